Background: an optimization exercise with open tools, aiming at small area, a short achievable clock period and few clock cycles per item. Do not read the settings as production practice. RTL that was checked went through simulation tests only; none was proved equivalent to the original. Runs are listed by start time; runs that overlapped did not see each other's results, and the first one shown may already differ from the original design. Not every run is shown, and edits may drop behaviour that the tests do not exercise. For run 3, only the layout was checked, not whether the RTL still works. No activity file was given, so power comes from the tool's default toggle rates.

[constraint.sdc]
create_clock -name core_clock -period 8.0 [get_ports {clk}]
set_input_delay 1.6000 -clock core_clock [delete_from_list [all_inputs] [get_ports {clk}]]
set_output_delay 1.6000 -clock core_clock [all_outputs]
set_load 0.01 [all_outputs]
[config.mk]
export PLATFORM = sky130hd
export DESIGN_NAME = prio_derive
export DESIGN_NICKNAME = prio_derive
export VERILOG_FILES = /design/flow/design.v
export SDC_FILE = /design/flow/constraint.sdc
export NUM_CORES = 4
export LEC_CHECK = 0
export CAP_MARGIN = 20
export CORE_MARGIN = 2
export CORE_UTILIZATION = 40
export PLACE_DENSITY = 0.6
export SLEW_MARGIN = 20
[design.v]
module prio_derive (
    input  wire        clk,
    input  wire        rst,
    input  wire        in_valid,
    output wire        in_ready,
    input  wire [63:0] in_table,
    output reg         out_valid,
    input  wire        out_ready,
    output reg  [19:0] out_order,
    output reg  [2:0]  out_diag
);
    localparam [2:0] D_NONE   = 3'd0,
                     D_OPAQUE = 3'd1,
                     D_AMBIG  = 3'd2,
                     D_MERGE  = 3'd3,
                     D_VERIFY = 3'd4;
    function [1:0] suborder;
        input [31:0] q;
        integer a, b, c, s;
        reg [3:0] o1, t1, f1;           
        reg [3:0] o2 [0:3];             
        reg [3:0] t2f [0:3];
        reg [3:0] f2 [0:3];
        reg [3:0] o3 [0:15];            
        reg [3:0] t3f [0:15];
        reg [3:0] f3 [0:15];
        reg [3:0] A2, A3, B;
        reg [1:0] p1, p2, p3;
        reg       opq, at, af;
        begin
            for (a = 0; a < 4; a = a + 1) begin
                o1[a] = 1'b1; t1[a] = 1'b0; f1[a] = 1'b0;
                for (s = 0; s < 15; s = s + 1)
                    if (s[a]) o1[a] = o1[a] & (q[2*s +: 2] == a);
                    else begin
                        t1[a] = t1[a] | (q[2*s +: 2] == a);
                        f1[a] = f1[a] | (q[2*s +: 2] != a);
                    end
            end
            for (a = 0; a < 4; a = a + 1) begin
                A2 = 4'hf & ~(4'd1 << a);
                o2[a] = 4'hf; t2f[a] = 4'h0; f2[a] = 4'h0;
                for (b = 0; b < 4; b = b + 1)
                    if (b != a)
                        for (s = 0; s < 16; s = s + 1)
                            if ((s & ~A2) == 0 && s != A2) begin
                                if (s[b]) o2[a][b] = o2[a][b] & (q[2*s +: 2] == b);
                                else begin
                                    t2f[a][b] = t2f[a][b] | (q[2*s +: 2] == b);
                                    f2[a][b]  = f2[a][b]  | (q[2*s +: 2] != b);
                                end
                            end
            end
            for (a = 0; a < 16; a = a + 1) begin
                o3[a] = 4'hf; t3f[a] = 4'h0; f3[a] = 4'h0;
                for (c = 0; c < 4; c = c + 1)
                    if (a[c])
                        for (s = 0; s < 16; s = s + 1)
                            if ((s & ~a) == 0 && s != a) begin
                                if (s[c]) o3[a][c] = o3[a][c] & (q[2*s +: 2] == c);
                                else begin
                                    t3f[a][c] = t3f[a][c] | (q[2*s +: 2] == c);
                                    f3[a][c]  = f3[a][c]  | (q[2*s +: 2] != c);
                                end
                            end
            end
            p1 = q[31:30];
            A2 = 4'hf & ~(4'd1 << p1);
            p2 = q[2*A2 +: 2];
            A3 = A2 & ~(4'd1 << p2);
            p3 = q[2*A3 +: 2];
            if (!o1[p1])                suborder = 2'd1;
            else if (t1[p1] && f1[p1])  suborder = 2'd2;
            else if (t1[p1])            suborder = 2'd0;
            else if (!o2[p1][p2])       suborder = 2'd1;
            else if (t2f[p1][p2] && f2[p1][p2]) suborder = 2'd2;
            else if (t2f[p1][p2])       suborder = 2'd0;
            else if (!o3[A3][p3])       suborder = 2'd1;
            else if (t3f[A3][p3] && f3[A3][p3]) suborder = 2'd2;
            else                        suborder = 2'd0;
        end
    endfunction
    wire [31:0] q0, q1;              
    genvar g;
    generate
        for (g = 0; g < 16; g = g + 1) begin : g_split
            assign q0[2*g +: 2] = in_table[4*g     +: 2];
            assign q1[2*g +: 2] = in_table[4*g + 2 +: 2];
        end
    endgenerate
    wire [1:0] f0 = suborder(q0);
    wire [1:0] f1 = suborder(q1);
    reg  [3:0] pr0, pr1;
    reg  [3:0] ab0 [0:3];
    reg  [3:0] ab1 [0:3];
    reg        mok, same, vfail;
    reg  [2:0] pos [0:4];            
    reg  [4:0] here;
    reg  [3:0] code [0:4];
    reg  [3:0] slot [0:4];
    reg  [19:0] order;
    reg  [2:0]  diag;
    integer x, y, k;
    always @* begin
        for (x = 0; x < 4; x = x + 1) begin
            pr0[x] = (q0[2*(1 << x) +: 2] == x);
            pr1[x] = (q1[2*(1 << x) +: 2] == x);
            for (y = 0; y < 4; y = y + 1) begin
                ab0[x][y] = (q0[2*((1 << x) | (1 << y)) +: 2] == x);
                ab1[x][y] = (q1[2*((1 << x) | (1 << y)) +: 2] == x);
            end
        end
        mok = 1'b1;
        for (x = 0; x < 3; x = x + 1) begin
            if (pr0[x] != pr1[x]) mok = 1'b0;
            for (y = x + 1; y < 3; y = y + 1)
                if (ab0[x][y] != ab1[x][y]) mok = 1'b0;
            if (pr0[3] && pr1[3] && pr0[x] && ab0[3][x] && !ab1[3][x]) mok = 1'b0;
        end
        vfail = (q0[1:0] == 2'd3) != (q1[1:0] == 2'd3);
        same = pr0[3] & pr1[3];
        for (x = 0; x < 3; x = x + 1)
            if (pr0[x] && ab0[3][x] != ab1[3][x]) same = 1'b0;
        for (x = 0; x < 3; x = x + 1) begin
            pos[x] = 3'd0;
            for (y = 0; y < 3; y = y + 1)
                if (y != x && pr0[y] && ab0[x][y]) pos[x] = pos[x] + 3'd1;
            if (pr0[3] && ab0[x][3]) pos[x] = pos[x] + 3'd1;
            if (pr1[3] && !same && ab1[x][3]) pos[x] = pos[x] + 3'd1;
            here[x] = pr0[x];
            code[x] = x;
        end
        pos[3] = 3'd0;
        pos[4] = {2'd0, pr0[3]};
        for (x = 0; x < 3; x = x + 1) begin
            if (pr0[x] && ab0[3][x]) pos[3] = pos[3] + 3'd1;
            if (pr0[x] && ab1[3][x]) pos[4] = pos[4] + 3'd1;
        end
        here[3] = pr0[3];
        code[3] = same ? 4'd3 : 4'd4;
        here[4] = pr1[3] & !same;
        code[4] = 4'd5;
        for (k = 0; k < 5; k = k + 1) begin
            slot[k] = 4'hf;
            for (x = 0; x < 5; x = x + 1)
                if (here[x] && pos[x] == k) slot[k] = code[x];
        end
        order = {slot[0], slot[1], slot[2], slot[3], slot[4]};
        if (f0 != 2'd0)      diag = {1'b0, f0};
        else if (f1 != 2'd0) diag = {1'b0, f1};
        else if (!mok)       diag = D_MERGE;
        else if (vfail)      diag = D_VERIFY;
        else                 diag = D_NONE;
        if (diag != D_NONE) order = 20'hfffff;
    end
    assign in_ready = !out_valid || out_ready;
    always @(posedge clk) begin
        if (rst)
            out_valid <= 1'b0;
        else if (in_ready)
            out_valid <= in_valid;
    end
    always @(posedge clk) begin
        if (in_ready) begin
            out_order <= order;
            out_diag  <= diag;
        end
    end
endmodule
[run.sh]
#!/bin/bash
# synth_recipe.tcl (not shown) runs the flow's synth.tcl, then flattens the netlist and writes it again
# the make line also repeats each setting of config.mk as NAME=value (left out here)
make -C /OpenROAD-flow-scripts/flow DESIGN_CONFIG=/design/flow/config.mk WORK_HOME=/design/flow/orfs CLKGATE_MAP_FILE= SYNTH_SCRIPT=/design/flow/synth_recipe.tcl finish
==> results.sh, run 1 <==
export IMPL_outcome="finished clean"
export IMPL_tightest_slew_ns=1.128
export IMPL_post_cts_buffers=0
export IMPL_combPwrFrac_pct=65.6
export IMPL_hold_depth=2
export IMPL_cts_hold_buf=0
export IMPL_rr_startpoint="out_valid$_SDFFE_PP0P_"
export IMPL_max_slew_margin_pct=22.68
export IMPL_ys_ff_latch=24
export IMPL_grt_pass1_wl_microns=52740
export IMPL_rsz0062_at_grt="no"
export IMPL_mostFrequentLayoutCells="nor2_1, nand2_1, clkdlybuf4s50_1"
export IMPL_clkPwrFrac_pct=15.0
export IMPL_slew_violations=0
export IMPL_cts_resized=0
export IMPL_setup_viol=0
export IMPL_remaining_drc_errors=0
export IMPL_drtIter0Drc=1232
export IMPL_hp_class="flip-flop to flip-flop"
export IMPL_min_period_over_period_pct=80.72
export IMPL_hpwl_microns=26010
export IMPL_dieHeight_microns=141.4
export IMPL_worstSkewPairLatency_ns=0.26
export IMPL_hold_violations=0
export IMPL_drive_above_1_share_pct=5.501
export IMPL_nets=1210
export IMPL_vias=10010
export IMPL_maxCapViolations=0
export IMPL_ant_nets=0
export IMPL_fmax_mhz=154.9
export IMPL_tns_ns=0
export IMPL_synth_edf_count=23
export IMPL_die_x_microns=141.4
export IMPL_cp_required_ns=7.96
export IMPL_worstReg2RegEnd="out_order[10]$_SDFFCE_PP1P_"
export IMPL_synth_nets=1191
export IMPL_grt_max_degree=55
export IMPL_crit_chain="clkdlybuf4s50_1, nor2b_1, nand2_1, ha_1, xor2_1, ha_1, inv_1, a2111oi_0, xor2_1, nor4b_1, nand2b_1, and3_1, o21ai_0, nand3_1"
export IMPL_grt_pass1_vias=8869
export IMPL_critical_path_depth=14
export IMPL_clock_sinks=24
export IMPL_crit_path_max_incr_delay_ns=0.90
export IMPL_ff2ff_path_depth=2
export IMPL_yosys_warnings=18
export IMPL_leakage_nw=2.793
export IMPL_ir_drop_mv=0.06328
export IMPL_grt_remaining_overflow=0
export IMPL_p_int_mw=0.3711
export IMPL_clk_pin_slew_ns=0.06
export IMPL_track_usage_pct=33.46
export IMPL_cts_tree="done"
export IMPL_rrSetupSlack_ns=6.99
export IMPL_cts_buffers=3
export IMPL_fin_util_pct=45.77
export IMPL_path_delay_family="simple AND/OR/NAND/NOR gates"
export IMPL_cp_num_buf_inv=2
export IMPL_wl_per_cell_microns=25.97
export IMPL_switching_share_pct=48.43
export IMPL_startpoint_type="input port"
export IMPL_h_tree_depth=1
export IMPL_root_buffer="clkbuf_16"
export IMPL_cp_slowest_cell="nor2b_1"
export IMPL_critical_path_class="input port to flip-flop"
export IMPL_clockBufferDepth=2
export IMPL_synth_ff_type="edfxtp_1"
export IMPL_io_buffers=92
export IMPL_row_count=50
export IMPL_antenna_found_initial=0
export IMPL_synth_area_sq_um=7552
export IMPL_hold_end="out_order[19]$_SDFFCE_PP1P_"
export IMPL_drt_first_pass_iters=6
export IMPL_crit_path_max_fanout=11
export IMPL_postSynthCellCount=1109
export IMPL_drt_vias_per_instance=7.350
export IMPL_worstHoldStart="out_valid$_SDFFE_PP0P_"
export IMPL_start_util_pct=40.51
export IMPL_worst_ep_arrival_time_ns=6.42
export IMPL_avgSynthCellArea_sq_um=6.810
export IMPL_die_area_sq_um=20000
export IMPL_gp_congestion=1.072
export IMPL_wl_microns=35370
export IMPL_layout_min_cycle_time_ns=6.457
export IMPL_syn_to_final_growth_pct=12.99
export IMPL_yosysUniqueCellTypes=91
export IMPL_yosysSeqAreaShare_pct=9.410
export IMPL_core_area_sq_um=18640
export IMPL_skew_ns=0.006685
export IMPL_num_io_pins=93
export IMPL_netSwitchingPower_mw=0.3486
export IMPL_seqPwrFrac_pct=19.4
export IMPL_end_kind="flip-flop"
export IMPL_power_density_nw_per_um2=84.35
export IMPL_async_flop_share_pct=0
export IMPL_layout_commonest_cell="nor2_1"
==> worst max path at each step <==
stage / from / to
floorplan: in_table[4] / out_order[0]$_SDFFCE_PP1P_
global placement: in_table[63] / out_order[1]$_SDFFCE_PP1P_
detailed placement: in_table[17] / out_order[7]$_SDFFCE_PP1P_
CTS: in_table[17] / out_order[7]$_SDFFCE_PP1P_
global route: in_table[17] / out_order[6]$_SDFFCE_PP1P_
finish: in_table[17] / out_order[7]$_SDFFCE_PP1P_
==> tightest hold or removal path: stages, from the launching register on <==
cell and delay (ns):
dfxtp_1 0.33, nand2b_1 0.06, buf_4 0.23
==> flip-flops by register name, summed over array words and instances, names as in the netlist <==
signal	cells
out_diag	3
out_order	20
out_valid	1
==> through the flow <==
step | setup WS (ns) | total power, mW | hold WS (ns) | area, sq um | cells
after global placement | 1.479 | 0.5990 | 0.7967 | 8443 | 1357
final | 1.543 | 0.7198 | 0.8195 | 8533 | 1362
after global routing | 1.320 | 0.7483 | 0.8663 | 8531 | 1361
after floorplan | 3.206 | 0.4408 | 1.158 | 7552 | 1109
after CTS | 1.727 | 0.6982 | 0.8286 | 8522 | 1361
after detailed placement | 1.479 | 0.5909 | 0.8152 | 8443 | 1357
==> layout make-up <==
type / instances / area [sq um]
Fill cell: 1955 / 10110
Multi-Input combinational cell: 958 / 6297
Timing Repair Buffer: 107 / 1023
Sequential cell: 24 / 710.7
Tap cell: 234 / 292.8
Inverter: 34 / 127.6
Clock buffer: 3 / 75.07
Clock inverter: 1 / 3.754
Antenna cell: 1 / 2.502
==> power by group through the flow <==
stage | registers [mW] | logic, mW | clock network, mW
5_1_grt | 0.140 | 0.494 | 0.115
3_3_place_gp | 0.142 | 0.457 | 0
6_report | 0.139 | 0.472 | 0.108
3_5_place_dp | 0.142 | 0.449 | 0
2_1_floorplan | 0.143 | 0.298 | 0
4_1_cts | 0.140 | 0.451 | 0.108
==> synthesized netlist by cell type (10+ instances only) <==
master,number,area (sq um)
a211oi_1,18,135.1
o221ai_1,13,113.9
a21oi_1,56,280.3
nor4_1,24,150.1
mux2i_1,20,200.2
o31ai_1,13,97.59
or3_1,15,93.84
nand3_1,53,265.3
a31oi_1,20,125.1
clkbuf_1,63,236.5
o22ai_1,25,156.4
nor2_1,93,349.1
ha_1,14,175.2
edfxtp_1,23,690.7
xnor2_1,17,148.9
nor2b_1,32,200.2
o311ai_0,10,87.58
or4_1,11,82.58
mux2_2,11,123.9
o211ai_1,16,120.1
nand2b_1,60,375.4
o21ai_0,54,270.3
a221oi_1,14,122.6
a22oi_1,12,90.09
or2_2,11,68.82
nor3_1,40,200.2
inv_1,33,123.9
nand4_1,24,150.1
nand2_1,92,345.3
buf_2,16,80.08
nor4bb_1,10,100.1
==> cell families (layout without fill, tap and decap cells) <==
logic type	after synthesis	count (layout)	share of synthesized area, %
mux	36	36	5.782
fa+ha+maj	14	14	2.319
flops	24	24	9.410
xor+xnor	24	24	2.783
buf+inv	127	145	7.323
other cells	0	1	0
compound gates	362	362	34.24
simple gates	522	522	38.14
==> layer usage <==
metal / global-route usage [%] / part of all wire, % / routed length, microns / vias to the layer above
met5: 0 / 0 / 0 / -
met4: 15.05 / 5.5 / 1928 / 0
met3: 4.590 / 11 / 4053 / 179
met2: 53.50 / 44 / 15500 / 810
met1: 44.92 / 39 / 13890 / 4631
li1: - / - / - / 4391
Testbench counts, summed over its fixed seeds: cycles 2,056, items 2,048.
==> inputs of run 2 (changes only) <==
==> design.v (replaced) <==
module prio_derive (
    input  wire        clk,
    input  wire        rst,
    input  wire        in_valid,
    output wire        in_ready,
    input  wire [63:0] in_table,
    output reg         out_valid,
    input  wire        out_ready,
    output reg  [19:0] out_order,
    output reg  [2:0]  out_diag
);
    localparam [2:0] D_NONE   = 3'd0,
                     D_OPAQUE = 3'd1,
                     D_AMBIG  = 3'd2,
                     D_MERGE  = 3'd3,
                     D_VERIFY = 3'd4;
    function req;                    
        input [1:0] v;
        input [1:0] t;
        input [3:0] A;
        integer u;
        reg d0, d1;
        begin
            d0 = 1'b1; d1 = 1'b1;    
            for (u = 0; u < 4; u = u + 1)
                if (A[u] && u != t) begin
                    if (u[0] == t[0]) d0 = 1'b0;
                    if (u[1] == t[1]) d1 = 1'b0;
                end
            if (d0)      req = (v[0] == t[0]);
            else if (d1) req = (v[1] == t[1]);
            else         req = (v == t);
        end
    endfunction
    function [1:0] level;
        input [31:0] q;
        input [3:0]  A;
        input [1:0]  t;
        integer s;
        reg o, at, af, e;
        begin
            o = 1'b1; at = 1'b0; af = 1'b0;
            for (s = 0; s < 16; s = s + 1)
                if ((s & ~A) == 0 && s != A) begin
                    e = req(q[2*s +: 2], t, A);
                    if (s[t]) o = o & e;
                    else begin
                        at = at | e;
                        af = af | !e;
                    end
                end
            if (!o)            level = 2'd1;
            else if (at && af) level = 2'd2;
            else if (at)       level = 2'd0;
            else               level = 2'd3;
        end
    endfunction
    function [1:0] sub2;
        input [31:0] q;
        input [3:0]  A;
        reg [1:0] p, r, res;
        integer c;
        begin
            p = q[2*A +: 2];
            res = 2'd0;
            for (c = 0; c < 4; c = c + 1)
                if (A[c] && req(p, c, A)) begin
                    r = level(q, A, c);
                    res = (r == 2'd3) ? 2'd0 : r;
                end
            sub2 = res;
        end
    endfunction
    function [1:0] sub3;
        input [31:0] q;
        input [3:0]  A;
        reg [1:0] p, r, res;
        integer c;
        begin
            p = q[2*A +: 2];
            res = 2'd0;
            for (c = 0; c < 4; c = c + 1)
                if (A[c] && req(p, c, A)) begin
                    r = level(q, A, c);
                    res = (r == 2'd3) ? sub2(q, A & ~(4'd1 << c)) : r;
                end
            sub3 = res;
        end
    endfunction
    function [1:0] suborder;
        input [31:0] q;
        reg [1:0] p, r, res;
        integer c;
        begin
            p = q[31:30];
            res = 2'd0;
            for (c = 0; c < 4; c = c + 1)
                if (p == c) begin
                    r = level(q, 4'hf, c);
                    res = (r == 2'd3) ? sub3(q, 4'hf & ~(4'd1 << c)) : r;
                end
            suborder = res;
        end
    endfunction
    wire [31:0] q0, q1;              
    genvar g;
    generate
        for (g = 0; g < 16; g = g + 1) begin : g_split
            assign q0[2*g +: 2] = in_table[4*g     +: 2];
            assign q1[2*g +: 2] = in_table[4*g + 2 +: 2];
        end
    endgenerate
    reg [19:0] order;
    wire [1:0] f0 = suborder(q0);
    wire [1:0] f1 = suborder(q1);
    reg  [3:0] pr0, pr1;
    reg  [3:0] ab0 [0:3];
    reg  [3:0] ab1 [0:3];
    reg        mok, same, vfail, s0, s1;
    reg  [3:0] bel [0:4];            
    reg  [4:0] here;
    reg  [4:0] at [0:4];             
    reg  [3:0] nib [0:4];
    reg        emp, fail;
    reg  [2:0] diag;
    integer x, y, k, e;
    function [4:0] onehot_cnt;       
        input [3:0] b;
        integer i;
        reg [2:0] c;
        begin
            c = 3'd0;
            for (i = 0; i < 4; i = i + 1) c = c + b[i];
            onehot_cnt = 5'd1 << c;
        end
    endfunction
    always @* begin
        for (x = 0; x < 4; x = x + 1) begin
            pr0[x] = (q0[2*(1 << x) +: 2] == x);
            pr1[x] = (q1[2*(1 << x) +: 2] == x);
            for (y = 0; y < 4; y = y + 1) begin
                ab0[x][y] = (q0[2*((1 << x) | (1 << y)) +: 2] == x);
                ab1[x][y] = (q1[2*((1 << x) | (1 << y)) +: 2] == x);
            end
        end
        s0 = pr0[3];
        s1 = pr1[3];
        mok = 1'b1;
        for (x = 0; x < 3; x = x + 1) begin
            if (pr0[x] != pr1[x]) mok = 1'b0;
            for (y = x + 1; y < 3; y = y + 1)
                if (ab0[x][y] != ab1[x][y]) mok = 1'b0;
            if (s0 && s1 && pr0[x] && ab0[3][x] && !ab1[3][x]) mok = 1'b0;
        end
        vfail = (q0[1:0] == 2'd3) != (q1[1:0] == 2'd3);
        same = s0 & s1;
        for (x = 0; x < 3; x = x + 1)
            if (pr0[x] && ab0[3][x] != ab1[3][x]) same = 1'b0;
        for (x = 0; x < 3; x = x + 1) begin
            bel[x] = 4'd0;
            for (y = 0; y < 3; y = y + 1)
                if (y != x) bel[x][y < x ? y : y - 1] = pr0[y] & ab0[x][y];
            bel[x][2] = s0 & ab0[x][3];
            bel[x][3] = s1 & !same & ab1[x][3];
            here[x] = pr0[x];
        end
        bel[3] = {1'b0, pr0[2] & ab0[3][2], pr0[1] & ab0[3][1], pr0[0] & ab0[3][0]};
        bel[4] = {s0,   pr0[2] & ab1[3][2], pr0[1] & ab1[3][1], pr0[0] & ab1[3][0]};
        here[3] = s0;
        here[4] = s1 & !same;
        for (e = 0; e < 5; e = e + 1)
            at[e] = here[e] ? onehot_cnt(bel[e]) : 5'd0;
        if (f0 != 2'd0)      diag = {1'b0, f0};
        else if (f1 != 2'd0) diag = {1'b0, f1};
        else if (!mok)       diag = D_MERGE;
        else if (vfail)      diag = D_VERIFY;
        else                 diag = D_NONE;
        fail = (diag != D_NONE);
        for (k = 0; k < 5; k = k + 1) begin
            emp = fail | !(at[0][k] | at[1][k] | at[2][k] | at[3][k] | at[4][k]);
            nib[k][3] = emp;
            nib[k][2] = emp | (at[3][k] & !same) | at[4][k];
            nib[k][1] = emp | at[2][k] | (at[3][k] & same);
            nib[k][0] = emp | at[1][k] | (at[3][k] & same) | at[4][k];
        end
        order = {nib[0], nib[1], nib[2], nib[3], nib[4]};
    end
    assign in_ready = !out_valid || out_ready;
    always @(posedge clk) begin
        if (rst)
            out_valid <= 1'b0;
        else if (in_ready)
            out_valid <= in_valid;
    end
    always @(posedge clk) begin
        if (in_ready) begin
            out_order <= order;
            out_diag  <= diag;
        end
    end
endmodule
==> run 2 against run 1 <==
Routed wire length is 46% lower. Area after synthesis is 34% lower. Synthesized cell count is 40% lower. Sequential cell count unchanged. Final cell count down 35%. Clock power up about 30%. Fmax increased by 6.4%. Die area is 33% lower.
==> results.sh, run 2 <==
export IMPL_slew_violations=0
export IMPL_top_regs="out_order x20, out_diag x3, out_valid x1"
export IMPL_core_area_sq_um=12060
export IMPL_synthMostInstantiatedCell="nand2_1"
export IMPL_leakage_nw=1.910
export IMPL_ant_nets=0
export IMPL_synth_area_leader_cell="edfxtp_1"
export IMPL_multi_input_area_sq_um=3870
export IMPL_power_density_nw_per_um2=85.04
export IMPL_num_antenna_cells=0
export IMPL_drive_above_1_share_pct=7.843
export IMPL_ys_ff_latch=24
export IMPL_end_kind="flip-flop"
export IMPL_fmax_mhz=164.7
export IMPL_startpoint_type="input port"
export IMPL_vias=5799
export IMPL_die_x_microns=115.5
export IMPL_synth_common_cells="nand2_1, nor2_1, nand2b_1, inv_1, nor3_1"
export IMPL_syn_to_final_growth_pct=20.02
export IMPL_finalPower_mw=0.5071
export IMPL_mostFrequentLayoutCells="clkdlybuf4s50_1, nand2_1, nor2_1"
export IMPL_wl_microns=19260
export IMPL_yosysUniqueCellTypes=90
export IMPL_hp_class="flip-flop to flip-flop"
export IMPL_outcome="finished clean"
export IMPL_worstSkewPairLatency_ns=0.26
export IMPL_grt_remaining_overflow=0
export IMPL_largest_register_ffs=20
export IMPL_max_slew_margin_pct=33.79
export IMPL_remaining_drc_errors=0
export IMPL_ir_drop_mv=0.07090
export IMPL_yosys_warnings=6
export IMPL_start_util_pct=41.19
export IMPL_h_tree_depth=1
export IMPL_fillCellCount=1213
export IMPL_clockBufferDepth=2
export IMPL_tns_ns=0
export IMPL_antenna_found_initial=0
export IMPL_nets=796
export IMPL_rsz0062_at_grt="no"
export IMPL_layout_min_cycle_time_ns=6.071
export IMPL_regMostFlops="out_order"
export IMPL_drt_first_pass_iters=5
export IMPL_synth_edf_count=23
export IMPL_hpwl_microns=15000
export IMPL_skew_ns=0.004994
export IMPL_cts_resized=0
export IMPL_drt_vias_per_instance=6.575
export IMPL_avgSynthCellArea_sq_um=7.494
export IMPL_clock_sinks=24
export IMPL_yosysSeqAreaShare_pct=14.30
export IMPL_seq_area_sq_um=710.7
export IMPL_grt_pass1_vias=5492
export IMPL_wl_per_cell_microns=21.83
export IMPL_setup_viol=0
export IMPL_grt_max_degree=26
export IMPL_rrSetupSlack_ns=6.89
export IMPL_postSynthCellCount=663
export IMPL_layout_commonest_cell="clkdlybuf4s50_1"
export IMPL_synth_top_area_share_pct=13.90
export IMPL_cp_required_ns=7.96
export IMPL_maxCapViolations=0
export IMPL_min_period_over_period_pct=75.88
export IMPL_crit_path_max_fanout=15
export IMPL_tightest_slew_ns=0.9921
export IMPL_io_buffers=92
export IMPL_cts_hold_buf=0
export IMPL_track_usage_pct=28.57
export IMPL_critical_path_class="input port to flip-flop"
export IMPL_synth_ff_type="edfxtp_1"
export IMPL_grt_pass1_wl_microns=29980
export IMPL_row_count=40
export IMPL_dieHeight_microns=115.5
export IMPL_root_buffer="clkbuf_16"
export IMPL_drtIter0Drc=656
export IMPL_worst_ep_arrival_time_ns=6.04
export IMPL_cts_tree="done"
export IMPL_num_io_pins=93
export IMPL_synth_nets=744
export IMPL_gp_congestion=1.022
export IMPL_die_area_sq_um=13330
export IMPL_post_cts_buffers=0
export IMPL_hold_violations=0
export IMPL_async_flop_share_pct=0
export IMPL_cts_buffers=3
export IMPL_synthTopCellsByArea="edfxtp_1, nand2_1, nand2b_1"
export IMPL_clk_pin_slew_ns=0.06
export IMPL_synth_area_sq_um=4969
-- run 2: cells by family (layout without fill, tap and decap cells) --
logic type	Yosys count	after routing	synth area share (%)
buffers and inverters	78	129	7.857
flip-flops	24	24	14.30
AO/OA/AOI/OAI	155	155	25.64
multiplexers	1	1	0.2015
AND/OR/NAND/NOR	371	371	44.27
XOR/XNOR	21	21	3.702
adder cells (fa/ha/maj)	13	13	4.029
-- run 2: final timing paths --
| kind | to | depth (start not counted) | start |
|---|---|---|---|
| max | out_order[8]$_DFFE_PP_ | 16 | in_table[5] |
| min | out_valid$_SDFFE_PP0P_ | 2 | out_valid$_SDFFE_PP0P_ |
| max reg2reg | out_order[12]$_DFFE_PP_ | 1 | out_valid$_SDFFE_PP0P_ |
| min reg2reg | out_valid$_SDFFE_PP0P_ | 2 | out_valid$_SDFFE_PP0P_ |
-- run 2: per-stage QoR --
step	cells	cell area, sq um	setup WS (ns)	utilization [%]	hold slack (ns)
finish	882	5963	1.929	49.44	0.9226
global route	882	5963	1.674	49.44	1.023
CTS	881	5953	2.012	49.36	1.302
detailed placement	877	5848	1.787	48.49	1.290
global placement	877	5848	1.903	48.49	1.254
floorplan	663	4969	2.951	-	1.158
-- run 2: layout make-up --
cell class,instances,share of cell area (%)
clock buffer,3,1.259
timing repair buffer,98,16.20
clock inverter,1,0.5036
inverter,27,1.700
tap,168,3.525
multi-input combinational,561,64.90
sequential,24,11.92
-- run 2: critical path, cell delays in order --
cell	delay (ns)
clkdlybuf4s50_1	0.77
nor2_1	0.61
a22oi_1	0.29
nand2_1	0.28
nand3_1	0.16
or3_1	0.37
fa_1	0.49
inv_1	0.04
ha_1	0.19
ha_1	0.19
nor2_1	0.26
nand2_1	0.09
nor2_1	0.14
nor2_1	0.10
nor4_1	0.37
nand3_2	0.10
-- run 2: layer usage --
layer	wire length, microns	global-route usage (%)	part of all wire [%]
met1	8424	40.41	44
met2	8810	45.54	46
met3	1741	5.387	9.0
met4	280	5.863	1.5
met5	0	0	0
-- run 2: power breakdown --
part	internal (mW)	switching, mW	leakage [nW]
clock network	0.0994	0.0404	0.0511
logic	0.0877	0.141	1.67
registers	0.139	0.000494	0.193
Testbench counts for the RTL of run 2, summed over its fixed seeds: cycles 2,056, items 2,048.
==> inputs of run 3 (changes only) <==
--- a/design.v
+++ b/design.v
@@ -112,3 +112,2 @@
     endgenerate
-    reg [19:0] order;
     wire [1:0] f0 = suborder(q0);
@@ -118,20 +117,4 @@
     reg  [3:0] ab1 [0:3];
-    reg        mok, same, vfail, s0, s1;
-    reg  [3:0] bel [0:4];            
-    reg  [4:0] here;
-    reg  [4:0] at [0:4];             
-    reg  [3:0] nib [0:4];
-    reg        emp, fail;
-    reg  [2:0] diag;
-    integer x, y, k, e;
-    function [4:0] onehot_cnt;       
-        input [3:0] b;
-        integer i;
-        reg [2:0] c;
-        begin
-            c = 3'd0;
-            for (i = 0; i < 4; i = i + 1) c = c + b[i];
-            onehot_cnt = 5'd1 << c;
-        end
-    endfunction
+    reg        mok, vfail;
+    integer x, y;
     always @* begin
@@ -145,4 +128,2 @@
         end
-        s0 = pr0[3];
-        s1 = pr1[3];
         mok = 1'b1;
@@ -152,8 +133,65 @@
                 if (ab0[x][y] != ab1[x][y]) mok = 1'b0;
-            if (s0 && s1 && pr0[x] && ab0[3][x] && !ab1[3][x]) mok = 1'b0;
+            if (pr0[3] && pr1[3] && pr0[x] && ab0[3][x] && !ab1[3][x]) mok = 1'b0;
         end
         vfail = (q0[1:0] == 2'd3) != (q1[1:0] == 2'd3);
-        same = s0 & s1;
+    end
+    assign in_ready = !out_valid || out_ready;
+    reg  [1:0] r_f0, r_f1;
+    reg        r_mok, r_vf;
+    reg  [2:0] r_pr;                 
+    reg        r_s0, r_s1;           
+    reg  [2:0] r_tt;                 
+    reg  [2:0] r_a0, r_a1;           
+    always @(posedge clk) begin
+        if (rst)
+            out_valid <= 1'b0;
+        else if (in_ready)
+            out_valid <= in_valid;
+    end
+    always @(posedge clk) begin
+        if (in_ready) begin
+            r_f0  <= f0;
+            r_f1  <= f1;
+            r_mok <= mok;
+            r_vf  <= vfail;
+            r_pr  <= pr0[2:0];
+            r_s0  <= pr0[3];
+            r_s1  <= pr1[3];
+            r_tt  <= {ab0[1][2], ab0[0][2], ab0[0][1]};
+            r_a0  <= {ab0[3][2], ab0[3][1], ab0[3][0]};
+            r_a1  <= {ab1[3][2], ab1[3][1], ab1[3][0]};
+        end
+    end
+    reg        same, fail;
+    reg  [3:0] bel [0:4];            
+    reg  [4:0] here;
+    reg  [4:0] at [0:4];             
+    reg  [3:0] nib [0:4];
+    reg        emp;
+    reg        ov [0:2][0:2];        
+    integer e, k;
+    function [4:0] onehot_cnt;       
+        input [3:0] b;
+        integer i;
+        reg [2:0] c;
+        begin
+            c = 3'd0;
+            for (i = 0; i < 4; i = i + 1) c = c + b[i];
+            onehot_cnt = 5'd1 << c;
+        end
+    endfunction
+    always @* begin
+        if (r_f0 != 2'd0)      out_diag = {1'b0, r_f0};
+        else if (r_f1 != 2'd0) out_diag = {1'b0, r_f1};
+        else if (!r_mok)       out_diag = D_MERGE;
+        else if (r_vf)         out_diag = D_VERIFY;
+        else                   out_diag = D_NONE;
+        fail = (r_f0 != 2'd0) | (r_f1 != 2'd0) | !r_mok | r_vf;
+        ov[0][1] = r_tt[0]; ov[1][0] = !r_tt[0];
+        ov[0][2] = r_tt[1]; ov[2][0] = !r_tt[1];
+        ov[1][2] = r_tt[2]; ov[2][1] = !r_tt[2];
+        ov[0][0] = 1'b0; ov[1][1] = 1'b0; ov[2][2] = 1'b0;
+        same = r_s0 & r_s1;
         for (x = 0; x < 3; x = x + 1)
-            if (pr0[x] && ab0[3][x] != ab1[3][x]) same = 1'b0;
+            if (r_pr[x] && r_a0[x] != r_a1[x]) same = 1'b0;
         for (x = 0; x < 3; x = x + 1) begin
@@ -161,19 +199,13 @@
             for (y = 0; y < 3; y = y + 1)
-                if (y != x) bel[x][y < x ? y : y - 1] = pr0[y] & ab0[x][y];
-            bel[x][2] = s0 & ab0[x][3];
-            bel[x][3] = s1 & !same & ab1[x][3];
-            here[x] = pr0[x];
-        end
-        bel[3] = {1'b0, pr0[2] & ab0[3][2], pr0[1] & ab0[3][1], pr0[0] & ab0[3][0]};
-        bel[4] = {s0,   pr0[2] & ab1[3][2], pr0[1] & ab1[3][1], pr0[0] & ab1[3][0]};
-        here[3] = s0;
-        here[4] = s1 & !same;
+                if (y != x) bel[x][y < x ? y : y - 1] = r_pr[y] & ov[x][y];
+            bel[x][2] = r_s0 & !r_a0[x];
+            bel[x][3] = r_s1 & !same & !r_a1[x];
+            here[x] = r_pr[x];
+        end
+        bel[3] = {1'b0, r_pr & r_a0};
+        bel[4] = {r_s0, r_pr & r_a1};
+        here[3] = r_s0;
+        here[4] = r_s1 & !same;
         for (e = 0; e < 5; e = e + 1)
             at[e] = here[e] ? onehot_cnt(bel[e]) : 5'd0;
-        if (f0 != 2'd0)      diag = {1'b0, f0};
-        else if (f1 != 2'd0) diag = {1'b0, f1};
-        else if (!mok)       diag = D_MERGE;
-        else if (vfail)      diag = D_VERIFY;
-        else                 diag = D_NONE;
-        fail = (diag != D_NONE);
         for (k = 0; k < 5; k = k + 1) begin
@@ -185,16 +217,3 @@
         end
-        order = {nib[0], nib[1], nib[2], nib[3], nib[4]};
-    end
-    assign in_ready = !out_valid || out_ready;
-    always @(posedge clk) begin
-        if (rst)
-            out_valid <= 1'b0;
-        else if (in_ready)
-            out_valid <= in_valid;
-    end
-    always @(posedge clk) begin
-        if (in_ready) begin
-            out_order <= order;
-            out_diag  <= diag;
-        end
+        out_order = {nib[0], nib[1], nib[2], nib[3], nib[4]};
     end
--- a/config.mk
+++ b/config.mk
@@ -11,2 +11,3 @@
 export PLACE_DENSITY = 0.6
+export SETUP_SLACK_MARGIN = 4
 export SLEW_MARGIN = 20
==> run 3 against run 2 <==
Still clean. Sequential share of layout area down 1.2 points. Non-clock buffer count up 26. Clock power down about 50%. Fmax up 23%. Area after synthesis down 14%. Global-route usage up 0.62 points. Combinational power up 16%. Sequential power about the same. Routed wire length down 11%. Sequential cell count down 3. Die area down 14%. Register-to-register slack better by 0.13 ns. Critical endpoint is now out_order[4].
==> results.sh, run 3 <==
export IMPL_mostFrequentLayoutCells="nor2_1, nand2_1, clkdlybuf4s50_1"
export IMPL_die_area_sq_um=11520
export IMPL_synth_simple_gate_area_share_pct=44.10
export IMPL_yosysUniqueCellTypes=79
export IMPL_grt_max_degree=22
export IMPL_rsz0062_at_grt="yes"
export IMPL_synth_edf_count=20
export IMPL_h_tree_depth=1
export IMPL_fmax_mhz=202.5
export IMPL_slew_violations=0
export IMPL_leakage_nw=2.102
export IMPL_vias=5348
export IMPL_yosysSeqAreaShare_pct=14.53
export IMPL_num_antenna_cells=0
export IMPL_wl_per_cell_microns=20.74
export IMPL_io_buffers=92
export IMPL_finalPower_mw=0.4715
export IMPL_track_usage_pct=29.19
export IMPL_synthMostInstantiatedCell="nor2_1"
export IMPL_clock_sinks=21
export IMPL_setup_viol=0
export IMPL_ys_ff_latch=21
export IMPL_clk_pin_slew_ns=0.07
export IMPL_avgSynthCellArea_sq_um=7.082
export IMPL_grt_remaining_overflow=0
export IMPL_grt_pass1_wl_microns=26900
export IMPL_core_area_sq_um=10320
export IMPL_wl_met1_microns=6885
export IMPL_synthTopCellsByArea="edfxtp_1, nor2_1, nand2_1"
export IMPL_drt_first_pass_iters=5
export IMPL_dpl_cell_area_sq_um=5283
export IMPL_startpoint_type="flip-flop"
export IMPL_fin_util_pct=55.86
export IMPL_layout_commonest_cell="nor2_1"
export IMPL_cp_slowest_cell="fa_2"
export IMPL_drt_vias_per_instance=6.443
export IMPL_ant_nets=0
export IMPL_clockBufferDepth=2
export IMPL_synth_xor_area_share_pct=4.512
export IMPL_synth_ff_type="edfxtp_1"
export IMPL_async_flop_share_pct=0
export IMPL_tightest_slew_ns=0.8429
export IMPL_hp_class="flip-flop to flip-flop"
export IMPL_hpwl_microns=12850
export IMPL_syn_to_final_growth_pct=35.04
export IMPL_hold_violations=0
export IMPL_min_period_over_period_pct=61.73
export IMPL_yosys_warnings=7
export IMPL_end_kind="primary output"
export IMPL_drive_above_1_share_pct=18.01
export IMPL_synth_top_area_share_pct=14.06
export IMPL_row_count=37
export IMPL_synth_comb_area_leader="simple AND/OR/NAND/NOR gates"
export IMPL_wl_microns=17220
export IMPL_num_io_pins=93
export IMPL_tns_ns=0
export IMPL_synthMuxAreaShare_pct=1.231
export IMPL_gp_congestion=0.9870
export IMPL_stdcell_area_sq_um=5767
export IMPL_drtIter0Drc=434
export IMPL_start_util_pct=41.36
export IMPL_ir_drop_mv=0.06341
export IMPL_wl_met3_microns=1223
export IMPL_grt_pass1_vias=5172
export IMPL_cp_required_ns=6.40
export IMPL_synth_area_leader_cell="edfxtp_1"
export IMPL_synth_compound_area_share_pct=23.32
export IMPL_postSynthCellCount=603
export IMPL_synth_nets=686
export IMPL_cp_num_buf_inv=1
export IMPL_die_x_microns=107.3
export IMPL_wl_met2_microns=8408
export IMPL_outcome="finished clean"
export IMPL_layout_min_cycle_time_ns=4.938
export IMPL_crit_path_max_fanout=3
export IMPL_top_layer="met4"
export IMPL_antenna_found_initial=0
export IMPL_cts_tree="done"
export IMPL_critical_path_class="flip-flop to primary output"
export IMPL_synth_area_sq_um=4270
export IMPL_dieHeight_microns=107.3
export IMPL_cp_common_cell="ha_4"
export IMPL_crit_path_max_incr_delay_ns=0.46
export IMPL_worst_ep_arrival_time_ns=3.34
export IMPL_synth_common_cells="nor2_1, nand2_1, inv_1, nand4_1, nor2b_1"
export IMPL_cts_buffers=3
export IMPL_nets=778
export IMPL_power_density_nw_per_um2=81.77
export IMPL_synth_fa_ha_area_share_pct=5.274
export IMPL_max_slew_margin_pct=43.81
export IMPL_worstSkewPairLatency_ns=0.26
export IMPL_fillCellCount=972
export IMPL_remaining_drc_errors=0
export IMPL_root_buffer="clkbuf_8"
export IMPL_path_delay_family="simple AND/OR/NAND/NOR gates"
export IMPL_skew_ns=0.0009489
export IMPL_maxCapViolations=0
export IMPL_crit_chain="xor2_1, a22oi_2, nand2_2, nand2_4, nor2_2, fa_2, ha_4, ha_4, and3b_1, nand2_1, nand3_2, o31a_1, o21ai_1, or3_4, buf_6"
-- run 3: cell count changes after synthesis, moves of 6 or more --
| cell | previous run | this run |
|---|---|---|
| a211oi_1 | 19 | 9 |
| a31oi_1 | 13 | 6 |
| and2_1 | 7 | 18 |
| and4b_1 | 8 | 2 |
| buf_2 | 21 | 11 |
| nand2_1 | 62 | 54 |
| nand2b_1 | 32 | 16 |
| nand3_2 | 10 | 0 |
| nor2_1 | 50 | 64 |
| nor2b_1 | 19 | 28 |
| nor3_1 | 27 | 19 |
| nor4b_1 | 9 | 3 |
| or4_1 | 16 | 5 |
-- run 3: layer usage --
| metal | track usage [%] | vias to the layer above |
|---|---|---|
| met5 | 0 | - |
| met4 | 8.998 | 0 |
| met3 | 2.482 | 51 |
| met2 | 52.44 | 291 |
| met1 | 36.87 | 2520 |
| li1 | - | 2486 |
-- run 3: power by group --
part           switching (mW)  leakage, nW  total, mW  internal [mW]
Sequential            0.00818        0.226      0.137          0.129
Clock                  0.0351       0.0255     0.0698         0.0348
Combinational           0.149         1.85      0.264          0.115
-- run 3: cell families after synthesis --
logic type / Yosys count
xor gates and xnor gates: 22
buffers and inverters: 68
DFF: 21
muxes: 5
AOI/OAI and AO/OA: 133
adders and majority gates: 15
and+or+nand+nor: 339
-- run 3: final timing paths --
| check | end | slack, ns | cells after the start | from |
|---|---|---|---|---|
| setup / recovery | out_order[4] | 3.06 | 15 | r_a1[0]$_DFFE_PP_ |
| hold / removal | out_valid$_SDFFE_PP0P_ | 0.79 | 2 | out_valid$_SDFFE_PP0P_ |
| setup reg to reg | r_a1[0]$_DFFE_PP_ | 7.02 | 1 | out_valid$_SDFFE_PP0P_ |
| hold reg to reg | out_valid$_SDFFE_PP0P_ | 0.79 | 2 | out_valid$_SDFFE_PP0P_ |
-- run 3: through the flow --
| stage | cells | setup slack [ns] | hold slack, ns |
|---|---|---|---|
| 5_1_grt | 830 | 2.957 | 0.8318 |
| 2_1_floorplan | 603 | 3.461 | 1.089 |
| 3_5_place_dp | 793 | 2.602 | 1.191 |
| 6_report | 830 | 3.062 | 0.7886 |
| 4_1_cts | 822 | 3.139 | 0.7958 |
| 3_3_place_gp | 793 | 2.709 | 1.178 |
-- run 3: cell type report --
class	instances	area [sq um]	share of cell area [%]
flip-flops and latches	21	620.6	10.76
repair buffers	124	1094	18.96
well taps	136	170.2	2.951
inverters	30	112.6	1.953
clock inverters	1	5.005	0.08679
clock buffers	3	41.29	0.7160
multi-input cells	515	3724	64.57
-- run 3: repair_timing --
item / 4_1_cts / 5_1_grt
setup buffers: 24 / 8
setup endpoints to repair: 24 / 23
gates cloned: 1 / 0
hold buffers: 0 / 0
pin swaps: 19 / 15
hold endpoints to repair: 0 / 0
resized for setup: 132 / 26
==> inputs of run 4 (changes only) <==
--- a/design.v
+++ b/design.v
@@ -117,3 +117,3 @@
     reg  [3:0] ab1 [0:3];
-    reg        mok, vfail;
+    reg        mok, vfail, same;
     integer x, y;
@@ -136,2 +136,5 @@
         vfail = (q0[1:0] == 2'd3) != (q1[1:0] == 2'd3);
+        same = pr0[3] & pr1[3];
+        for (x = 0; x < 3; x = x + 1)
+            if (pr0[x] && ab0[3][x] != ab1[3][x]) same = 1'b0;
     end
@@ -144,2 +147,3 @@
     reg  [2:0] r_a0, r_a1;           
+    reg        r_same;               
     always @(posedge clk) begin
@@ -162,5 +166,6 @@
             r_a1  <= {ab1[3][2], ab1[3][1], ab1[3][0]};
-        end
-    end
-    reg        same, fail;
+            r_same <= same;
+        end
+    end
+    reg        fail;
     reg  [3:0] bel [0:4];            
@@ -174,8 +179,11 @@
         input [3:0] b;
-        integer i;
-        reg [2:0] c;
-        begin
-            c = 3'd0;
-            for (i = 0; i < 4; i = i + 1) c = c + b[i];
-            onehot_cnt = 5'd1 << c;
+        begin
+            case (b)
+                4'b0000:                                     onehot_cnt = 5'b00001;
+                4'b0001, 4'b0010, 4'b0100, 4'b1000:          onehot_cnt = 5'b00010;
+                4'b0011, 4'b0101, 4'b0110, 4'b1001,
+                4'b1010, 4'b1100:                            onehot_cnt = 5'b00100;
+                4'b0111, 4'b1011, 4'b1101, 4'b1110:          onehot_cnt = 5'b01000;
+                default:                                     onehot_cnt = 5'b10000;
+            endcase
         end
@@ -193,5 +201,2 @@
         ov[0][0] = 1'b0; ov[1][1] = 1'b0; ov[2][2] = 1'b0;
-        same = r_s0 & r_s1;
-        for (x = 0; x < 3; x = x + 1)
-            if (r_pr[x] && r_a0[x] != r_a1[x]) same = 1'b0;
         for (x = 0; x < 3; x = x + 1) begin
@@ -201,3 +206,3 @@
             bel[x][2] = r_s0 & !r_a0[x];
-            bel[x][3] = r_s1 & !same & !r_a1[x];
+            bel[x][3] = r_s1 & !r_same & !r_a1[x];
             here[x] = r_pr[x];
@@ -207,3 +212,3 @@
         here[3] = r_s0;
-        here[4] = r_s1 & !same;
+        here[4] = r_s1 & !r_same;
         for (e = 0; e < 5; e = e + 1)
@@ -213,5 +218,5 @@
             nib[k][3] = emp;
-            nib[k][2] = emp | (at[3][k] & !same) | at[4][k];
-            nib[k][1] = emp | at[2][k] | (at[3][k] & same);
-            nib[k][0] = emp | at[1][k] | (at[3][k] & same) | at[4][k];
+            nib[k][2] = emp | (at[3][k] & !r_same) | at[4][k];
+            nib[k][1] = emp | at[2][k] | (at[3][k] & r_same);
+            nib[k][0] = emp | at[1][k] | (at[3][k] & r_same) | at[4][k];
         end
==> run 4 against run 3 <==
Critical path depth decreased by 4. First-iteration DRC count is 23% higher. Via count is 3.2% higher. Synthesized cell count up 9.0%. Critical path type unchanged. Largest cell class unchanged. Largest power group unchanged.
==> results.sh, run 4 <==
export IMPL_mostFrequentLayoutCells="nand2_1, clkdlybuf4s50_1, nor2_1"
export IMPL_power_density_nw_per_um2=84.30
export IMPL_setup_viol=0
export IMPL_grt_pass1_vias=4988
export IMPL_root_buffer="clkbuf_8"
export IMPL_postSynthCellCount=657
export IMPL_num_antenna_cells=0
export IMPL_wl_met2_microns=7819
export IMPL_synth_edf_count=21
export IMPL_vias=5520
export IMPL_worst_ep_arrival_time_ns=2.44
export IMPL_drt_vias_per_instance=6.287
export IMPL_yosysUniqueCellTypes=72
export IMPL_hold_violations=0
export IMPL_max_slew_margin_pct=55.45
export IMPL_synth_area_sq_um=4370
export IMPL_crit_path_max_fanout=4
export IMPL_rsz0062_at_grt="yes"
export IMPL_drtIter0Drc=532
export IMPL_wl_met3_microns=1715
export IMPL_die_area_sq_um=11780
export IMPL_synthMostInstantiatedCell="nand2_1"
export IMPL_clockBufferDepth=2
export IMPL_hp_class="flip-flop to flip-flop"
export IMPL_io_buffers=92
export IMPL_end_kind="primary output"
export IMPL_critical_path_class="flip-flop to primary output"
export IMPL_synth_top_area_share_pct=14.43
export IMPL_num_io_pins=93
export IMPL_fmax_mhz=247.4
export IMPL_clock_sinks=22
export IMPL_skew_ns=0.01021
export IMPL_hpwl_microns=12970
export IMPL_wl_met1_microns=7766
export IMPL_yosys_warnings=7
export IMPL_synthTopCellsByArea="edfxtp_1, nand2_1, nor2_1"
export IMPL_synth_area_leader_cell="edfxtp_1"
export IMPL_ys_ff_latch=22
export IMPL_gp_congestion=1.039
export IMPL_worstSkewPairLatency_ns=0.26
export IMPL_grt_pass1_wl_microns=26480
export IMPL_track_usage_pct=28.50
export IMPL_min_period_over_period_pct=50.52
export IMPL_ir_drop_mv=0.06901
export IMPL_place_inst=846
export IMPL_leakage_nw=2.175
export IMPL_clk_pin_slew_ns=0.08
export IMPL_maxCapViolations=0
export IMPL_top_layer="met4"
export IMPL_nets=817
export IMPL_antenna_found_initial=0
export IMPL_wl_microns=17610
export IMPL_ant_nets=0
export IMPL_outcome="finished clean"
export IMPL_synth_ff_type="edfxtp_1"
export IMPL_fin_util_pct=53.55
export IMPL_h_tree_depth=1
export IMPL_dieHeight_microns=108.5
export IMPL_tightest_slew_ns=0.6683
export IMPL_syn_to_final_growth_pct=31.66
export IMPL_slew_violations=0
export IMPL_wl_per_cell_microns=20.06
export IMPL_cts_buffers=3
export IMPL_cp_required_ns=6.40
export IMPL_async_flop_share_pct=0
export IMPL_layout_commonest_cell="nand2_1"
export IMPL_synth_nets=735
export IMPL_fillCellCount=1071
export IMPL_avgSynthCellArea_sq_um=6.652
export IMPL_core_area_sq_um=10750
export IMPL_layout_min_cycle_time_ns=4.041
export IMPL_start_util_pct=40.67
export IMPL_die_x_microns=108.5
export IMPL_final_cells=878
export IMPL_cts_tree="done"
export IMPL_pre_cts_ws_ns=2.758
export IMPL_drt_first_pass_iters=5
export IMPL_startpoint_type="flip-flop"
export IMPL_row_count=38
export IMPL_tns_ns=0
export IMPL_layout_setup_ws_ns=3.959
export IMPL_synth_common_cells="nand2_1, nor2_1, inv_1, nor4_1, o21ai_0"
export IMPL_drive_above_1_share_pct=13.01
export IMPL_remaining_drc_errors=0
export IMPL_cts_hold_buf=0
export IMPL_grt_max_degree=23
export IMPL_hold_slack_ns=0.7705
export IMPL_yosysSeqAreaShare_pct=14.89
export IMPL_grt_remaining_overflow=0
## run 4: changes by cell type in the layout (fill, tap and decap cells not counted), moves of 9 or more
cell     before  now
nand4_1      29   16
inv_1        28   41
and2_1       18    8
nand2_1      51   81
buf_2        16    1
nand3_1      21   30
o21ai_0      12   26
nor4_1       20   31
## run 4: stage by stage
| stage | instance area (sq um) | power (mW) |
|---|---|---|
| finish | 5754 | 0.4851 |
| global route | 5754 | 0.5112 |
| CTS | 5553 | 0.4654 |
| detailed placement | 5266 | 0.3503 |
| global placement | 5266 | 0.3480 |
| floorplan | 4370 | 0.2680 |
## run 4: cells by family (layout without fill, tap and decap cells)
logic type,count (synthesis),count (layout),share of synthesized area (%)
and+or+nand+nor,350,351,42.17
xor gates and xnor gates,21,21,4.208
muxes,12,12,2.834
AOI/OAI and AO/OA,156,156,24.76
DFF,22,22,14.89
buffers and inverters,86,166,8.273
adders and majority gates,10,10,2.863
## run 4: what timing repair did
| action | in CTS | in global routing |
|---|---|---|
| setup buffers | 21 | 6 |
| setup endpoints to repair | 25 | 24 |
| resized for setup | 47 | 71 |
| gates cloned | 1 | 0 |
| pin swaps | 4 | 13 |
## run 4: path summary, 6_finish.rpt
| check | startpoint | to | slack, ns | depth (start not counted) |
|---|---|---|---|---|
| hold reg to reg | out_valid$_SDFFE_PP0P_ | out_valid$_SDFFE_PP0P_ | 0.77 | 2 |
| hold / removal | out_valid$_SDFFE_PP0P_ | out_valid$_SDFFE_PP0P_ | 0.77 | 2 |
| setup / recovery | r_pr[1]$_DFFE_PP_ | out_order[5] | 3.96 | 11 |
| setup reg to reg | out_valid$_SDFFE_PP0P_ | r_s0$_DFFE_PP_ | 7.01 | 2 |
## run 4: routing by layer
layer  up-vias  track usage [%]
met4         0            5.128
met1      2572            41.52
met5         -                0
met2       299            44.38
li1       2619                -
met3        30            4.882
## run 4: area by class of cell
class	count	area, sq um	area share (%)
clock buffer	3	41.29	0.7175
clock inverter	1	30.03	0.5219
tap	140	175.2	3.044
timing repair buffer	119	1100	19.11
inverter	43	161.4	2.805
multi-input combinational	550	3596	62.49
sequential	22	650.6	11.31
## run 4: worst max-delay path, stage by stage, from the launching register on
cell and delay, ns:
edfxtp_1 0.50, buf_6 0.18, inv_1 0.09, nor2_1 0.07, ha_1 0.31, mux2i_1 0.22
nor3_1 0.07, o21ai_1 0.19, buf_4 0.14, buf_4 0.09, nand3_1 0.05, dlygate4sd2_1 0.28
## run 4: where the power goes
group,switching [mW],total (mW),internal (mW)
logic,0.141,0.240,0.0989
clock network,0.0340,0.101,0.0667
registers,0.00950,0.145,0.135
Testbench counts for the RTL of run 4, summed over its fixed seeds: cycles 2,056, items 2,048.
==> inputs of run 5 (changes only) <==
--- a/config.mk
+++ b/config.mk
@@ -11,3 +11,3 @@
 export PLACE_DENSITY = 0.6
-export SETUP_SLACK_MARGIN = 4
+export SETUP_SLACK_MARGIN = 5
 export SLEW_MARGIN = 20
==> run 5 against run 4 <==
Worst hold slack better by 0.0044 ns. Sequential share of layout area down 1.5 points. First-iteration DRC count up 33%. Setup slack better by 0.11 ns. Die area unchanged. Critical path depth unchanged. Register-to-register slack worse by 0.08 ns. Utilization up 8.2 points. Routed wire length up 10%. Fmax up 2.7%. Critical path type unchanged. Largest power group unchanged.
==> results.sh, run 5 <==
export IMPL_synth_nets=735
export IMPL_critical_path_class="flip-flop to primary output"
export IMPL_tns_ns=0
export IMPL_row_count=38
export IMPL_core_area_sq_um=10750
export IMPL_rr_startpoint="out_valid$_SDFFE_PP0P_"
export IMPL_crit_path_max_fanout=4
export IMPL_outcome="finished clean"
export IMPL_grt_max_degree=21
export IMPL_startpoint="r_pr[0]$_DFFE_PP_"
export IMPL_cts_buffers=3
export IMPL_worstReg2RegEnd="r_a0[2]$_DFFE_PP_"
export IMPL_cts_hold_buf=0
export IMPL_antenna_found_initial=0
export IMPL_dieHeight_microns=108.5
export IMPL_worstSkewPairLatency_ns=0.26
export IMPL_clockBufferDepth=2
export IMPL_fmax_mhz=254.1
export IMPL_slew_violations=0
export IMPL_leakage_nw=2.568
export IMPL_netSwitchingPower_mw=0.2109
export IMPL_avgSynthCellArea_sq_um=6.652
export IMPL_track_usage_pct=30.57
export IMPL_ys_ff_latch=22
export IMPL_layout_min_cycle_time_ns=3.935
export IMPL_io_buffers=92
export IMPL_yosys_warnings=7
export IMPL_rsz0062_at_grt="yes"
export IMPL_dpl_cell_area_sq_um=5484
export IMPL_async_flop_share_pct=0
export IMPL_drt_vias_per_instance=6.437
export IMPL_combPwrFrac_pct=53.4
export IMPL_fin_util_pct=61.76
export IMPL_hold_violations=0
export IMPL_setup_viol=0
export IMPL_wl_per_cell_microns=20.93
export IMPL_skew_ns=0.005135
export IMPL_drive_above_1_share_pct=36.39
export IMPL_maxCapViolations=0
export IMPL_wl_microns=19380
export IMPL_hpwl_microns=13120
export IMPL_rrSetupSlack_ns=6.93
export IMPL_seqPwrFrac_pct=27.4
export IMPL_place_inst=846
export IMPL_hp_class="flip-flop to flip-flop"
export IMPL_nets=865
export IMPL_synth_top_area_share_pct=14.43
export IMPL_end_kind="primary output"
export IMPL_synth_edf_count=21
export IMPL_layout_commonest_cell="buf_4"
export IMPL_power_density_nw_per_um2=80.73
export IMPL_syn_to_final_growth_pct=51.85
export IMPL_root_buffer="clkbuf_8"
export IMPL_synthTopCellsByArea="edfxtp_1, nand2_1, nor2_1"
export IMPL_drt_first_pass_iters=7
export IMPL_ff2ff_path_depth=3
export IMPL_drtIter0Drc=709
export IMPL_yosysUniqueCellTypes=72
export IMPL_remaining_drc_errors=0
export IMPL_endpoint="out_order[14]"
export IMPL_die_area_sq_um=11780
export IMPL_gp_congestion=1.003
export IMPL_startpoint_type="flip-flop"
export IMPL_synth_area_leader_cell="edfxtp_1"
export IMPL_clock_sinks=22
export IMPL_min_period_over_period_pct=49.19
export IMPL_ant_nets=0
export IMPL_die_x_microns=108.5
export IMPL_worst_ep_arrival_time_ns=2.34
export IMPL_p_int_mw=0.3248
export IMPL_synth_ff_type="edfxtp_1"
export IMPL_synthMostInstantiatedCell="nand2_1"
export IMPL_grt_remaining_overflow=0
export IMPL_ir_drop_mv=0.05929
export IMPL_grt_pass1_wl_microns=28370
export IMPL_tightest_slew_ns=0.6563
export IMPL_cts_tree="done"
export IMPL_yosysSeqAreaShare_pct=14.89
export IMPL_postSynthCellCount=657
export IMPL_cp_required_ns=6.40
export IMPL_vias=5961
export IMPL_h_tree_depth=1
export IMPL_switching_share_pct=39.37
export IMPL_final_cells=926
export IMPL_start_util_pct=40.67
export IMPL_grt_pass1_vias=5348
export IMPL_stdcell_area_sq_um=6636
export IMPL_synth_area_sq_um=4370
export IMPL_num_io_pins=93
export IMPL_mostFrequentLayoutCells="buf_4, nand2_1, nor2_1"
export IMPL_max_slew_margin_pct=55.84
export IMPL_hold_depth=2
export IMPL_num_antenna_cells=0
export IMPL_clkPwrFrac_pct=19.2
export IMPL_clk_pin_slew_ns=0.08
export IMPL_synth_common_cells="nand2_1, nor2_1, inv_1, nor4_1, o21ai_0"
[run 5: cell counts after synthesis]
Identical to the previous run, type by type.
[run 5: layout make-up]
type	instances	area [sq um]
Multi-Input combinational cell	550	4139
Fill cell	986	4109
Timing Repair Buffer	167	1436
Sequential cell	22	650.6
Tap cell	140	175.2
Inverter	43	163.9
Clock buffer	3	41.29
Clock inverter	1	30.03
[run 5: timing repair]
item	CTS	global route
endpoints found under the setup margin	31	27
pin swaps	47	27
gates cloned	3	0
setup buffers	49	24
resized for setup	418	86
[run 5: cell families after synthesis]
group	after synthesis	synth area share (%)
adders and majority gates	10	2.863
DFF	22	14.89
AOI/OAI and AO/OA	156	24.76
xor gates and xnor gates	21	4.208
and+or+nand+nor	350	42.17
buffers and inverters	86	8.273
muxes	12	2.834
[run 5: per-stage QoR]
| step | setup WS (ns) | hold slack [ns] | power, mW |
|---|---|---|---|
| final | 4.065 | 0.7749 | 0.5358 |
| after global routing | 3.996 | 0.8281 | 0.5612 |
| after CTS | 4.076 | 0.7728 | 0.5013 |
| after detailed placement | 3.435 | 0.7559 | 0.3650 |
| after global placement | 3.435 | 0.7338 | 0.3623 |
| after floorplan | 4.546 | 0.7217 | 0.2853 |
[run 5: worst min-delay path by stage]
stage                                 startpoint                      to  slack [ns]
after detailed placement  out_valid$_SDFFE_PP0P_  out_valid$_SDFFE_PP0P_        0.76
final                     out_valid$_SDFFE_PP0P_  out_valid$_SDFFE_PP0P_        0.77
after global routing      out_valid$_SDFFE_PP0P_  out_valid$_SDFFE_PP0P_        0.83
after floorplan           out_valid$_SDFFE_PP0P_  out_valid$_SDFFE_PP0P_        0.72
after CTS                 out_valid$_SDFFE_PP0P_  out_valid$_SDFFE_PP0P_        0.77
after global placement    out_valid$_SDFFE_PP0P_  out_valid$_SDFFE_PP0P_        0.73
[run 5: layer usage]
metal | wire length [microns] | vias to the layer above | track usage, %
li1 | - | 2722 | -
met1 | 7871 | 2811 | 42.38
met2 | 8933 | 383 | 48.39
met3 | 2053 | 45 | 6.811
met4 | 524 | 0 | 6.868
met5 | 0 | - | 0
[run 5: power groups by stage]
stage / Combinational [mW] / Sequential (mW) / Clock (mW)
after global routing: 0.304 / 0.148 / 0.109
after global placement: 0.212 / 0.151 / 0
after CTS: 0.251 / 0.145 / 0.105
final: 0.286 / 0.147 / 0.103
after detailed placement: 0.214 / 0.151 / 0
after floorplan: 0.141 / 0.145 / 0
[run 5: worst max-delay path: stages (launching register included)]
cell,delay (ns)
edfxtp_1,0.50
nand2_2,0.15
ha_4,0.21
mux2_4,0.26
o211ai_1,0.18
buf_4,0.17
o21ai_4,0.06
buf_6,0.12
nor2b_4,0.10
nand2_2,0.08
o2111ai_2,0.06
buf_2,0.16
==> inputs of run 6 (changes only) <==
==> flow/run.sh (new file) <==
#!/bin/bash
# Layout flow: the standard layout, with the ports buffered by small
# plain buffers (sky130_fd_sc_hd__buf_1) instead of the delay-cell buffers
# buffer_ports picks on its own; repair_design and repair_timing size them
# from there. Every port still gets its own buffer.
set -euo pipefail
export BUFFER_PORTS_ARGS="-buffer_cell sky130_fd_sc_hd__buf_1"
bash standard.sh finish > standard_flow.log 2>&1
==> standard.sh (new file) <==
#!/bin/bash
# synth_recipe.tcl (not shown) runs the flow's synth.tcl, then flattens the netlist and writes it again
# the make line also repeats each setting of config.mk as NAME=value (left out here)
make -C /OpenROAD-flow-scripts/flow DESIGN_CONFIG=/design/flow/config.mk WORK_HOME=/design/flow/orfs CLKGATE_MAP_FILE= SYNTH_SCRIPT=/design/flow/synth_recipe.tcl "${@:-finish}"
--- a/config.mk
+++ b/config.mk
@@ -11,3 +11,3 @@
 export PLACE_DENSITY = 0.6
-export SETUP_SLACK_MARGIN = 5
+export SETUP_SLACK_MARGIN = 4
 export SLEW_MARGIN = 20
removed: run.sh
==> run 6 against run 5 <==
Still clean on timing, DRC and antenna. Area after synthesis is the same. Critical path type unchanged. Clock-buffer cell count is 1 higher. Sequential cell count did not move. Sequential power is essentially flat. Register-to-register slack improved by 0.11 ns. Total power decreased by 21%. Utilization fell by 16 points. Critical endpoint is now out_order[13]. Via count down 7.3%.
==> results.sh, run 6 <==
export IMPL_outcome="finished clean"
export IMPL_die_area_sq_um=11780
export IMPL_cp_required_ns=6.40
export IMPL_leakage_nw=1.723
export IMPL_antenna_found_initial=0
export IMPL_postSynthCellCount=657
export IMPL_wl_per_cell_microns=18.69
export IMPL_layout_min_cycle_time_ns=3.918
export IMPL_crit_path_max_fanout=5
export IMPL_hpwl_microns=12370
export IMPL_mostFrequentLayoutCells="buf_1, nand2_1, nor2_1"
export IMPL_core_area_sq_um=10750
export IMPL_grt_remaining_overflow=0
export IMPL_power_density_nw_per_um2=85.45
export IMPL_yosysSeqAreaShare_pct=14.89
export IMPL_fin_util_pct=45.92
export IMPL_die_x_microns=108.5
export IMPL_track_usage_pct=26.63
export IMPL_combPwrFrac_pct=47.0
export IMPL_num_antenna_cells=0
export IMPL_rrSetupSlack_ns=7.04
export IMPL_maxCapViolations=0
export IMPL_grt_pass1_vias=4823
export IMPL_ant_nets=0
export IMPL_clkPwrFrac_pct=18.8
export IMPL_synthTopCellsByArea="edfxtp_1, nand2_1, nor2_1"
export IMPL_nets=802
export IMPL_hold_end="out_valid$_SDFFE_PP0P_"
export IMPL_gp_congestion=0.9965
export IMPL_grt_pass1_wl_microns=25150
export IMPL_worst_ep_arrival_time_ns=2.32
export IMPL_h_tree_depth=1
export IMPL_fmax_mhz=255.2
export IMPL_synth_area_leader_cell="edfxtp_1"
export IMPL_vias=5525
export IMPL_hold_depth=2
export IMPL_ys_ff_latch=22
export IMPL_tns_ns=0
export IMPL_rsz0062_at_grt="yes"
export IMPL_grt_max_degree=24
export IMPL_end_kind="primary output"
export IMPL_drive_above_1_share_pct=7.607
export IMPL_synth_edf_count=21
export IMPL_max_slew_margin_pct=30.22
export IMPL_num_io_pins=93
export IMPL_drt_first_pass_iters=6
export IMPL_remaining_drc_errors=0
export IMPL_start_util_pct=40.67
export IMPL_hp_class="flip-flop to flip-flop"
export IMPL_hold_slack_ns=0.7807
export IMPL_cts_tree="done"
export IMPL_p_int_mw=0.2468
export IMPL_root_buffer="clkbuf_8"
export IMPL_slew_violations=0
export IMPL_syn_to_final_growth_pct=12.91
export IMPL_synth_ff_type="edfxtp_1"
export IMPL_clk_pin_slew_ns=0.08
export IMPL_avgSynthCellArea_sq_um=6.652
export IMPL_drt_vias_per_instance=6.402
export IMPL_netSwitchingPower_mw=0.1748
export IMPL_cts_hold_buf=0
export IMPL_yosysUniqueCellTypes=72
export IMPL_synth_common_cells="nand2_1, nor2_1, inv_1, nor4_1, o21ai_0"
export IMPL_rr_startpoint="out_valid$_SDFFE_PP0P_"
export IMPL_synthMostInstantiatedCell="nand2_1"
export IMPL_synth_top_area_share_pct=14.43
export IMPL_synth_area_sq_um=4370
export IMPL_skew_ns=0.007034
export IMPL_startpoint_type="flip-flop"
export IMPL_ir_drop_mv=0.06341
export IMPL_dpl_cell_area_sq_um=4698
export IMPL_drtIter0Drc=531
export IMPL_switching_share_pct=41.47
export IMPL_clock_sinks=22
export IMPL_dieHeight_microns=108.5
export IMPL_yosys_warnings=7
export IMPL_synth_nets=735
export IMPL_seqPwrFrac_pct=34.2
export IMPL_cts_buffers=3
export IMPL_row_count=38
export IMPL_worstReg2RegEnd="r_a0[1]$_DFFE_PP_"
export IMPL_ff2ff_path_depth=1
export IMPL_worstHoldStart="out_valid$_SDFFE_PP0P_"
export IMPL_min_period_over_period_pct=48.98
export IMPL_stdcell_area_sq_um=4935
export IMPL_layout_commonest_cell="buf_1"
export IMPL_tightest_slew_ns=1.047
export IMPL_worstSkewPairLatency_ns=0.26
export IMPL_wl_microns=16130
export IMPL_hold_violations=0
export IMPL_async_flop_share_pct=0
export IMPL_setup_viol=0
export IMPL_critical_path_class="flip-flop to primary output"
export IMPL_io_buffers=92
export IMPL_clockBufferDepth=2
-- run 6: cell types whose count changed in the layout (fill, tap and decap cells not counted), sizes merged, moves of 3 or more --
cell / previous run / this run
buf: 131 / 103
dlygate4sd2: 11 / 0
clkdlybuf4s50: 8 / 0
clkdlybuf4s15: 4 / 0
clkbuf: 12 / 6
dlymetal6s2s: 3 / 0
-- run 6: cell families after synthesis --
logic type / share of synthesized area (%)
and+or+nand+nor: 42.17
AOI/OAI and AO/OA: 24.76
buffers and inverters: 8.273
DFF: 14.89
xor gates and xnor gates: 4.208
muxes: 2.834
adders and majority gates: 2.863
-- run 6: area by class of cell --
cell class / instances / area, sq um
inverter: 43 / 161.4
sequential: 22 / 650.6
clock buffer: 4 / 55.05
multi-input combinational: 549 / 3445
tap: 140 / 175.2
fill: 1141 / 5811
timing repair buffer: 105 / 447.9
-- run 6: power by group through the flow --
stage	clock (mW)	sequential [mW]	combinational, mW
after floorplan	0	0.143	0.125
final	0.0795	0.144	0.198
after global routing	0.0850	0.146	0.216
after detailed placement	0	0.149	0.177
after CTS	0.0813	0.143	0.188
after global placement	0	0.149	0.176
-- run 6: timing repair --
| item | CTS | global route |
|---|---|---|
| gates cloned | 0 | 0 |
| resized for setup | 6 | 26 |
| pin swaps | 0 | 3 |
| endpoints found under the setup margin | 8 | 14 |
| setup buffers | 10 | 2 |
-- run 6: critical path: stages (launching register included) --
cell and delay [ns]:
edfxtp_1 0.47, buf_4 0.18, nand2_1 0.07, ha_1 0.24, mux2_2 0.28, nand2_2 0.10, o21ai_0 0.10, or3b_2 0.48
clkbuf_2 0.14
-- run 6: how the worst max path moves through the flow --
stage | startpoint | to | depth (start not counted)
floorplan | out_ready | in_ready | 1
detailed placement | out_ready | in_ready | 3
finish | r_pr[0]$_DFFE_PP_ | out_order[13] | 8
global route | r_pr[1]$_DFFE_PP_ | out_order[13] | 9
CTS | out_ready | in_ready | 3
global placement | out_ready | in_ready | 3
-- run 6: stage by stage --
step / setup slack [ns] / total power [mW] / cells
CTS: 4.020 / 0.4122 / 861
global placement: 3.695 / 0.3247 / 847
global route: 3.947 / 0.4467 / 863
floorplan: 4.160 / 0.2680 / 657
detailed placement: 3.652 / 0.3266 / 847
finish: 4.082 / 0.4217 / 863
-- run 6: routing by layer --
layer  share of wire, %  wire length (microns)  GRT usage, %
met5                  0                      0             0
met4                2.5                    408         7.051
met3                9.9                   1591         2.532
met2                 44                   7137         42.41
met1                 43                   6994         38.34
==> inputs of run 7 (changes only) <==
--- a/config.mk
+++ b/config.mk
@@ -11,3 +11,3 @@
 export PLACE_DENSITY = 0.6
-export SETUP_SLACK_MARGIN = 4
+export SETUP_SLACK_MARGIN = 4.4
 export SLEW_MARGIN = 20
==> run 7 against run 6 <==
Sequential share of layout area fell by 1.2 points. Fmax fell by 0.92%. Synthesized cell count did not move. First-iteration DRC count fell by 0.56%. Clock-buffer cell count fell by 1. Routed wire length rose by 14%. Global-route usage rose by 3.0 points. Total power rose by 7.6%.
==> results.sh, run 7 <==
export IMPL_layout_min_cycle_time_ns=3.955
export IMPL_synth_area_sq_um=4370
export IMPL_grt_remaining_overflow=0
export IMPL_yosysUniqueCellTypes=72
export IMPL_cts_tree="done"
export IMPL_ir_drop_mv=0.06217
export IMPL_synth_comb_area_leader="simple AND/OR/NAND/NOR gates"
export IMPL_hold_slack_ns=0.7979
export IMPL_drive_above_1_share_pct=19.19
export IMPL_synth_ff_type="edfxtp_1"
export IMPL_cts_buffers=3
export IMPL_synth_top_area_share_pct=14.43
export IMPL_die_x_microns=108.5
export IMPL_avgSynthCellArea_sq_um=6.652
export IMPL_start_util_pct=40.67
export IMPL_ant_nets=0
export IMPL_wl_microns=18330
export IMPL_cp_num_buf_inv=3
export IMPL_path_delay_family="compound AO/OA/AOI/OAI gates"
export IMPL_row_count=38
export IMPL_power_density_nw_per_um2=83.48
export IMPL_clk_pin_slew_ns=0.09
export IMPL_maxCapViolations=0
export IMPL_worst_ep_arrival_time_ns=2.35
export IMPL_hpwl_microns=13100
export IMPL_synth_simple_gate_area_share_pct=42.17
export IMPL_antenna_found_initial=0
export IMPL_end_kind="primary output"
export IMPL_num_io_pins=93
export IMPL_io_buffers=92
export IMPL_layout_commonest_cell="nand2_1"
export IMPL_fin_util_pct=50.56
export IMPL_clock_sinks=22
export IMPL_combPwrFrac_pct=51.9
export IMPL_max_slew_margin_pct=55.29
export IMPL_synth_edf_count=21
export IMPL_dpl_cell_area_sq_um=4701
export IMPL_synth_compound_area_share_pct=24.76
export IMPL_hp_class="flip-flop to flip-flop"
export IMPL_yosysSeqAreaShare_pct=14.89
export IMPL_grt_max_degree=23
export IMPL_rsz0062_at_grt="yes"
export IMPL_die_area_sq_um=11780
export IMPL_h_tree_depth=1
export IMPL_worstSkewPairLatency_ns=0.27
export IMPL_track_usage_pct=29.60
export IMPL_crit_path_max_incr_delay_ns=0.44
export IMPL_postSynthCellCount=657
export IMPL_vias=5761
export IMPL_setup_viol=0
export IMPL_clockBufferDepth=2
export IMPL_critical_path_class="flip-flop to primary output"
export IMPL_fillCellCount=1071
export IMPL_grt_pass1_wl_microns=27530
export IMPL_skew_ns=0.01191
export IMPL_crit_path_max_fanout=3
export IMPL_grt_met2_usage_pct=46.83
export IMPL_clkPwrFrac_pct=15.8
export IMPL_fmax_mhz=252.9
export IMPL_startpoint_type="flip-flop"
export IMPL_grt_pass1_vias=5199
export IMPL_synth_xor_area_share_pct=4.208
export IMPL_busiest_layer="met2"
export IMPL_synthTopCellsByArea="edfxtp_1, nand2_1, nor2_1"
export IMPL_seqPwrFrac_pct=32.3
export IMPL_syn_to_final_growth_pct=24.31
export IMPL_synth_fa_ha_area_share_pct=2.863
export IMPL_cp_required_ns=6.40
export IMPL_cp_slowest_cell="edfxtp_1"
export IMPL_seq_area_sq_um=650.6
export IMPL_core_area_sq_um=10750
export IMPL_root_buffer="clkbuf_8"
export IMPL_drt_first_pass_iters=8
export IMPL_ys_ff_latch=22
export IMPL_slew_violations=0
export IMPL_synth_nets=735
export IMPL_use_met3_pct=4.702
export IMPL_leakage_nw=1.951
export IMPL_stdcell_area_sq_um=5433
export IMPL_tns_ns=0
export IMPL_synthMuxAreaShare_pct=2.834
export IMPL_met1_usage_pct=42.20
export IMPL_num_antenna_cells=0
export IMPL_hold_violations=0
export IMPL_synth_area_leader_cell="edfxtp_1"
export IMPL_outcome="finished clean"
export IMPL_p_int_mw=0.2571
export IMPL_crit_chain="buf_6, nor3b_4, xnor2_2, buf_4, a22o_1, a21oi_2, nand3_1, nand2_1, a211o_1, clkbuf_2"
export IMPL_mostFrequentLayoutCells="nand2_1, buf_1, nor2_1"
export IMPL_multi_input_area_sq_um=3736
export IMPL_tightest_slew_ns=0.6706
export IMPL_switching_share_pct=43.31
export IMPL_min_period_over_period_pct=49.43
export IMPL_gp_congestion=1.062
export IMPL_synth_common_cells="nand2_1, nor2_1, inv_1, nor4_1, o21ai_0"
export IMPL_dieHeight_microns=108.5
export IMPL_yosys_warnings=7
export IMPL_synthMostInstantiatedCell="nand2_1"
export IMPL_remaining_drc_errors=0
export IMPL_drt_vias_per_instance=6.510
export IMPL_wl_per_cell_microns=20.71
export IMPL_async_flop_share_pct=0
export IMPL_drtIter0Drc=528
export IMPL_netSwitchingPower_mw=0.1964
export IMPL_nets=824
run 7: final timing paths:
kind,from,endpoint,slack (ns),cells after the start
max,r_a1[0]$_DFFE_PP_,out_order[6],4.05,10
min,out_valid$_SDFFE_PP0P_,out_valid$_SDFFE_PP0P_,0.80,2
max reg2reg,out_valid$_SDFFE_PP0P_,r_pr[1]$_DFFE_PP_,7.00,1
min reg2reg,out_valid$_SDFFE_PP0P_,out_valid$_SDFFE_PP0P_,0.80,2
run 7: layout make-up:
type / instances / area share [%]
multi-input combinational: 550 / 68.77
inverter: 43 / 2.971
tap: 140 / 3.224
clock inverter: 1 / 0.06909
timing repair buffer: 126 / 12.23
sequential: 22 / 11.98
clock buffer: 3 / 0.7600
run 7: layer usage:
layer,share of wire (%),up-vias
met1,42,2700
met3,10,28
met5,0,-
met2,46,389
li1,-,2644
met4,1.4,0
run 7: kinds of logic after synthesis:
kind of cell | Yosys count
AOI/OAI and AO/OA | 156
xor gates and xnor gates | 21
adders and majority gates | 10
buffers and inverters | 86
DFF | 22
muxes | 12
and+or+nand+nor | 350
run 7: per-stage QoR:
step | power [mW] | setup WS, ns | std cells
floorplan | 0.2681 | 4.420 | 657
global placement | 0.3262 | 3.940 | 847
detailed placement | 0.3292 | 3.859 | 847
CTS | 0.4296 | 4.148 | 879
global route | 0.4767 | 3.967 | 885
finish | 0.4535 | 4.045 | 885
run 7: timing repair:
action	in CTS	in global routing
setup buffers	27	6
resized for setup	80	47
hold buffers	0	0
pin swaps	22	19
gates cloned	1	0
setup endpoints to repair	24	24
hold endpoints to repair	0	0
run 7: power by group through the flow:
stage / Combinational (mW) / Clock [mW] / Sequential [mW]
after floorplan: 0.125 / 0 / 0.143
after global placement: 0.178 / 0 / 0.148
after detailed placement: 0.180 / 0 / 0.149
after CTS: 0.213 / 0.0716 / 0.145
after global routing: 0.253 / 0.0763 / 0.147
final: 0.235 / 0.0718 / 0.146
==> inputs of run 8 (changes only) <==
--- a/design.v
+++ b/design.v
@@ -118,3 +118,17 @@
     reg        mok, vfail, same;
+    reg  [1:0] rk [0:2];             
+    reg  [5:0] tl;                   
+    reg  [1:0] ia, ib;               
     integer x, y;
+    function [1:0] cnt3;             
+        input [2:0] b;
+        begin
+            case (b)
+                3'b000:                         cnt3 = 2'd0;
+                3'b001, 3'b010, 3'b100:         cnt3 = 2'd1;
+                3'b011, 3'b101, 3'b110:         cnt3 = 2'd2;
+                default:                        cnt3 = 2'd3;
+            endcase
+        end
+    endfunction
     always @* begin
@@ -139,2 +153,10 @@
             if (pr0[x] && ab0[3][x] != ab1[3][x]) same = 1'b0;
+        for (x = 0; x < 3; x = x + 1)
+            rk[x] = cnt3({1'b0, pr0[(x + 1) % 3] & ab0[x][(x + 1) % 3],
+                                pr0[(x + 2) % 3] & ab0[x][(x + 2) % 3]});
+        tl = 6'h3f;
+        for (x = 0; x < 3; x = x + 1)
+            if (pr0[x]) tl[2*rk[x] +: 2] = x;
+        ia = cnt3({pr0[2] & ab0[3][2], pr0[1] & ab0[3][1], pr0[0] & ab0[3][0]});
+        ib = cnt3({pr0[2] & ab1[3][2], pr0[1] & ab1[3][1], pr0[0] & ab1[3][0]});
     end
@@ -143,6 +165,5 @@
     reg        r_mok, r_vf;
-    reg  [2:0] r_pr;                 
-    reg        r_s0, r_s1;           
-    reg  [2:0] r_tt;                 
-    reg  [2:0] r_a0, r_a1;           
+    reg  [5:0] r_tl;                 
+    reg  [1:0] r_ia, r_ib;           
+    reg        r_ha, r_hb;           
     reg        r_same;               
@@ -156,12 +177,11 @@
         if (in_ready) begin
-            r_f0  <= f0;
-            r_f1  <= f1;
-            r_mok <= mok;
-            r_vf  <= vfail;
-            r_pr  <= pr0[2:0];
-            r_s0  <= pr0[3];
-            r_s1  <= pr1[3];
-            r_tt  <= {ab0[1][2], ab0[0][2], ab0[0][1]};
-            r_a0  <= {ab0[3][2], ab0[3][1], ab0[3][0]};
-            r_a1  <= {ab1[3][2], ab1[3][1], ab1[3][0]};
+            r_f0   <= f0;
+            r_f1   <= f1;
+            r_mok  <= mok;
+            r_vf   <= vfail;
+            r_tl   <= tl;
+            r_ia   <= ia;
+            r_ib   <= ib;
+            r_ha   <= pr0[3];
+            r_hb   <= pr1[3] & !same;
             r_same <= same;
@@ -169,21 +189,12 @@
     end
-    reg        fail;
-    reg  [3:0] bel [0:4];            
-    reg  [4:0] here;
-    reg  [4:0] at [0:4];             
+    reg        fail, sel_a, sel_b, bl_a, bl_b;
+    reg  [1:0] tn;
     reg  [3:0] nib [0:4];
-    reg        emp;
-    reg        ov [0:2][0:2];        
-    integer e, k;
-    function [4:0] onehot_cnt;       
-        input [3:0] b;
-        begin
-            case (b)
-                4'b0000:                                     onehot_cnt = 5'b00001;
-                4'b0001, 4'b0010, 4'b0100, 4'b1000:          onehot_cnt = 5'b00010;
-                4'b0011, 4'b0101, 4'b0110, 4'b1001,
-                4'b1010, 4'b1100:                            onehot_cnt = 5'b00100;
-                4'b0111, 4'b1011, 4'b1101, 4'b1110:          onehot_cnt = 5'b01000;
-                default:                                     onehot_cnt = 5'b10000;
-            endcase
+    integer k;
+    function [1:0] r_at;             
+        input [5:0] r;
+        input integer j;
+        begin
+            if (j >= 0 && j <= 2) r_at = r[2*j +: 2];
+            else                  r_at = 2'b11;
         end
@@ -197,26 +208,14 @@
         fail = (r_f0 != 2'd0) | (r_f1 != 2'd0) | !r_mok | r_vf;
-        ov[0][1] = r_tt[0]; ov[1][0] = !r_tt[0];
-        ov[0][2] = r_tt[1]; ov[2][0] = !r_tt[1];
-        ov[1][2] = r_tt[2]; ov[2][1] = !r_tt[2];
-        ov[0][0] = 1'b0; ov[1][1] = 1'b0; ov[2][2] = 1'b0;
-        for (x = 0; x < 3; x = x + 1) begin
-            bel[x] = 4'd0;
-            for (y = 0; y < 3; y = y + 1)
-                if (y != x) bel[x][y < x ? y : y - 1] = r_pr[y] & ov[x][y];
-            bel[x][2] = r_s0 & !r_a0[x];
-            bel[x][3] = r_s1 & !r_same & !r_a1[x];
-            here[x] = r_pr[x];
-        end
-        bel[3] = {1'b0, r_pr & r_a0};
-        bel[4] = {r_s0, r_pr & r_a1};
-        here[3] = r_s0;
-        here[4] = r_s1 & !r_same;
-        for (e = 0; e < 5; e = e + 1)
-            at[e] = here[e] ? onehot_cnt(bel[e]) : 5'd0;
         for (k = 0; k < 5; k = k + 1) begin
-            emp = fail | !(at[0][k] | at[1][k] | at[2][k] | at[3][k] | at[4][k]);
-            nib[k][3] = emp;
-            nib[k][2] = emp | (at[3][k] & !r_same) | at[4][k];
-            nib[k][1] = emp | at[2][k] | (at[3][k] & r_same);
-            nib[k][0] = emp | at[1][k] | (at[3][k] & r_same) | at[4][k];
+            sel_a = r_ha && r_ia == k;
+            sel_b = r_hb && (r_ha ? (k >= 1 && r_ib == k - 1) : (r_ib == k));
+            bl_a  = r_ha && r_ia < k;
+            bl_b  = r_hb && (r_ha ? (k >= 1 && r_ib < k - 1) : (r_ib < k));
+            if (bl_a && bl_b)      tn = r_at(r_tl, k - 2);
+            else if (bl_a || bl_b) tn = r_at(r_tl, k - 1);
+            else                   tn = r_at(r_tl, k);
+            if (fail)       nib[k] = 4'hf;
+            else if (sel_a) nib[k] = r_same ? 4'd3 : 4'd4;
+            else if (sel_b) nib[k] = 4'd5;
+            else            nib[k] = {tn[1] & tn[0], tn[1] & tn[0], tn};
         end
--- a/config.mk
+++ b/config.mk
@@ -11,3 +11,3 @@
 export PLACE_DENSITY = 0.6
-export SETUP_SLACK_MARGIN = 4.4
+export SETUP_SLACK_MARGIN = 4.3
 export SLEW_MARGIN = 20
==> run 8 against run 7 <==
Still clean. First-iteration DRC count rose by 21%. Design area fell by 7.3%. Sequential cell count fell by 2. Critical endpoint is now r_f1[1]$_DFFE_PP_. Largest cell class unchanged.
==> results.sh, run 8 <==
export IMPL_outcome="finished clean"
export IMPL_synth_top_area_share_pct=13.08
export IMPL_crit_path_max_incr_delay_ns=0.57
export IMPL_wl_per_cell_microns=18.86
export IMPL_cts_buffers=3
export IMPL_num_antenna_cells=0
export IMPL_synthMostInstantiatedCell="nand2_1"
export IMPL_die_area_sq_um=11760
export IMPL_hold_violations=0
export IMPL_pre_cts_ws_ns=3.507
export IMPL_root_buffer="clkbuf_8"
export IMPL_layout_min_cycle_time_ns=3.651
export IMPL_power_density_nw_per_um2=78.91
export IMPL_synth_nets=717
export IMPL_synth_area_leader_cell="edfxtp_1"
export IMPL_mostFrequentLayoutCells="nand2_1, nor2_1, buf_1"
export IMPL_skew_ns=0.001259
export IMPL_nets=790
export IMPL_yosysUniqueCellTypes=89
export IMPL_dpl_cell_area_sq_um=4671
export IMPL_startpoint_type="input port"
export IMPL_layout_setup_ws_ns=4.349
export IMPL_clock_sinks=20
export IMPL_syn_to_final_growth_pct=15.46
export IMPL_hold_slack_ns=0.7063
export IMPL_clk_pin_slew_ns=0.06
export IMPL_cp_slowest_cell="nor4_1"
export IMPL_tns_ns=0
export IMPL_remaining_drc_errors=0
export IMPL_grt_pass1_wl_microns=25330
export IMPL_end_kind="flip-flop"
export IMPL_grt_max_degree=22
export IMPL_max_slew_margin_pct=47.37
export IMPL_synth_compound_area_share_pct=27.01
export IMPL_io_buffers=92
export IMPL_ir_drop_mv=0.05859
export IMPL_vias=5617
export IMPL_maxCapViolations=0
export IMPL_synth_simple_gate_area_share_pct=43.76
export IMPL_fin_util_pct=46.88
export IMPL_drtIter0Drc=638
export IMPL_gp_congestion=0.9831
export IMPL_synth_ff_type="edfxtp_1"
export IMPL_crit_chain="buf_1, nand2_1, nor4_1, o211ai_1, o41ai_1, o311ai_0, o31ai_1, a221o_1"
export IMPL_slew_violations=0
export IMPL_row_count=38
export IMPL_track_usage_pct=26.49
export IMPL_rsz0062_at_grt="yes"
export IMPL_worst_ep_arrival_time_ns=3.77
export IMPL_drt_vias_per_instance=6.570
export IMPL_hp_class="flip-flop to flip-flop"
export IMPL_antenna_found_initial=0
export IMPL_hpwl_microns=11930
export IMPL_avgSynthCellArea_sq_um=6.785
export IMPL_crit_path_max_fanout=12
export IMPL_min_period_over_period_pct=45.64
export IMPL_layout_commonest_cell="nand2_1"
export IMPL_fmax_mhz=273.9
export IMPL_synth_comb_area_leader="simple AND/OR/NAND/NOR gates"
export IMPL_drive_above_1_share_pct=13.57
export IMPL_tightest_slew_ns=0.7793
export IMPL_synthMuxAreaShare_pct=0.7169
export IMPL_clockBufferDepth=2
export IMPL_final_cells=855
export IMPL_wl_microns=16120
export IMPL_die_x_microns=108.4
export IMPL_worstSkewPairLatency_ns=0.25
export IMPL_postSynthCellCount=643
export IMPL_synthTopCellsByArea="edfxtp_1, nand2_1, nor2_1"
export IMPL_cp_required_ns=8.12
export IMPL_dieHeight_microns=108.4
export IMPL_synth_fa_ha_area_share_pct=2.180
export IMPL_cts_tree="done"
export IMPL_core_area_sq_um=10750
export IMPL_regMostFlops="r_tl"
export IMPL_start_util_pct=40.60
export IMPL_yosysSeqAreaShare_pct=13.54
export IMPL_drt_first_pass_iters=6
export IMPL_setup_viol=0
export IMPL_h_tree_depth=1
export IMPL_synth_xor_area_share_pct=5.621
export IMPL_async_flop_share_pct=0
export IMPL_grt_pass1_vias=4985
export IMPL_ant_nets=0
export IMPL_place_inst=831
export IMPL_synth_edf_count=19
export IMPL_critical_path_class="input port to flip-flop"
export IMPL_ys_ff_latch=20
export IMPL_yosys_warnings=5
export IMPL_synth_common_cells="nand2_1, nor2_1, inv_1"
export IMPL_grt_remaining_overflow=0
export IMPL_synth_area_sq_um=4363
export IMPL_largest_register_ffs=6
export IMPL_stdcell_area_sq_um=5037
export IMPL_num_io_pins=93
export IMPL_finalPower_mw=0.3975
export IMPL_leakage_nw=1.797
==> run 8: repair_timing <==
item | CTS | global route
gates resized for setup | 36 | 39
hold buffers | 0 | 0
gates cloned | 1 | 0
setup buffers | 5 | 14
endpoints found under the setup margin | 25 | 14
pin swaps | 1 | 1
==> run 8: area by class of cell <==
type | count | area (sq um)
Sequential cell | 20 | 590.6
Fill cell | 1136 | 5708
Clock buffer | 3 | 41.29
Tap cell | 140 | 175.2
Inverter | 26 | 97.59
Timing Repair Buffer | 111 | 541.8
Clock inverter | 1 | 3.754
Multi-Input combinational cell | 554 | 3587
==> run 8: path summary, 6_finish.rpt <==
kind	depth (start not counted)	end	start	slack [ns]
worst min-delay path	2	out_valid$_SDFFE_PP0P_	out_valid$_SDFFE_PP0P_	0.71
worst max-delay path	8	r_f1[1]$_DFFE_PP_	in_table[43]	4.35
worst max register to register	2	r_tl[0]$_DFFE_PP_	out_valid$_SDFFE_PP0P_	7.08
worst min register to register	2	out_valid$_SDFFE_PP0P_	out_valid$_SDFFE_PP0P_	0.71
==> run 8: layer usage <==
layer | global-route usage, % | wire (microns) | up-vias
li1 | - | - | 2583
met1 | 37.10 | 6794 | 2643
met3 | 2.532 | 1671 | 32
met5 | 0 | 0 | -
met4 | 5.495 | 216 | 0
met2 | 44.15 | 7441 | 359
==> run 8: power by group <==
group          leakage, nW  internal (mW)  total [mW]  switching [mW]
Sequential           0.203          0.123       0.132         0.00877
Clock               0.0231         0.0340      0.0613          0.0273
Combinational         1.57         0.0745       0.205           0.130
Total                 1.80          0.231       0.397           0.166
==> run 8: logic make-up (layout without fill, tap and decap cells) <==
| logic type | Yosys count | after routing |
|---|---|---|
| buffers and inverters | 70 | 141 |
| flip-flops | 20 | 20 |
| XOR/XNOR | 28 | 28 |
| adder cells (fa/ha/maj) | 8 | 8 |
| multiplexers | 3 | 3 |
| AO/OA/AOI/OAI | 161 | 161 |
| AND/OR/NAND/NOR | 353 | 354 |
==> run 8: worst max-delay path: cells and delay by family <==
family                 cells  cell delay (ns)
AO/OA/AOI/OAI              5             0.92
buffers and inverters      1             0.39
AND/OR/NAND/NOR            2             0.84
Testbench counts for the RTL of run 8, summed over its fixed seeds: cycles 2,056, items 2,048.
==> inputs of run 9 (changes only) <==
--- a/config.mk
+++ b/config.mk
@@ -11,3 +11,3 @@
 export PLACE_DENSITY = 0.6
-export SETUP_SLACK_MARGIN = 4.3
+export SETUP_SLACK_MARGIN = 4.0
 export SLEW_MARGIN = 20
==> run 9 against run 8 <==
Still clean on timing, DRC and antenna. Global-route usage fell by 1.5 points. Final cell count fell by 1.6%. Clock skew rose by 0.00065 ns. Setup slack got worse by 0.25 ns. Total power rose by 3.9%. Die area did not move. First-iteration DRC count fell by 14%. Clock power rose by 58%. Synthesized cell count did not move. Area after synthesis did not move. Non-clock buffer count fell by 13. Design area fell by 4.3%.
==> results.sh, run 9 <==
export IMPL_outcome="finished clean"
export IMPL_mostFrequentLayoutCells="buf_1, nand2_1, nor2_1"
export IMPL_vias=5411
export IMPL_synth_common_cells="nand2_1, nor2_1, inv_1"
export IMPL_synth_area_sq_um=4363
export IMPL_clockBufferDepth=2
export IMPL_synth_area_leader_cell="edfxtp_1"
export IMPL_synth_edf_count=19
export IMPL_hold_depth=2
export IMPL_io_buffers=92
export IMPL_ant_nets=0
export IMPL_ff2ff_path_depth=1
export IMPL_wl_per_cell_microns=18.17
export IMPL_synth_nets=717
export IMPL_fmax_mhz=256.2
export IMPL_num_antenna_cells=0
export IMPL_die_area_sq_um=11760
export IMPL_synthMostInstantiatedCell="nand2_1"
export IMPL_leakage_nw=1.643
export IMPL_postSynthCellCount=643
export IMPL_skew_ns=0.001911
export IMPL_yosys_warnings=5
export IMPL_cts_hold_buf=0
export IMPL_remaining_drc_errors=0
export IMPL_tns_ns=0
export IMPL_hold_violations=0
export IMPL_layout_commonest_cell="buf_1"
export IMPL_syn_to_final_growth_pct=10.47
export IMPL_drt_first_pass_iters=5
export IMPL_dieHeight_microns=108.4
export IMPL_yosysSeqAreaShare_pct=13.54
export IMPL_root_buffer="clkbuf_8"
export IMPL_synth_ff_type="edfxtp_1"
export IMPL_num_io_pins=93
export IMPL_grt_max_degree=22
export IMPL_async_flop_share_pct=0
export IMPL_row_count=38
export IMPL_synth_top_area_share_pct=13.08
export IMPL_rrSetupSlack_ns=6.95
export IMPL_h_tree_depth=1
export IMPL_startpoint_type="input port"
export IMPL_antenna_found_initial=1
export IMPL_synthTopCellsByArea="edfxtp_1, nand2_1, nor2_1"
export IMPL_largest_register_ffs=6
export IMPL_track_usage_pct=24.96
export IMPL_die_x_microns=108.4
export IMPL_cp_required_ns=6.40
export IMPL_setup_viol=0
export IMPL_gp_congestion=1.020
export IMPL_clk_pin_slew_ns=0.07
export IMPL_critical_path_class="input port to primary output"
export IMPL_start_util_pct=40.60
export IMPL_max_slew_margin_pct=48.19
export IMPL_cts_buffers=3
export IMPL_avgSynthCellArea_sq_um=6.785
export IMPL_yosysUniqueCellTypes=89
export IMPL_grt_pass1_wl_microns=23870
export IMPL_worstSkewPairLatency_ns=0.25
export IMPL_drive_above_1_share_pct=6.419
export IMPL_core_area_sq_um=10750
export IMPL_power_density_nw_per_um2=85.70
export IMPL_slew_violations=0
export IMPL_drt_vias_per_instance=6.434
export IMPL_ir_drop_mv=0.09213
export IMPL_hpwl_microns=11700
export IMPL_crit_path_max_fanout=21
export IMPL_worst_ep_arrival_time_ns=2.30
export IMPL_hp_class="flip-flop to flip-flop"
export IMPL_grt_remaining_overflow=0
export IMPL_end_kind="primary output"
export IMPL_drtIter0Drc=547
export IMPL_grt_pass1_vias=4790
export IMPL_clock_sinks=20
export IMPL_regMostFlops="r_tl"
export IMPL_nets=776
export IMPL_finalPower_mw=0.4131
export IMPL_wl_microns=15280
export IMPL_fillCellCount=1143
export IMPL_layout_min_cycle_time_ns=3.903
export IMPL_cts_tree="done"
export IMPL_min_period_over_period_pct=48.78
export IMPL_maxCapViolations=0
export IMPL_rsz0062_at_grt="no"
export IMPL_tightest_slew_ns=0.7772
export IMPL_ys_ff_latch=20
[run 9: cell counts after synthesis]
No cell type changed its count.
[run 9: final timing paths]
| kind | start | end |
|---|---|---|
| max reg2reg | out_valid$_SDFFE_PP0P_ | r_tl[2]$_DFFE_PP_ |
| min | out_valid$_SDFFE_PP0P_ | out_valid$_SDFFE_PP0P_ |
| min reg2reg | out_valid$_SDFFE_PP0P_ | out_valid$_SDFFE_PP0P_ |
| max | out_ready | in_ready |
[run 9: repair_timing]
action / CTS / global route
pin swaps: 0 / 1
endpoints found under the setup margin: 4 / 12
setup buffers: 0 / 5
gates resized for setup: 2 / 15
endpoints found under the hold margin: 0 / 0
[run 9: final cells by class]
cell class                 count  area (sq um)  share of cell area (%)
multi-input combinational    553          3485                   72.30
inverter                      26         97.59                   2.025
sequential                    20         590.6                   12.25
clock inverter                 1         30.03                  0.6231
tap                          140         175.2                   3.634
clock buffer                   3         41.29                  0.8567
timing repair buffer          98         400.4                   8.307
[run 9: cell families (layout without fill, tap and decap cells)]
kind of cell	after synthesis	after routing	share of synthesized area (%)
AOI/OAI and AO/OA	161	161	27.02
muxes	3	3	0.7169
xor gates and xnor gates	28	28	5.621
adders and majority gates	8	8	2.179
and+or+nand+nor	353	353	43.76
buffers and inverters	70	128	7.169
DFF	20	20	13.54
[run 9: per-layer routing]
layer  vias to the layer above  part of all wire (%)  track usage (%)
met2                       310                    45            40.13
li1                       2547                     -                -
met5                         -                     0                0
met3                        40                    10            4.822
met4                         0                   2.2            7.326
met1                      2514                    43            33.83
[run 9: stage by stage]
stage	setup slack [ns]	hold WS, ns	instances	area [sq um]	utilization, %
4_1_cts	3.929	0.8907	836	4752	44.22
3_3_place_gp	3.770	1.159	832	4676	43.51
6_report	4.097	0.8515	841	4820	44.85
3_5_place_dp	3.757	1.204	832	4676	43.51
2_1_floorplan	4.208	1.066	643	4363	-
5_1_grt	4.010	0.9338	841	4820	44.85
[run 9: critical path, stage by stage]
cell and delay [ns]:
buf_1 0.07, nand2b_2 0.40, buf_1 0.23
[run 9: report_power, final]
part / switching (mW) / internal [mW] / leakage (nW)
Combinational: 0.121 / 0.0628 / 1.40
Sequential: 0.00933 / 0.123 / 0.203
Clock: 0.0303 / 0.0667 / 0.0357
==> inputs of run 10 (changes only) <==
--- a/config.mk
+++ b/config.mk
@@ -7,2 +7,3 @@
 export LEC_CHECK = 0
+export ABC_AREA = 1
 export CAP_MARGIN = 20
@@ -11,3 +12,3 @@
 export PLACE_DENSITY = 0.6
-export SETUP_SLACK_MARGIN = 4.0
+export SETUP_SLACK_MARGIN = 4.6
 export SLEW_MARGIN = 20
==> run 10 against run 9 <==
Die area rose by 11%. Critical path depth up 1. Sequential power about the same. Synthesized cell count increased by 56%. First-iteration DRC count is 30% higher.
==> results.sh, run 10 <==
export IMPL_outcome="finished clean"
export IMPL_fmax_mhz=281.2
export IMPL_drt_vias_per_instance=5.359
export IMPL_startpoint_type="input port"
export IMPL_min_period_over_period_pct=44.45
export IMPL_synth_area_leader_cell="nand2_1"
export IMPL_tightest_slew_ns=0.6404
export IMPL_regMostFlops="r_tl"
export IMPL_gp_congestion=1.054
export IMPL_clockBufferDepth=2
export IMPL_drt_first_pass_iters=7
export IMPL_hpwl_microns=15140
export IMPL_synthMostInstantiatedCell="nand2_1"
export IMPL_synth_ff_type="edfxtp_1"
export IMPL_mostFrequentLayoutCells="nand2_1, nor2_1, inv_1"
export IMPL_antenna_found_initial=0
export IMPL_row_count=40
export IMPL_yosys_warnings=5
export IMPL_hold_slack_ns=0.6955
export IMPL_wl_microns=18460
export IMPL_cp_required_ns=6.40
export IMPL_start_util_pct=40.70
export IMPL_finalPower_mw=0.4614
export IMPL_synth_area_sq_um=4868
export IMPL_ant_nets=0
export IMPL_ys_ff_latch=20
export IMPL_crit_path_max_fanout=2
export IMPL_cts_buffers=3
export IMPL_slew_violations=0
export IMPL_layout_min_cycle_time_ns=3.556
export IMPL_wl_per_cell_microns=14.87
export IMPL_num_io_pins=93
export IMPL_leakage_nw=2.818
export IMPL_worstReg2RegEnd="r_f0[0]$_DFFE_PP_"
export IMPL_synth_common_cells="nand2_1, nor2_1, inv_1, nand3_1, o21ai_0"
export IMPL_grt_pass1_vias=5921
export IMPL_num_antenna_cells=0
export IMPL_end_kind="primary output"
export IMPL_setup_viol=0
export IMPL_syn_to_final_growth_pct=16.04
export IMPL_power_density_nw_per_um2=81.67
export IMPL_ff2ff_path_depth=3
export IMPL_tns_ns=0
export IMPL_track_usage_pct=27.97
export IMPL_synth_nets=1074
export IMPL_ir_drop_mv=0.05513
export IMPL_clk_pin_slew_ns=0.05
export IMPL_layout_commonest_cell="nand2_1"
export IMPL_rrSetupSlack_ns=6.87
export IMPL_worstSkewPairLatency_ns=0.25
export IMPL_core_area_sq_um=11960
export IMPL_stdcell_area_sq_um=5649
export IMPL_avgSynthCellArea_sq_um=4.868
export IMPL_yosysUniqueCellTypes=39
export IMPL_postSynthCellCount=1000
export IMPL_clock_sinks=20
export IMPL_skew_ns=0.001613
export IMPL_synth_edf_count=19
export IMPL_max_slew_margin_pct=57.31
export IMPL_root_buffer="clkbuf_16"
export IMPL_h_tree_depth=1
export IMPL_synth_top_area_share_pct=27.68
export IMPL_hold_depth=2
export IMPL_drtIter0Drc=713
export IMPL_hold_end="out_valid$_SDFFE_PP0P_"
export IMPL_synthTopCellsByArea="nand2_1, nor2_1, edfxtp_1"
export IMPL_rr_startpoint="out_valid$_SDFFE_PP0P_"
export IMPL_worstHoldStart="out_valid$_SDFFE_PP0P_"
export IMPL_remaining_drc_errors=0
export IMPL_grt_pass1_wl_microns=29250
export IMPL_die_area_sq_um=13070
export IMPL_dpl_cell_area_sq_um=5296
export IMPL_maxCapViolations=0
export IMPL_drive_above_1_share_pct=6.673
export IMPL_die_x_microns=114.3
export IMPL_rsz0062_at_grt="yes"
export IMPL_vias=6650
export IMPL_largest_register_ffs=6
export IMPL_nets=1169
export IMPL_grt_max_degree=16
export IMPL_hold_violations=0
export IMPL_critical_path_class="input port to primary output"
export IMPL_grt_remaining_overflow=0
export IMPL_yosysSeqAreaShare_pct=12.13
export IMPL_hp_class="flip-flop to flip-flop"
export IMPL_async_flop_share_pct=0
export IMPL_cts_tree="done"
export IMPL_io_buffers=92
export IMPL_dieHeight_microns=114.3
export IMPL_cts_hold_buf=0
export IMPL_worst_ep_arrival_time_ns=1.96
-- run 10: cell type report --
type,count,area [sq um]
sequential,20,590.6
fill,1371,6312
timing repair buffer,107,479.2
multi-input combinational,819,3766
clock buffer,4,88.84
tap,147,183.9
inverter,144,540.5
-- run 10: timing repair --
| action | CTS | global route |
|---|---|---|
| cloned | 1 | 1 |
| pin swaps | 1 | 10 |
| resized for setup | 15 | 39 |
| endpoints found under the setup margin | 21 | 15 |
| hold endpoints to repair | 0 | 0 |
| setup buffers | 4 | 11 |
-- run 10: worst max path at each step --
| stage | startpoint | endpoint | slack, ns | cells past startpoint |
|---|---|---|---|---|
| floorplan | out_ready | in_ready | 4.61 | 2 |
| global placement | out_ready | in_ready | 4.32 | 4 |
| detailed placement | out_ready | in_ready | 4.32 | 4 |
| CTS | out_ready | in_ready | 4.44 | 4 |
| global route | out_ready | in_ready | 4.43 | 4 |
| finish | out_ready | in_ready | 4.44 | 4 |
-- run 10: logic make-up after synthesis --
group / after synthesis / share of synthesized area [%]
flops: 20 / 12.13
fa+ha+maj: 6 / 1.542
simple gates: 725 / 62.17
xor+xnor: 9 / 1.619
compound gates: 77 / 9.021
buf+inv: 163 / 13.52
-- run 10: per-stage QoR --
step / std cells / utilization (%) / setup slack, ns
global placement: 1220 / 44.28 / 4.323
CTS: 1229 / 45.69 / 4.440
finish: 1241 / 47.23 / 4.444
global route: 1241 / 47.23 / 4.425
floorplan: 1000 / - / 4.615
detailed placement: 1220 / 44.28 / 4.324
-- run 10: worst max-delay path, cell delays in order --
cell	delay, ns
buf_1	0.08
inv_2	0.10
nand2_8	0.05
buf_6	0.13
-- run 10: layer usage --
| layer | part of all wire [%] | up-vias | wire length (microns) | global-route usage [%] |
|---|---|---|---|---|
| li1 | - | 3359 | - | - |
| met1 | 46 | 2931 | 8496 | 40.68 |
| met2 | 43 | 321 | 7922 | 43.41 |
| met3 | 8.6 | 39 | 1587 | 3.864 |
| met4 | 2.4 | 0 | 450 | 7.236 |
| met5 | 0 | - | 0 | 0 |
-- run 10: report_power, final --
| part | leakage [nW] | internal (mW) | switching, mW |
|---|---|---|---|
| combinational | 2.57 | 0.0651 | 0.154 |
| clock | 0.0442 | 0.0761 | 0.0342 |
| sequential | 0.203 | 0.123 | 0.00905 |
==> inputs of run 11 (changes only) <==
--- a/config.mk
+++ b/config.mk
@@ -7,8 +7,7 @@
 export LEC_CHECK = 0
-export ABC_AREA = 1
 export CAP_MARGIN = 20
 export CORE_MARGIN = 2
-export CORE_UTILIZATION = 40
-export PLACE_DENSITY = 0.6
-export SETUP_SLACK_MARGIN = 4.6
+export CORE_UTILIZATION = 60
+export PLACE_DENSITY = 0.75
+export SETUP_SLACK_MARGIN = 4.1
 export SLEW_MARGIN = 20
==> run 11 against run 10 <==
Worst hold slack improved by 0.038 ns. Sequential cell count did not move. Combinational power fell by 15%. Setup slack got worse by 0.31 ns. First-iteration DRC count fell by 25%. Register-to-register slack improved by 0.23 ns. Largest power group unchanged. Clock power fell by 12%. Non-clock buffer count fell by 8. Highest routed layer unchanged. Utilization rose by 20 points. Still clean on timing, DRC and antenna.
==> results.sh, run 11 <==
export IMPL_p_int_mw=0.2530
export IMPL_grt_remaining_overflow=0
export IMPL_fmax_mhz=258.4
export IMPL_crit_path_max_fanout=14
export IMPL_clock_sinks=20
export IMPL_wl_per_cell_microns=18.63
export IMPL_rsz0062_at_grt="yes"
export IMPL_grt_pass1_vias=4618
export IMPL_worst_ep_arrival_time_ns=3.87
export IMPL_largest_register_ffs=6
export IMPL_rrSetupSlack_ns=7.10
export IMPL_cts_tree="done"
export IMPL_synth_edf_count=19
export IMPL_core_area_sq_um=7137
export IMPL_die_area_sq_um=7970
export IMPL_max_slew_margin_pct=48.46
export IMPL_synth_top_area_share_pct=13.08
export IMPL_min_period_over_period_pct=48.37
export IMPL_mostFrequentLayoutCells="buf_1, nand2_1, nor2_1"
export IMPL_rr_startpoint="out_valid$_SDFFE_PP0P_"
export IMPL_ff2ff_path_depth=1
export IMPL_nets=777
export IMPL_syn_to_final_growth_pct=9.579
export IMPL_die_x_microns=89.28
export IMPL_drt_first_pass_iters=5
export IMPL_synth_common_cells="nand2_1, nor2_1, inv_1"
export IMPL_layout_commonest_cell="buf_1"
export IMPL_grt_pass1_wl_microns=22450
export IMPL_endpoint="r_f1[1]$_DFFE_PP_"
export IMPL_cts_buffers=3
export IMPL_drtIter0Drc=537
export IMPL_root_buffer="clkbuf_8"
export IMPL_yosys_warnings=5
export IMPL_ir_drop_mv=0.06873
export IMPL_row_count=31
export IMPL_hp_class="flip-flop to flip-flop"
export IMPL_hold_slack_ns=0.7339
export IMPL_avgSynthCellArea_sq_um=6.785
export IMPL_wl_microns=14920
export IMPL_num_antenna_cells=0
export IMPL_slew_violations=0
export IMPL_gp_congestion=1.042
export IMPL_regMostFlops="r_tl"
export IMPL_synthMostInstantiatedCell="nand2_1"
export IMPL_synth_area_leader_cell="edfxtp_1"
export IMPL_async_flop_share_pct=0
export IMPL_setup_viol=0
export IMPL_io_buffers=92
export IMPL_combPwrFrac_pct=44.7
export IMPL_num_io_pins=93
export IMPL_dieHeight_microns=89.28
export IMPL_yosysSeqAreaShare_pct=13.54
export IMPL_maxCapViolations=0
export IMPL_drt_vias_per_instance=6.891
export IMPL_tightest_slew_ns=0.7731
export IMPL_track_usage_pct=35.47
export IMPL_layout_min_cycle_time_ns=3.870
export IMPL_yosysUniqueCellTypes=89
export IMPL_hold_violations=0
export IMPL_seqPwrFrac_pct=32.0
export IMPL_hpwl_microns=11280
export IMPL_worstSkewPairLatency_ns=0.25
export IMPL_clkPwrFrac_pct=23.3
export IMPL_antenna_found_initial=0
export IMPL_leakage_nw=1.650
export IMPL_synth_ff_type="edfxtp_1"
export IMPL_synthTopCellsByArea="edfxtp_1, nand2_1, nor2_1"
export IMPL_cp_required_ns=8.00
export IMPL_startpoint_type="input port"
export IMPL_clockBufferDepth=2
export IMPL_synth_nets=717
export IMPL_synth_area_sq_um=4363
export IMPL_critical_path_class="input port to flip-flop"
export IMPL_h_tree_depth=1
export IMPL_switching_share_pct=39.03
export IMPL_grt_max_degree=22
export IMPL_start_util_pct=61.13
export IMPL_vias=5520
export IMPL_postSynthCellCount=643
export IMPL_remaining_drc_errors=0
export IMPL_power_density_nw_per_um2=86.78
export IMPL_outcome="finished clean"
export IMPL_skew_ns=0.004737
export IMPL_drive_above_1_share_pct=6.695
export IMPL_netSwitchingPower_mw=0.1619
export IMPL_tns_ns=0
export IMPL_worstReg2RegEnd="r_tl[3]$_DFFE_PP_"
export IMPL_end_kind="flip-flop"
export IMPL_ys_ff_latch=20
export IMPL_ant_nets=0
export IMPL_startpoint="in_table[3]"
export IMPL_clk_pin_slew_ns=0.07
-- run 11: changes by cell type in the layout (fill, tap and decap cells not counted), moves of 9 or more --
cell,change
nand3_1,-61
xnor2_1,+19
nor2_1,-126
buf_4,-9
nand2b_1,+20
nand2_1,-270
nor4_1,+22
o22ai_1,+17
inv_1,-114
nor2b_1,+23
-- run 11: logic make-up after synthesis --
kind of cell               synth area share, %
buffers and inverters                    7.169
adders and majority gates                2.179
and+or+nand+nor                          43.76
xor gates and xnor gates                 5.621
AOI/OAI and AO/OA                        27.02
muxes                                   0.7169
DFF                                      13.54
-- run 11: stage by stage --
stage                     cell area [sq um]  total power, mW  util (%)  setup WS, ns  instances
after floorplan                        4363           0.2537         -         4.208        643
after detailed placement               4632           0.3074     64.90         3.783        792
final                                  4781           0.4149     66.99         4.130        801
after CTS                              4722           0.4054     66.16         4.112        796
after global placement                 4632           0.3035     64.90         3.792        792
after global routing                   4781           0.4362     66.99         4.006        801
-- run 11: metal layers --
metal  part of all wire [%]  up-vias  GRT usage [%]  routed length [microns]
met4                    2.3        0          8.005                      345
met2                     43      439          54.68                     6456
met5                      0        -              0                        0
li1                       -     2562              -                        -
met1                     41     2472          50.73                     6120
met3                     13       47          7.849                     1999
-- run 11: how the worst min path moves through the flow --
stage | startpoint | to | slack [ns] | cells past startpoint
after floorplan | out_valid$_SDFFE_PP0P_ | out_valid$_SDFFE_PP0P_ | 1.07 | 2
after global placement | out_valid$_SDFFE_PP0P_ | out_valid$_SDFFE_PP0P_ | 1.15 | 2
after detailed placement | out_valid$_SDFFE_PP0P_ | r_same$_DFFE_PP_ | 1.19 | 1
after CTS | out_valid$_SDFFE_PP0P_ | out_valid$_SDFFE_PP0P_ | 0.76 | 2
after global routing | out_valid$_SDFFE_PP0P_ | out_valid$_SDFFE_PP0P_ | 0.80 | 2
final | out_valid$_SDFFE_PP0P_ | out_valid$_SDFFE_PP0P_ | 0.73 | 2
-- run 11: what timing repair did --
item                                    CTS  global route
hold buffers                              0             0
pin swaps                                 0             1
gates cloned                              0             0
setup buffers                             0             5
endpoints found under the setup margin    7            11
resized for setup                         5            16
-- run 11: layout make-up --
cell class | count | area [sq um]
Tap cell | 99 | 123.9
Inverter | 26 | 97.59
Fill cell | 662 | 2356
Multi-Input combinational cell | 553 | 3492
Clock buffer | 3 | 41.29
Clock inverter | 1 | 30.03
Timing Repair Buffer | 99 | 405.4
Sequential cell | 20 | 590.6
-- run 11: power groups by stage --
| stage | combinational, mW | sequential, mW | clock [mW] |
|---|---|---|---|
| after floorplan | 0.124 | 0.130 | 0 |
| after CTS | 0.174 | 0.132 | 0.0987 |
| after global routing | 0.201 | 0.133 | 0.103 |
| final | 0.186 | 0.133 | 0.0968 |
| after detailed placement | 0.173 | 0.134 | 0 |
| after global placement | 0.170 | 0.134 | 0 |
-- run 11: worst max-delay path, cell delays in order --
cell and delay, ns:
buf_1 0.50, inv_1 0.26, a2111oi_2 0.54, a2111oi_0 0.18
a311oi_1 0.30, o31ai_1 0.11, a221o_1 0.38
==> inputs of run 12 (changes only) <==
--- a/config.mk
+++ b/config.mk
@@ -9,5 +9,6 @@
 export CORE_MARGIN = 2
-export CORE_UTILIZATION = 60
-export PLACE_DENSITY = 0.75
-export SETUP_SLACK_MARGIN = 4.1
+export CORE_UTILIZATION = 40
+export CTS_BUF_LIST = sky130_fd_sc_hd__clkbuf_4
+export PLACE_DENSITY = 0.6
+export SETUP_SLACK_MARGIN = 4.15
 export SLEW_MARGIN = 20
==> run 12 against run 11 <==
Sequential share of layout area down 0.22 points. Critical path depth down 4. Via count down 1.9%. Utilization down 22 points. Critical path type is now input port to primary output. Largest power group unchanged.
==> results.sh, run 12 <==
export IMPL_wl_microns=15370
export IMPL_antenna_found_initial=1
export IMPL_wl_per_cell_microns=18.23
export IMPL_vias=5414
export IMPL_nets=778
export IMPL_core_area_sq_um=10750
export IMPL_grt_pass1_vias=4806
export IMPL_fmax_mhz=266.2
export IMPL_grt_pass1_wl_microns=23910
export IMPL_gp_congestion=1.020
export IMPL_crit_chain="buf_1, nand2b_4, buf_1"
export IMPL_synth_ff_type="edfxtp_1"
export IMPL_h_tree_depth=1
export IMPL_track_usage_pct=25.01
export IMPL_grt_remaining_overflow=0
export IMPL_ir_drop_mv=0.07095
export IMPL_synth_nets=717
export IMPL_stdcell_area_sq_um=4867
export IMPL_fillCellCount=1138
export IMPL_synthMostInstantiatedCell="nand2_1"
export IMPL_layout_setup_ws_ns=4.243
export IMPL_worstSkewPairLatency_ns=0.30
export IMPL_async_flop_share_pct=0
export IMPL_row_count=38
export IMPL_end_kind="primary output"
export IMPL_synth_top_area_share_pct=13.08
export IMPL_remaining_drc_errors=0
export IMPL_clockBufferDepth=2
export IMPL_outcome="finished clean"
export IMPL_hp_class="flip-flop to flip-flop"
export IMPL_fin_util_pct=45.30
export IMPL_power_density_nw_per_um2=82.56
export IMPL_tightest_slew_ns=0.7976
export IMPL_syn_to_final_growth_pct=11.56
export IMPL_multi_input_area_sq_um=3531
export IMPL_postSynthCellCount=643
export IMPL_die_area_sq_um=11760
export IMPL_dpl_cell_area_sq_um=4676
export IMPL_synth_common_cells="nand2_1, nor2_1, inv_1"
export IMPL_hold_violations=0
export IMPL_slew_violations=0
export IMPL_io_buffers=92
export IMPL_pre_cts_ws_ns=3.757
export IMPL_synthTopCellsByArea="edfxtp_1, nand2_1, nor2_1"
export IMPL_setup_viol=0
export IMPL_synth_edf_count=19
export IMPL_cts_hold_buf=0
export IMPL_skew_ns=0.006658
export IMPL_num_io_pins=93
export IMPL_drive_above_1_share_pct=8.250
export IMPL_hpwl_microns=11700
export IMPL_leakage_nw=1.676
export IMPL_hold_slack_ns=0.7282
export IMPL_clock_sinks=20
export IMPL_worst_ep_arrival_time_ns=2.16
export IMPL_synth_area_sq_um=4363
export IMPL_mostFrequentLayoutCells="nand2_1, buf_1, nor2_1"
export IMPL_seq_area_sq_um=590.6
export IMPL_layout_min_cycle_time_ns=3.757
export IMPL_cp_common_cell="buf_1"
export IMPL_synth_area_leader_cell="edfxtp_1"
export IMPL_cp_slowest_cell="nand2b_4"
export IMPL_maxCapViolations=0
export IMPL_avgSynthCellArea_sq_um=6.785
export IMPL_ys_ff_latch=20
export IMPL_max_slew_margin_pct=46.83
export IMPL_grt_max_degree=22
export IMPL_largest_register_ffs=6
export IMPL_root_buffer="clkbuf_4"
export IMPL_drt_vias_per_instance=6.422
export IMPL_tns_ns=0
export IMPL_layout_commonest_cell="nand2_1"
export IMPL_critical_path_class="input port to primary output"
export IMPL_cp_required_ns=6.40
export IMPL_yosysUniqueCellTypes=89
export IMPL_start_util_pct=40.60
export IMPL_yosys_warnings=5
export IMPL_crit_path_max_incr_delay_ns=0.29
export IMPL_crit_path_max_fanout=21
export IMPL_cts_buffers=3
export IMPL_num_antenna_cells=0
export IMPL_die_x_microns=108.4
export IMPL_min_period_over_period_pct=46.96
export IMPL_yosysSeqAreaShare_pct=13.54
export IMPL_dieHeight_microns=108.4
export IMPL_clk_pin_slew_ns=0.11
export IMPL_drt_first_pass_iters=5
export IMPL_rsz0062_at_grt="yes"
export IMPL_drtIter0Drc=603
export IMPL_regMostFlops="r_tl"
export IMPL_ant_nets=0
export IMPL_startpoint_type="input port"
export IMPL_cts_tree="done"
run 12: final cells by class:
type,instances,area share [%]
Multi-Input combinational cell,553,72.55
Sequential cell,20,12.13
Timing Repair Buffer,100,8.638
Tap cell,140,3.599
Inverter,26,2.005
Clock inverter,1,0.6170
Clock buffer,3,0.4627
run 12: per-stage QoR:
| stage | total power [mW] | cells |
|---|---|---|
| 2_1_floorplan | 0.2537 | 643 |
| 3_3_place_gp | 0.3059 | 832 |
| 3_5_place_dp | 0.3091 | 832 |
| 4_1_cts | 0.3897 | 836 |
| 5_1_grt | 0.4233 | 843 |
| 6_report | 0.4018 | 843 |
run 12: path summary, 6_finish.rpt:
path                                from                     end  slack [ns]  cells past startpoint
setup / recovery               out_ready                in_ready        4.24                      3
hold / removal    out_valid$_SDFFE_PP0P_  out_valid$_SDFFE_PP0P_        0.73                      2
setup reg to reg  out_valid$_SDFFE_PP0P_       r_tl[1]$_DFFE_PP_        7.09                      1
hold reg to reg   out_valid$_SDFFE_PP0P_  out_valid$_SDFFE_PP0P_        0.73                      2
run 12: where the power goes:
group | total [mW] | internal, mW | switching [mW] | leakage [nW]
Sequential | 0.132 | 0.123 | 0.00973 | 0.203
Clock | 0.0800 | 0.0506 | 0.0294 | 0.0279
Combinational | 0.190 | 0.0660 | 0.123 | 1.45
run 12: critical path: cells and delay by family:
kind / cells / cell delay, ns
buf+inv: 2 / 0.26
simple gates: 1 / 0.29
run 12: routing by layer:
metal  wire length (microns)  up-vias  GRT usage [%]
met5                       0        -              0
met4                     390        0          7.601
met3                    1670       42          4.822
met2                    6806      334          40.18
met1                    6505     2485          33.83
li1                        -     2553              -
run 12: cell families (layout without fill, tap and decap cells):
kind of cell	after synthesis	after routing	synth area share [%]
XOR/XNOR	28	28	5.621
AO/OA/AOI/OAI	161	161	27.02
buffers and inverters	70	130	7.169
adder cells (fa/ha/maj)	8	8	2.179
AND/OR/NAND/NOR	353	353	43.76
flip-flops	20	20	13.54
multiplexers	3	3	0.7169
run 12: repair_timing:
action,4_1_cts,5_1_grt
pin swaps,0,1
setup buffers,0,7
endpoints found under the setup margin,22,18
resized for setup,6,27
==> inputs of run 13 (changes only) <==
--- a/config.mk
+++ b/config.mk
@@ -12,3 +12,3 @@
 export PLACE_DENSITY = 0.6
-export SETUP_SLACK_MARGIN = 4.15
+export SETUP_SLACK_MARGIN = 4.3
 export SLEW_MARGIN = 20
==> run 13 against run 12 <==
Clock-buffer cell count is the same. Final cell count grew 1.1%. Die area is the same. Largest power group unchanged. Critical endpoint is now r_f0[1]$_DFFE_PP_. Area after synthesis is the same.
==> results.sh, run 13 <==
export IMPL_grt_max_degree=22
export IMPL_worstReg2RegEnd="r_ib[0]$_DFFE_PP_"
export IMPL_setup_viol=0
export IMPL_regMostFlops="r_tl"
export IMPL_num_io_pins=93
export IMPL_drt_vias_per_instance=6.528
export IMPL_min_period_over_period_pct=45.74
export IMPL_path_delay_family="simple AND/OR/NAND/NOR gates"
export IMPL_yosys_warnings=5
export IMPL_tns_ns=0
export IMPL_tightest_slew_ns=0.7397
export IMPL_layout_commonest_cell="nand2_1"
export IMPL_drt_first_pass_iters=5
export IMPL_yosysSeqAreaShare_pct=13.54
export IMPL_hpwl_microns=11930
export IMPL_rrSetupSlack_ns=7.07
export IMPL_ir_drop_mv=0.05852
export IMPL_synth_area_leader_cell="edfxtp_1"
export IMPL_avgSynthCellArea_sq_um=6.785
export IMPL_ff2ff_path_depth=2
export IMPL_drtIter0Drc=580
export IMPL_cp_slowest_cell="or4_1"
export IMPL_clk_pin_slew_ns=0.09
export IMPL_die_x_microns=108.4
export IMPL_end_kind="flip-flop"
export IMPL_rr_startpoint="out_valid$_SDFFE_PP0P_"
export IMPL_start_util_pct=40.60
export IMPL_dieHeight_microns=108.4
export IMPL_postSynthCellCount=643
export IMPL_wl_per_cell_microns=19.00
export IMPL_outcome="finished clean"
export IMPL_wl_microns=16190
export IMPL_rsz0062_at_grt="yes"
export IMPL_cp_common_cell="or4_1"
export IMPL_worst_ep_arrival_time_ns=3.67
export IMPL_synth_top_area_share_pct=13.08
export IMPL_max_slew_margin_pct=50.04
export IMPL_core_area_sq_um=10750
export IMPL_clockBufferDepth=2
export IMPL_hp_class="flip-flop to flip-flop"
export IMPL_io_buffers=92
export IMPL_cts_tree="done"
export IMPL_finalPower_mw=0.3769
export IMPL_power_density_nw_per_um2=75.70
export IMPL_remaining_drc_errors=0
export IMPL_h_tree_depth=1
export IMPL_die_area_sq_um=11760
export IMPL_synth_nets=717
export IMPL_hold_violations=0
export IMPL_grt_pass1_wl_microns=25400
export IMPL_fmax_mhz=273.3
export IMPL_vias=5562
export IMPL_critical_path_class="input port to flip-flop"
export IMPL_cts_buffers=3
export IMPL_crit_chain="buf_2, nand2_1, or4_1, nand2b_1, a21oi_1, or4_1, a31oi_1, o221ai_2"
export IMPL_grt_pass1_vias=4996
export IMPL_cp_num_buf_inv=1
export IMPL_slew_violations=0
export IMPL_ys_ff_latch=20
export IMPL_largest_register_ffs=6
export IMPL_leakage_nw=1.755
export IMPL_worstSkewPairLatency_ns=0.28
export IMPL_hold_end="out_valid$_SDFFE_PP0P_"
export IMPL_crit_path_max_fanout=11
export IMPL_skew_ns=0.003465
export IMPL_gp_congestion=0.9831
export IMPL_hold_depth=2
export IMPL_crit_path_max_incr_delay_ns=0.60
export IMPL_cp_required_ns=8.01
export IMPL_maxCapViolations=0
export IMPL_synthMostInstantiatedCell="nand2_1"
export IMPL_synth_ff_type="edfxtp_1"
export IMPL_antenna_found_initial=0
export IMPL_synth_area_sq_um=4363
export IMPL_cts_hold_buf=0
export IMPL_clock_sinks=20
export IMPL_synth_edf_count=19
export IMPL_track_usage_pct=26.55
export IMPL_synthTopCellsByArea="edfxtp_1, nand2_1, nor2_1"
export IMPL_startpoint_type="input port"
export IMPL_ant_nets=0
export IMPL_worstHoldStart="out_valid$_SDFFE_PP0P_"
export IMPL_synth_common_cells="nand2_1, nor2_1, inv_1"
export IMPL_async_flop_share_pct=0
export IMPL_mostFrequentLayoutCells="nand2_1, nor2_1, buf_1"
export IMPL_layout_min_cycle_time_ns=3.659
export IMPL_row_count=38
export IMPL_syn_to_final_growth_pct=14.11
export IMPL_num_antenna_cells=0
export IMPL_grt_remaining_overflow=0
export IMPL_yosysUniqueCellTypes=89
export IMPL_drive_above_1_share_pct=12.78
export IMPL_root_buffer="clkbuf_4"
export IMPL_nets=787
[run 13: cell counts after synthesis]
No cell type changed its count.
[run 13: power breakdown]
part | switching [mW] | total [mW] | internal [mW] | leakage (nW)
registers | 0.00856 | 0.131 | 0.123 | 0.203
clock network | 0.0254 | 0.0435 | 0.0181 | 0.0154
logic | 0.130 | 0.202 | 0.0722 | 1.54
[run 13: timing repair]
action	in CTS	in global routing
pin swaps	1	5
endpoints found under the setup margin	25	14
setup buffers	7	9
gates resized for setup	31	34
cloned	1	0
[run 13: stage by stage]
stage	setup slack (ns)	instances	instance area, sq um	util, %	hold slack, ns
after floorplan	4.444	643	4365	-	0.8131
after global placement	3.598	831	4671	43.47	0.8595
after detailed placement	3.507	831	4671	43.47	0.8463
after CTS	4.308	843	4812	44.78	0.7404
after global routing	4.251	852	4979	46.33	0.7926
final	4.341	852	4979	46.33	0.7237
[run 13: tightest hold or removal path: cells and delay by family, from the launching register on]
kind               cells  cell delay, ns
AOI/OAI and AO/OA      1            0.10
and+or+nand+nor        1            0.22
DFF                    1            0.37
[run 13: metal layers]
metal,up-vias,wire (microns),track usage (%)
li1,2577,-,-
met1,2630,6966,36.99
met2,327,7493,44.42
met3,28,1514,2.652
met4,0,214,5.495
met5,-,0,0
[run 13: logic make-up (layout without fill, tap and decap cells)]
| kind of cell | after synthesis | count (layout) | share of synthesized area, % |
|---|---|---|---|
| and+or+nand+nor | 353 | 354 | 43.76 |
| AOI/OAI and AO/OA | 161 | 161 | 27.02 |
| buffers and inverters | 70 | 138 | 7.169 |
| xor gates and xnor gates | 28 | 28 | 5.621 |
| DFF | 20 | 20 | 13.54 |
| adders and majority gates | 8 | 8 | 2.179 |
| muxes | 3 | 3 | 0.7169 |
[run 13: how the worst max path moves through the flow]
stage / from / to / slack [ns] / cells past startpoint
finish: in_table[17] / r_f0[1]$_DFFE_PP_ / 4.34 / 8
global route: r_ib[1]$_DFFE_PP_ / out_order[7] / 4.25 / 8
CTS: r_ia[1]$_DFFE_PP_ / out_order[15] / 4.31 / 7
detailed placement: in_table[0] / r_f0[1]$_DFFE_PP_ / 3.51 / 8
global placement: in_table[0] / r_f0[1]$_DFFE_PP_ / 3.60 / 8
floorplan: out_ready / in_ready / 4.44 / 1
[run 13: area by class of cell]
cell class	count	area, sq um
clock buffer	3	22.52
sequential	20	590.6
fill	1146	5767
clock inverter	1	3.754
tap	140	175.2
timing repair buffer	108	508.0
multi-input combinational	554	3581
inverter	26	97.59
==> inputs of run 14 (changes only) <==
==> flow/run.sh (replaced) <==
#!/bin/bash
# Layout flow: the standard layout, with the ports buffered by small
# plain buffers (sky130_fd_sc_hd__buf_2) instead of the delay-cell buffers
# buffer_ports picks on its own; repair_design and repair_timing size them
# from there. Every port still gets its own buffer.
set -euo pipefail
export BUFFER_PORTS_ARGS="-buffer_cell sky130_fd_sc_hd__buf_2"
bash standard.sh finish > standard_flow.log 2>&1
==> run 14 against run 13 <==
Non-clock buffer count is 2 higher. Worst hold slack better by 0.016 ns. Clock skew is 0.0018 ns lower. Via count is 0.85% lower. Global-route usage is 1.0 points higher. Critical endpoint is now out_order[11].
==> results.sh, run 14 <==
export IMPL_ys_ff_latch=20
export IMPL_synth_compound_area_share_pct=27.01
export IMPL_clkPwrFrac_pct=11.8
export IMPL_crit_path_max_fanout=6
export IMPL_wl_microns=16580
export IMPL_drt_vias_per_instance=6.458
export IMPL_synth_simple_gate_area_share_pct=43.76
export IMPL_outcome="finished clean"
export IMPL_netSwitchingPower_mw=0.1675
export IMPL_dpl_cell_area_sq_um=4786
export IMPL_cp_slowest_cell="edfxtp_1"
export IMPL_nets=789
export IMPL_hp_class="flip-flop to flip-flop"
export IMPL_h_tree_depth=1
export IMPL_synth_ff_type="edfxtp_1"
export IMPL_max_slew_margin_pct=55.85
export IMPL_syn_to_final_growth_pct=16.20
export IMPL_crit_path_max_incr_delay_ns=0.52
export IMPL_drive_above_1_share_pct=21.29
export IMPL_vias=5515
export IMPL_path_delay_family="simple AND/OR/NAND/NOR gates"
export IMPL_row_count=38
export IMPL_async_flop_share_pct=0
export IMPL_antenna_found_initial=0
export IMPL_yosys_warnings=5
export IMPL_worst_ep_arrival_time_ns=2.02
export IMPL_slew_violations=0
export IMPL_startpoint_type="flip-flop"
export IMPL_clockBufferDepth=2
export IMPL_combPwrFrac_pct=54.0
export IMPL_gp_congestion=0.9968
export IMPL_synth_xor_area_share_pct=5.621
export IMPL_crit_chain="nor2b_4, nand2_2, xnor2_2, o22ai_1, nor2_1, nand3_1, o31ai_1, buf_2"
export IMPL_fillCellCount=1126
export IMPL_critical_path_class="flip-flop to primary output"
export IMPL_die_area_sq_um=11760
export IMPL_cp_required_ns=6.40
export IMPL_ir_drop_mv=0.05052
export IMPL_num_io_pins=93
export IMPL_remaining_drc_errors=0
export IMPL_synth_common_cells="nand2_1, nor2_1, inv_1"
export IMPL_clk_pin_slew_ns=0.10
export IMPL_dieHeight_microns=108.4
export IMPL_die_x_microns=108.4
export IMPL_cts_buffers=3
export IMPL_start_util_pct=40.60
export IMPL_seqPwrFrac_pct=34.2
export IMPL_layout_commonest_cell="buf_2"
export IMPL_fmax_mhz=276.2
export IMPL_synth_edf_count=19
export IMPL_ant_nets=0
export IMPL_track_usage_pct=27.57
export IMPL_worstSkewPairLatency_ns=0.29
export IMPL_yosysSeqAreaShare_pct=13.54
export IMPL_grt_pass1_wl_microns=25990
export IMPL_leakage_nw=1.906
export IMPL_cp_num_buf_inv=1
export IMPL_avgSynthCellArea_sq_um=6.785
export IMPL_multi_input_area_sq_um=3581
export IMPL_min_period_over_period_pct=45.25
export IMPL_num_antenna_cells=0
export IMPL_clock_sinks=20
export IMPL_maxCapViolations=0
export IMPL_synthMuxAreaShare_pct=0.7169
export IMPL_grt_max_degree=22
export IMPL_yosysUniqueCellTypes=89
export IMPL_postSynthCellCount=643
export IMPL_io_buffers=92
export IMPL_layout_min_cycle_time_ns=3.620
export IMPL_core_area_sq_um=10750
export IMPL_synth_area_sq_um=4363
export IMPL_synthMostInstantiatedCell="nand2_1"
export IMPL_grt_pass1_vias=4975
export IMPL_grt_remaining_overflow=0
export IMPL_root_buffer="clkbuf_4"
export IMPL_end_kind="primary output"
export IMPL_power_density_nw_per_um2=76.02
export IMPL_setup_viol=0
export IMPL_tightest_slew_ns=0.6537
export IMPL_tns_ns=0
export IMPL_rsz0062_at_grt="yes"
export IMPL_skew_ns=0.001645
export IMPL_synth_nets=717
export IMPL_synth_area_leader_cell="edfxtp_1"
export IMPL_synth_fa_ha_area_share_pct=2.180
export IMPL_regMostFlops="r_tl"
export IMPL_cts_tree="done"
export IMPL_wl_per_cell_microns=19.41
export IMPL_synthTopCellsByArea="edfxtp_1, nand2_1, nor2_1"
export IMPL_mostFrequentLayoutCells="buf_2, nand2_1, nor2_1"
export IMPL_drt_first_pass_iters=6
export IMPL_hold_violations=0
export IMPL_synth_comb_area_leader="simple AND/OR/NAND/NOR gates"
export IMPL_stdcell_area_sq_um=5070
export IMPL_synth_top_area_share_pct=13.08
export IMPL_hpwl_microns=12430
export IMPL_hold_slack_ns=0.7396
export IMPL_drtIter0Drc=529
export IMPL_seq_area_sq_um=590.6
export IMPL_largest_register_ffs=6
export IMPL_fin_util_pct=47.18
export IMPL_switching_share_pct=43.45
export IMPL_p_int_mw=0.2179
-- run 14: cell counts after synthesis --
Identical to the previous run, type by type.
-- run 14: area by class of cell --
type | instances | area share (%)
Timing Repair Buffer | 110 | 11.82
Inverter | 26 | 1.925
Clock buffer | 3 | 0.4442
Clock inverter | 1 | 0.07404
Tap cell | 140 | 3.455
Multi-Input combinational cell | 554 | 70.63
Sequential cell | 20 | 11.65
-- run 14: metal layers --
metal  GRT usage, %  routed length (microns)  vias to the layer above
met3          4.943                     1635                       42
li1               -                        -                     2581
met1          38.20                     7034                     2582
met2          43.71                     7412                      310
met4          7.875                      493                        0
met5              0                        0                        -
-- run 14: kinds of logic after synthesis --
group,Yosys count
compound gates,161
xor+xnor,28
flops,20
fa+ha+maj,8
buf+inv,70
mux,3
simple gates,353
-- run 14: metrics by stage --
| stage | total power [mW] | worst slack, ns | instances |
|---|---|---|---|
| after floorplan | 0.2538 | 4.444 | 643 |
| after global placement | 0.3150 | 4.024 | 831 |
| after detailed placement | 0.3171 | 4.004 | 831 |
| after CTS | 0.3673 | 4.299 | 841 |
| after global routing | 0.4113 | 4.211 | 854 |
| final | 0.3854 | 4.380 | 854 |
-- run 14: tightest hold or removal path, stage by stage (launching register included) --
cell and delay [ns]:
dfxtp_1 0.37, nand2b_2 0.22, a21oi_1 0.11
-- run 14: what timing repair did --
| action | in CTS | in global routing |
|---|---|---|
| hold buffers | 0 | 0 |
| resized for setup | 6 | 22 |
| setup endpoints to repair | 21 | 15 |
| pin swaps | 1 | 4 |
| setup buffers | 5 | 13 |
| gates cloned | 1 | 0 |
-- run 14: power by group through the flow --
stage | registers, mW | logic [mW] | clock network (mW)
after floorplan | 0.130 | 0.124 | 0
after global placement | 0.134 | 0.181 | 0
after detailed placement | 0.135 | 0.183 | 0
after CTS | 0.132 | 0.187 | 0.0479
after global routing | 0.133 | 0.227 | 0.0519
final | 0.132 | 0.208 | 0.0454
-- run 14: worst paths after layout --
check,from,endpoint,slack [ns],depth (start not counted)
worst max-delay path,r_ib[1]$_DFFE_PP_,out_order[11],4.38,8
worst min-delay path,out_valid$_SDFFE_PP0P_,out_valid$_SDFFE_PP0P_,0.74,2
worst max register to register,out_valid$_SDFFE_PP0P_,r_f0[1]$_DFFE_PP_,7.04,2
worst min register to register,out_valid$_SDFFE_PP0P_,out_valid$_SDFFE_PP0P_,0.74,2

re-timing with driven ports:
In the flow no input, the clock included, has a driving cell. The finished layouts below were timed again as built, in two steps. Step 1, drivers: a clkbuf_16 drives clk and a buf_2 each remaining input, both assumed. Step 2 moves the port delays by t, midway between the first and last clock arrival at a register: inputs arrive t later, outputs are due t later. That takes back most of the time a late clock gives input paths. Slacks: no drivers / after step 1 / after step 2; pairs: no drivers / after step 1.
run | shift t [ns] | setup WS [ns] | slew at the worst register clock pin (ns) | worst data-port slew with drivers (ns)
run 1 | 0.286 | 1.543 / 1.540 / 1.254 | 0.06 / 0.06 | 0.05
run 2 | 0.286 | 1.929 / 1.931 / 1.645 | 0.06 / 0.06 | 0.04
run 3 | 0.286 | 3.062 / 3.037 / 3.324 | 0.07 / 0.07 | 0.04
run 4 | 0.280 | 3.959 / 3.932 / 3.834 | 0.08 / 0.08 | 0.04
run 5 | 0.290 | 4.065 / 4.037 / 4.327 | 0.08 / 0.08 | 0.14
run 6 | 0.285 | 4.082 / 4.056 / 3.847 | 0.08 / 0.08 | 0.03
run 7 | 0.289 | 4.045 / 4.018 / 4.240 | 0.09 / 0.09 | 0.04
run 8 | 0.272 | 4.349 / 4.349 / 4.077 | 0.06 / 0.06 | 0.04
run 9 | 0.277 | 4.097 / 4.077 / 3.906 | 0.07 / 0.07 | 0.04
run 10 | 0.282 | 4.444 / 4.421 / 4.421 | 0.05 / 0.05 | 0.03
run 11 | 0.274 | 4.130 / 4.129 / 3.855 | 0.07 / 0.07 | 0.04
run 12 | 0.320 | 4.243 / 4.220 / 3.984 | 0.11 / 0.11 | 0.04
run 13 | 0.305 | 4.341 / 4.333 / 4.038 | 0.09 / 0.09 | 0.04
run 14 | 0.309 | 4.380 / 4.356 / 4.108 | 0.10 / 0.10 | 0.03
After both steps every run listed still meets setup and hold. The setup slack of run 13, which loses most, moves by -0.008 ns with the drivers and by -0.303 ns with both steps.
